Source: an optimization exercise on an open RTL-to-GDS flow (aim: small area, a short achievable clock period and few clock cycles). Production flows keep margins and buffers that such runs may drop.
RTL that was checked went through simulation tests only; none was proved equivalent to the original.
Runs are listed by start time; runs that overlapped did not see each other's results, and the first one shown may already differ from the original design.
The series may have gaps, and a smaller design here may also do less where the tests do not look.
Only the layout flow was run in runs 2 and 3; the RTL was not checked for function there.

$ cat flow/config.mk
export PLATFORM = sky130hd
export DESIGN_NAME = bu_lane
export DESIGN_NICKNAME = bu_lane
export VERILOG_FILES = /design/flow/design.v
export SDC_FILE = /design/flow/constraint.sdc
export NUM_CORES = 4
export LEC_CHECK = 0
export CAP_MARGIN = 20
export CORE_MARGIN = 2
export CORE_UTILIZATION = 40
export PLACE_DENSITY = 0.6
export SLEW_MARGIN = 20
$ cat flow/constraint.sdc
create_clock -name core_clock -period 25.0 [get_ports {clk}]
set_input_delay 5.0000 -clock core_clock [delete_from_list [all_inputs] [get_ports {clk}]]
set_output_delay 5.0000 -clock core_clock [all_outputs]
set_load 0.01 [all_outputs]
$ cat flow/design.v
module fp32_add (
    input  wire [31:0] a,
    input  wire [31:0] b,
    output reg  [31:0] y
);
    wire       sa = a[31];
    wire       sb = b[31];
    wire [7:0] ea = a[30:23];
    wire [7:0] eb = b[30:23];
    wire [22:0] fa = a[22:0];
    wire [22:0] fb = b[22:0];
    wire a_nan = (ea == 8'hFF) && (fa != 0);
    wire b_nan = (eb == 8'hFF) && (fb != 0);
    wire a_inf = (ea == 8'hFF) && (fa == 0);
    wire b_inf = (eb == 8'hFF) && (fb == 0);
    wire swap = (b[30:0] > a[30:0]);
    wire        s_l = swap ? sb : sa;
    wire        s_s = swap ? sa : sb;
    wire [31:0] l   = swap ? b : a;
    wire [31:0] s   = swap ? a : b;
    wire [7:0]  el = (l[30:23] == 0) ? 8'd1 : l[30:23];
    wire [7:0]  es = (s[30:23] == 0) ? 8'd1 : s[30:23];
    wire [23:0] ml = {(l[30:23] != 0), l[22:0]};
    wire [23:0] ms = {(s[30:23] != 0), s[22:0]};
    wire [7:0]  d = el - es;
    reg  [26:0] ms_al;
    reg  [49:0] ms_wide;
    always @* begin
        ms_wide = {ms, 26'b0} >> ((d > 8'd26) ? 8'd26 : d);
        if (d > 8'd26)
            ms_al = {26'b0, (ms != 0)};
        else
            ms_al = {ms_wide[49:24], (ms_wide[23:0] != 0)};
    end
    wire        sub = s_l ^ s_s;
    wire [27:0] sum = sub ? ({1'b0, ml, 3'b0} - {1'b0, ms_al})
                          : ({1'b0, ml, 3'b0} + {1'b0, ms_al});
    reg [4:0]  lz;
    integer    k;
    always @* begin
        lz = 5'd27;
        for (k = 0; k <= 26; k = k + 1)
            if (sum[k]) lz = 5'd26 - k[4:0];
    end
    reg  [26:0] nm;       
    reg  [9:0]  ne;       
    reg         hid;
    reg  [4:0]  sh;
    always @* begin
        sh = 5'd0;
        if (sum[27]) begin
            nm = {sum[27:2], (sum[1] | sum[0])};
            ne = {2'b0, el} + 10'd1;
        end else begin
            if ({5'b0, lz} < {2'b0, el})
                sh = lz;
            else
                sh = el[4:0] - 5'd1;      
            nm = sum[26:0] << sh;
            ne = {2'b0, el} - {5'b0, sh};
        end
        hid = nm[26];
    end
    wire        round_up = nm[2] & (nm[1] | nm[0] | nm[3]);
    wire [30:0] pk   = {(hid ? ne[7:0] : 8'd0), nm[25:3]};
    wire [30:0] rounded  = pk + {30'b0, round_up};
    always @* begin
        if (a_nan || b_nan || (a_inf && b_inf && (sa != sb)))
            y = 32'h7FC00000;
        else if (a_inf)
            y = {sa, 8'hFF, 23'b0};
        else if (b_inf)
            y = {sb, 8'hFF, 23'b0};
        else if (sum == 0)
            y = {sa & sb, 31'b0};
        else if (ne >= 10'd255)
            y = {s_l, 8'hFF, 23'b0};
        else
            y = {s_l, rounded};
    end
endmodule
module fp32_mul (
    input  wire [31:0] a,
    input  wire [31:0] b,
    output reg  [31:0] y
);
    wire       sy = a[31] ^ b[31];
    wire [7:0] ea = a[30:23];
    wire [7:0] eb = b[30:23];
    wire a_nan  = (ea == 8'hFF) && (a[22:0] != 0);
    wire b_nan  = (eb == 8'hFF) && (b[22:0] != 0);
    wire a_inf  = (ea == 8'hFF) && (a[22:0] == 0);
    wire b_inf  = (eb == 8'hFF) && (b[22:0] == 0);
    wire a_zero = (a[30:0] == 0);
    wire b_zero = (b[30:0] == 0);
    wire [23:0] ma = {(ea != 0), a[22:0]};
    wire [23:0] mb = {(eb != 0), b[22:0]};
    wire [9:0]  xa = (ea == 0) ? 10'd1 : {2'b0, ea};
    wire [9:0]  xb = (eb == 0) ? 10'd1 : {2'b0, eb};
    wire [47:0] p = ma * mb;
    reg [5:0] lz;
    integer   k;
    always @* begin
        lz = 6'd48;
        for (k = 0; k <= 47; k = k + 1)
            if (p[k]) lz = 6'd47 - k[5:0];
    end
    wire signed [11:0] e0 = $signed({2'b0, xa}) + $signed({2'b0, xb}) - 12'sd126
                            - $signed({6'b0, lz});
    wire [47:0] pn = p << lz;
    reg  [49:0] q;        
    reg  [9:0]  rsh;
    reg  [7:0]  ef;
    always @* begin
        if (e0 >= 12'sd1) begin
            q  = {pn, 2'b0};
            ef = e0[7:0];
            rsh = 10'd0;
        end else begin
            rsh = (e0 < -12'sd60) ? 10'd61 : (10'd1 - e0[9:0]);
            q  = {pn, 2'b0} >> rsh;
            if (({pn, 2'b0} & ~({50{1'b1}} << rsh)) != 0) q[0] = 1'b1;
            ef = 8'd0;
        end
    end
    wire        g        = q[25];
    wire        st       = (q[24:0] != 0);
    wire        round_up = g & (st | q[26]);
    wire [30:0] pk   = {ef, q[48:26]};
    wire [30:0] rounded  = pk + {30'b0, round_up};
    always @* begin
        if (a_nan || b_nan || (a_inf && b_zero) || (b_inf && a_zero))
            y = 32'h7FC00000;
        else if (a_inf || b_inf)
            y = {sy, 8'hFF, 23'b0};
        else if (a_zero || b_zero)
            y = {sy, 31'b0};
        else if (e0 >= 12'sd255)
            y = {sy, 8'hFF, 23'b0};
        else
            y = {sy, rounded};
    end
endmodule
module bu_lane (
    input  wire        clk,
    input  wire        rst,
    input  wire        half,
    input  wire [4:0]  cfg_log2n,
    input  wire [10:0] cfg_pixel_size,
    input  wire [15:0] cfg_curve_count,
    input  wire [9:0]  cfg_iter_count,
    input  wire [3:0]  cfg_red_shift,
    input  wire [31:0] cfg_idx_scale,
    input  wire [31:0] cfg_da1,
    input  wire [31:0] cfg_da2,
    input  wire [31:0] cfg_a1_start,
    input  wire [31:0] cfg_a2_start,
    input  wire        start,
    input  wire [31:0] time_in,
    output wire        busy,
    output reg         lut_rd,
    output reg  [16:0] lut_addr,
    input  wire [31:0] lut_data,
    output reg         smp_valid,
    input  wire        smp_ready,
    output reg  [31:0] smp_x,
    output reg  [31:0] smp_y,
    output reg  [5:0]  smp_colour,
    output reg         smp_in_range,
    output reg  [9:0]  smp_row,
    output reg  [9:0]  smp_col,
    output reg         smp_num
);
    localparam [4:0] S_IDLE  = 5'd0,
                     S_INIT1 = 5'd1,
                     S_INIT2 = 5'd2,
                     S_CURVE = 5'd3,
                     S_ADD1  = 5'd4,
                     S_MUL1  = 5'd5,
                     S_ADD2  = 5'd6,
                     S_MUL2  = 5'd7,
                     S_RD0   = 5'd8,
                     S_RD1   = 5'd9,
                     S_RD2   = 5'd10,
                     S_RD3   = 5'd11,
                     S_SUMX  = 5'd12,
                     S_SUMY  = 5'd13,
                     S_EMIT  = 5'd14,
                     S_END1  = 5'd15;
    localparam [4:0] S_END2  = 5'd16;
    reg [4:0]  state;
    reg [4:0]  log2n;
    reg [10:0] pixel_size;
    reg [9:0]  iter_count;
    reg [3:0]  red_shift;
    reg [31:0] idx_scale, da1, da2;
    reg [15:0] half_hi;
    reg [31:0] a1, a2, x, y;
    reg [15:0] i;
    reg [9:0]  j;
    reg [31:0] s;
    reg [15:0] ia, ib;
    reg        ovf;
    reg [31:0] d0, d1, d2;
    reg [31:0] xn;
    assign busy = (state != S_IDLE);
    reg  [31:0] add_a, add_b;
    wire [31:0] add_y;
    fp32_add u_add (.a(add_a), .b(add_b), .y(add_y));
    wire [31:0] mul_y;
    fp32_mul u_mul (.a(s), .b(idx_scale), .y(mul_y));
    always @* begin
        case (state)
            S_INIT1: begin add_a = a1; add_b = cfg_a1_start; end
            S_INIT2: begin add_a = a2; add_b = cfg_a2_start; end
            S_ADD1:  begin add_a = a1; add_b = x;            end
            S_ADD2:  begin add_a = a2; add_b = y;            end
            S_SUMX:  begin add_a = d0; add_b = d1;           end
            S_SUMY:  begin add_a = d2; add_b = lut_data;     end
            S_END1:  begin add_a = a1; add_b = da1;          end
            default: begin add_a = a2; add_b = da2;          end    
        endcase
    end
    wire [16:0] mask_w = (17'h1 << log2n) - 17'h1;
    wire [15:0] mask   = mask_w[15:0];
    reg  [15:0] conv_idx;
    reg         conv_ovf;
    reg  [31:0] mag;
    wire [7:0]  me = mul_y[30:23];
    always @* begin
        mag = 32'd0;
        if (me >= 8'd127 && me <= 8'd150)
            mag = {9'd1, mul_y[22:0]} >> (8'd150 - me);
        else if (me > 8'd150 && me < 8'd158)
            mag = {9'd1, mul_y[22:0]} << (me - 8'd150);
        if (me == 8'hFF && mul_y[22:0] != 0) begin           
            conv_idx = 16'd0;
            conv_ovf = 1'b1;
        end else if (me >= 8'd158) begin                     
            conv_ovf = !(mul_y == 32'hCF000000);              
            conv_idx = mul_y[31] ? 16'd0 : mask;
        end else begin
            conv_ovf = 1'b0;
            conv_idx = (mul_y[31] ? (16'd0 - mag[15:0]) : mag[15:0]) & mask;
        end
    end
    wire [16:0] quarter = 17'h1 << (log2n - 5'd2);
    function [31:0] u2f_half;
        input [10:0] n;
        integer b;
        reg [3:0] msb;
        reg [22:0] frac;
        begin
            msb = 4'd0;
            for (b = 0; b < 11; b = b + 1)
                if (n[b]) msb = b[3:0];
            frac = {n, 12'b0} << (4'd11 - msb);
            if (n == 0)
                u2f_half = 32'd0;
            else
                u2f_half = {1'b0, 8'd126 + {4'd0, msb}, frac};
        end
    endfunction
    function [31:0] u2f;
        input [10:0] n;
        begin
            u2f = (n == 0) ? 32'd0 : u2f_half(n) + 32'h00800000;
        end
    endfunction
    function [9:0] ftrunc;
        input [31:0] v;
        reg [32:0] t;
        begin
            if (v[30:23] < 8'd127)
                ftrunc = 10'd0;
            else begin
                t = {9'd0, 1'b1, v[22:0]} >> (8'd150 - v[30:23]);
                ftrunc = t[9:0];
            end
        end
    endfunction
    wire [31:0] centre  = u2f_half(pixel_size);
    wire [31:0] p_limit = u2f(pixel_size);
    function in_grid;
        input [31:0] v;
        input [31:0] lim;
        begin
            in_grid = (v[30:0] == 0) || (!v[31] && (v[30:0] < lim[30:0]));
        end
    endfunction
    wire [15:0] i_sh  = i >> red_shift;
    wire [1:0]  red   = i_sh[1:0];
    wire [1:0]  green = j[8:7];
    wire [2:0]  bsum  = 3'd7 - ({1'b0, red} + {1'b0, green});
    wire [1:0]  blue  = bsum[2:1];
    always @(posedge clk) begin
        if (rst) begin
            state     <= S_IDLE;
            lut_rd    <= 1'b0;
            smp_valid <= 1'b0;
        end else begin
            lut_rd <= 1'b0;
            case (state)
                S_IDLE: begin
                    if (start && cfg_curve_count != 0) begin
                        log2n      <= cfg_log2n;
                        pixel_size <= cfg_pixel_size;
                        iter_count <= cfg_iter_count;
                        red_shift  <= cfg_red_shift;
                        idx_scale  <= cfg_idx_scale;
                        da1        <= cfg_da1;
                        da2        <= cfg_da2;
                        i          <= half ? {1'b0, cfg_curve_count[15:1]} : 16'd0;
                        half_hi    <= half ? cfg_curve_count : {1'b0, cfg_curve_count[15:1]};
                        a1         <= time_in;
                        a2         <= time_in;
                        state      <= S_INIT1;
                    end
                end
                S_INIT1: begin
                    a1    <= add_y;
                    state <= S_INIT2;
                end
                S_INIT2: begin
                    a2    <= add_y;
                    j     <= 10'd0;
                    x     <= centre;
                    y     <= centre;
                    state <= S_CURVE;
                end
                S_CURVE: begin
                    if (j == iter_count)
                        state <= S_END1;
                    else
                        state <= S_ADD1;
                end
                S_ADD1: begin
                    s     <= add_y;
                    state <= S_MUL1;
                end
                S_MUL1: begin
                    ia    <= conv_idx;
                    ovf   <= conv_ovf;
                    state <= S_ADD2;
                end
                S_ADD2: begin
                    s     <= add_y;
                    state <= S_MUL2;
                end
                S_MUL2: begin
                    ib    <= conv_idx;
                    ovf   <= ovf | conv_ovf;
                    state <= S_RD0;
                end
                S_RD0: begin
                    lut_rd   <= 1'b1;
                    lut_addr <= {1'b0, ia};
                    state    <= S_RD1;
                end
                S_RD1: begin
                    lut_rd   <= 1'b1;
                    lut_addr <= {1'b0, ib};
                    state    <= S_RD2;
                end
                S_RD2: begin
                    d0       <= lut_data;
                    lut_rd   <= 1'b1;
                    lut_addr <= {1'b0, ia} + quarter;
                    state    <= S_RD3;
                end
                S_RD3: begin
                    d1       <= lut_data;
                    lut_rd   <= 1'b1;
                    lut_addr <= {1'b0, ib} + quarter;
                    state    <= S_SUMX;
                end
                S_SUMX: begin
                    d2    <= lut_data;
                    xn    <= add_y;
                    state <= S_SUMY;
                end
                S_SUMY: begin
                    smp_valid    <= 1'b1;
                    smp_x        <= xn;
                    smp_y        <= add_y;
                    smp_colour   <= {blue, green, red};
                    smp_num      <= ovf;
                    smp_in_range <= in_grid(xn, p_limit) && in_grid(add_y, p_limit);
                    if (in_grid(xn, p_limit) && in_grid(add_y, p_limit)) begin
                        smp_row <= ftrunc(add_y);
                        smp_col <= ftrunc(xn);
                    end else begin
                        smp_row <= 10'd0;
                        smp_col <= 10'd0;
                    end
                    x     <= xn;
                    y     <= add_y;
                    j     <= j + 10'd1;
                    state <= S_EMIT;
                end
                S_EMIT: begin
                    if (smp_ready) begin
                        smp_valid <= 1'b0;
                        state     <= S_CURVE;
                    end
                end
                S_END1: begin
                    a1    <= add_y;
                    state <= S_END2;
                end
                S_END2: begin
                    a2 <= add_y;
                    j  <= 10'd0;
                    x  <= centre;
                    y  <= centre;
                    i  <= i + 16'd4;
                    if (i + 16'd4 >= half_hi)
                        state <= S_IDLE;
                    else
                        state <= S_CURVE;
                end
                default: state <= S_IDLE;
            endcase
        end
    end
endmodule
$ cat flow/run.sh
#!/bin/bash
# synth_recipe.tcl (not shown) runs the flow's synth.tcl, then flattens the netlist and writes it again
# the make line also repeats each setting of config.mk as NAME=value (left out here)
make -C /OpenROAD-flow-scripts/flow DESIGN_CONFIG=/design/flow/config.mk WORK_HOME=/design/flow/orfs CLKGATE_MAP_FILE= SYNTH_SCRIPT=/design/flow/synth_recipe.tcl finish
==> metrics.yaml, run 1 <==
synthesis:
  ys_warn_count: 3
  ys_dominant_reg_cell: "edfxtp_1"
  ys_seq_elements: 605
  synth_largest_area_cell: "edfxtp_1"
  synthTopCellsByArea: "edfxtp_1 24%, fa_1 13%, ha_1 6.3%"
  synth.most_common_cell: "nand2_1"
  post_synth_num_cell_types: 140
  async_flop_share_pct: 0
  netlist_instances: 8914
  synth_top_area_share_pct: 23.86
  syn_area_um2: 75270
  synth_edf_count: 598
  synth_nets: 10060
  synthTopCellsByCount: "1093 x nand2_1, 718 x inv_1, 690 x nor2_1"
  synth-seq-area-share_pct: 24.04
  syn_area_per_cell_um2: 8.444
sta:
  fin_worst_skew_ns: 0.08959
  relSlewSlack_pct: 15.99
  fin_setup_tns_ns: 0
  worst_pin_slew_ns: 1.249
  fin_ws_ns: 1.132
  setup_viol: 0
  hold_violations: 0
  period_needed_ns: 23.87
  drv_slew: 0
  max_freq_ghz: 0.04190
  period_share_pct: 95.47
routing:
  wl_met3_mm: 27.88
  highest_layer: "met5"
  drt-met1-wl_mm: 143.4
  dr_total_vias: 78320
  routed_wl_mm: 357.8
  ant_nets: 0
  firstDrtPassIters: 9
  route.detailed.drc: 0
  met2WireLength_mm: 164.7
  wl_per_cell_um: 28.75
  routed_via_density: 6.294
  drtIter0Drc: 9243
clock_network:
  clk_latency_ns: 0.77
  clk_pin_slew_ns: 0.06
  ctsLongestPathBuffers: 3
  cts_max_level: 3
  cts_buffers: 72
  postCtsHoldBufs: 0
  cts_sinks: 605
  cts_tree: "built"
  cts-root-buf: "clkbuf_16"
setup_path:
  timing.rr.start: "idx_scale[10]"
  crit_fanout: 7
  cp.depth: 111
  regToRegSetupSlack_ns: 3.40
  cp_common_cell: "buf_4"
  timing.critical_path.buf_inv: 18
  cp.required_ns: 25.56
  crit_start: "lut_data[18]"
  cp_data_arrival_time_ns: 24.43
  crit_family: "simple AND/OR/NAND/NOR gates"
  crit_end: "smp_row[7]"
  cpPeakStageDelay_ns: 0.64
  critPathLaunchType: "input port"
  r2r_cells: 65
  end_kind: "flop"
  slowest_stage: "or4_4"
  r2r-end: "ia[12]"
  critPathKind: "input port to flop"
die:
  dieWidth_um: 437.8
  core_um2: 187400
  die_area_um2: 191700
  die_y_um: 437.8
  rows: 159
  ios: 387
  initial_core_util_pct: 40.16
status:
  status: "finished clean"
global_routing:
  grt.total_usage_pct: 36.28
  antenna_found_initial: 25
  grt_pass1_vias: 76100
  overflow: 0
  grt_pass1_wl_mm: 522.7
  grt_max_degree: 126
finish:
  num-nets-final: 11020
  nFillCells: 18190
  area_growth_pct: 21.28
  fin_util_pct: 48.71
  fin_cells: 12440
  drive_above_1_share_pct: 15.81
placed_design:
  io_buffers: 386
  dp.cells: 12290
  gp_congestion: 1.001
  hpwlAfterDp_mm: 281.1
  place_ws_ns: -0.6919
worst_hold_path:
  hp-class: "flop to flop"
run:
  maxCapViolations: 0
registers in the layout, summed over array words and instances, names as in the netlist, 32 cells and up:
name,cells
smp_x,32
idx_scale,32
y,32
a1,32
da2,32
d1,32
d2,32
da1,32
x,32
s,32
d0,32
smp_y,32
a2,32
xn,32
logic make-up after synthesis:
kind of cell / Yosys count / synth area share (%)
compound gates: 2386 / 21.96
xor+xnor: 199 / 2.336
fa+ha+maj: 869 / 19.31
buf+inv: 1277 / 6.533
flops: 605 / 24.04
mux: 325 / 4.987
simple gates: 3253 / 20.83
worst min path at each step:
stage / slack, ns / endpoint / depth (start not counted) / from
finish: 0.58 / smp_x[31] / 0 / xn[31]
global route: 0.60 / smp_x[31] / 0 / xn[31]
CTS: 0.59 / smp_x[31] / 0 / xn[31]
detailed placement: 0.57 / smp_x[31] / 0 / xn[31]
global placement: 0.57 / smp_x[31] / 0 / xn[31]
floorplan: 0.43 / smp_num / 0 / ovf
layout by cell type (no fill, tap or decap), types with 46 or more instances in the layout:
master,Yosys,final
nand4_1,120,120
a21oi_1,548,538
and2_1,305,302
nor4_1,106,99
a222oi_1,59,59
a221oi_1,51,46
nor3_1,206,194
o21ai_0,401,385
clkdlybuf4s50_1,0,385
nand2_1,1093,1087
fa_1,488,487
mux2_2,105,104
a211oi_1,100,96
inv_1,718,716
o21a_1,53,53
nor2_1,690,670
ha_1,379,377
and3_1,79,78
buf_4,8,1038
a31oi_1,109,104
o211ai_1,66,66
xor2_1,60,59
nand3_1,276,274
or3_1,53,52
clkbuf_16,0,72
a21o_1,72,72
mux2i_1,189,185
edfxtp_1,598,598
a22oi_1,129,129
a32oi_1,52,52
o22ai_1,101,99
o31ai_1,48,46
nand2b_1,81,80
xnor2_1,137,135
per-stage QoR:
stage                     instance area [um2]  hold slack, ns
after detailed placement                88390          0.5665
final                                   91280          0.5784
after global placement                  88390          0.5725
after global routing                    91260          0.5962
after floorplan                         75360          0.4268
after CTS                               90860          0.5868
area by class of cell:
type / instances / area (um2) / share of cell area (%)
multi-input cells: 7032 / 52980 / 58.04
flip-flops and latches: 605 / 18100 / 19.83
repair buffers: 1434 / 11850 / 12.98
well taps: 2495 / 3122 / 3.420
inverters: 732 / 2750 / 3.013
clock buffers: 86 / 1854 / 2.031
clock inverters: 45 / 594.3 / 0.6511
diodes: 14 / 35.03 / 0.03838
worst reg2reg max path, delay by kind of cell (launching register included):
family	cells	cell delay, ns
buffers and inverters	12	1.95
flip-flops	1	1.07
adder cells (fa/ha/maj)	10	4.64
XOR/XNOR	3	0.72
AND/OR/NAND/NOR	15	5.42
AO/OA/AOI/OAI	25	7.62
repair_timing:
action	in CTS	in global routing
setup endpoints to repair	5	21
resized for setup	2	76
pin swaps	0	29
setup buffers	0	8
routing by layer:
| metal | track usage, % | vias up |
|---|---|---|
| met5 | 0 | - |
| met4 | 18.54 | 13 |
| met3 | 5.003 | 869 |
| met2 | 59.10 | 4219 |
| met1 | 47.04 | 38780 |
| li1 | - | 34440 |
Testbench counts, summed over its fixed seeds: cycles 1,407,924.
Power of run 1 is left out: the tool's default activity adds up to more than one toggle a clock period on the data nets, which glitch-free logic cannot reach.
==> inputs of run 2 (changes only) <==
==> flow/design.v (replaced) <==
module fp32_add (
    input  wire [31:0] a,
    input  wire [31:0] b,
    input  wire        ext,
    output reg  [31:0] y,
    output wire [9:0]  x_exp,
    output wire        x_nan
);
    wire       sa = a[31];
    wire       sb = b[31];
    wire [7:0] ea = a[30:23];
    wire [7:0] eb = b[30:23];
    wire [22:0] fa = a[22:0];
    wire [22:0] fb = b[22:0];
    wire a_max = (ea == 8'hFF);
    wire b_max = (eb == 8'hFF);
    wire a_nan = a_max && (fa != 0);
    wire b_nan = b_max && (fb != 0);
    wire a_inf = a_max && (fa == 0);
    wire b_inf = b_max && (fb == 0);
    wire swap = (b[30:0] > a[30:0]);
    wire        s_l = swap ? sb : sa;
    wire [30:0] l   = swap ? b[30:0] : a[30:0];
    wire [30:0] s   = swap ? a[30:0] : b[30:0];
    wire        l_norm = (l[30:23] != 0);
    wire        s_norm = (s[30:23] != 0);
    wire [7:0]  el = {l[30:24], l[23] | ~l_norm};
    wire [7:0]  es = {s[30:24], s[23] | ~s_norm};
    wire [23:0] ml = {l_norm, l[22:0]};
    wire [23:0] ms = {s_norm, s[22:0]};
    wire [7:0]  d = el - es;
    wire        far = (d > 8'd26);
    wire [4:0]  dd  = far ? 5'd26 : d[4:0];
    wire [49:0] ms_wide = {ms, 26'b0} >> dd;
    wire [26:0] ms_al = far ? {26'b0, (ms != 0)} : {ms_wide[49:24], (ms_wide[23:0] != 0)};
    wire        sub = sa ^ sb;
    wire [27:0] sum = sub ? ({1'b0, ml, 3'b0} - {1'b0, ms_al})
                          : ({1'b0, ml, 3'b0} + {1'b0, ms_al});
    reg [4:0]  lz;
    integer    k;
    always @* begin
        lz = 5'd27;
        for (k = 0; k <= 26; k = k + 1)
            if (sum[k]) lz = 5'd26 - k[4:0];
    end
    reg  [26:0] nm;       
    reg  [9:0]  ne;       
    reg  [4:0]  sh;
    always @* begin
        if (sum[27]) begin
            sh = 5'd0;
            nm = {sum[27:2], (sum[1] | sum[0])};
            ne = {2'b0, el} + 10'd1;
        end else begin
            if (ext || ({5'b0, lz} < {2'b0, el}))
                sh = lz;
            else
                sh = el[4:0] - 5'd1;      
            nm = sum[26:0] << sh;
            ne = {2'b0, el} - {5'b0, sh};
        end
    end
    wire        hid      = nm[26];
    wire        round_up = nm[2] & (nm[1] | nm[0] | nm[3]);
    wire [9:0]  ef       = ext ? ne : (hid ? {2'b0, ne[7:0]} : 10'd0);
    wire [32:0] rounded  = {ef, nm[25:3]} + {32'b0, round_up};
    wire nan_out = a_nan || b_nan || (a_inf && b_inf && (sa != sb));
    wire zero    = (sum == 0);
    wire big     = (ne >= 10'd255) && !ne[9];
    always @* begin
        if (nan_out)
            y = 32'h7FC00000;
        else if (a_inf)
            y = {sa, 8'hFF, 23'b0};
        else if (b_inf)
            y = {sb, 8'hFF, 23'b0};
        else if (zero)
            y = {sa & sb, 31'b0};
        else if (big)
            y = {s_l, 8'hFF, 23'b0};
        else
            y = {s_l, rounded[30:0]};
    end
    assign x_nan = nan_out;
    assign x_exp = (a_max || b_max || big) ? 10'd255 :
                   zero ? 10'h200 : rounded[32:23];
endmodule
module fp32_mul (
    input  wire        a_sign,
    input  wire [9:0]  a_exp,
    input  wire [22:0] a_frac,
    input  wire        a_nan,
    input  wire        b_sign,
    input  wire [9:0]  b_exp,
    input  wire [23:0] b_sig,
    input  wire        b_nan,
    input  wire [15:0] mask,
    output reg  [15:0] idx,
    output reg         ovf
);
    wire sy = a_sign ^ b_sign;
    wire a_zero = a_exp[9] & ~a_exp[8];
    wire b_zero = b_exp[9] & ~b_exp[8];
    wire a_inf  = ~a_exp[9] & (a_exp[8] | (&a_exp[7:0]));
    wire b_inf  = ~b_exp[9] & (b_exp[8] | (&b_exp[7:0]));
    wire [47:0] p = {1'b1, a_frac} * b_sig;
    wire signed [11:0] t0 = $signed({{2{a_exp[9]}}, a_exp}) + $signed({{2{b_exp[9]}}, b_exp})
                            - 12'sd276;
    wire signed [11:0] t  = p[47] ? t0 : t0 - 12'sd1;
    wire [23:0] sig = p[47] ? p[47:24] : p[46:23];
    wire        g   = p[47] ? p[23] : p[22];
    wire        st  = p[47] ? (p[22:0] != 0) : (p[21:0] != 0);
    wire [24:0] sig_r = {1'b0, sig} + {24'b0, g & (st | sig[0])};
    wire big   = (t > 12'sd7) || (t == 12'sd7 && sig_r[24]);
    wire exact = (t == 12'sd8 && sig_r == 25'h0800000) || (t == 12'sd7 && sig_r[24]);
    wire signed [11:0] rsh = 12'sd7 - t;
    wire [31:0] w  = {sig_r, 7'b0} >> rsh[4:0];
    wire [15:0] mag = (rsh > 12'sd31) ? 16'd0 : w[15:0];
    always @* begin
        if (a_nan || b_nan || (a_inf && b_zero) || (b_inf && a_zero)) begin
            idx = 16'd0;
            ovf = 1'b1;
        end else if (a_inf || b_inf) begin
            idx = sy ? 16'd0 : mask;
            ovf = 1'b1;
        end else if (a_zero || b_zero) begin
            idx = 16'd0;
            ovf = 1'b0;
        end else if (big) begin
            idx = sy ? 16'd0 : mask;
            ovf = !(sy && exact);
        end else begin
            idx = (sy ? (16'd0 - mag) : mag) & mask;
            ovf = 1'b0;
        end
    end
endmodule
module bu_lane (
    input  wire        clk,
    input  wire        rst,
    input  wire        half,
    input  wire [4:0]  cfg_log2n,
    input  wire [10:0] cfg_pixel_size,
    input  wire [15:0] cfg_curve_count,
    input  wire [9:0]  cfg_iter_count,
    input  wire [3:0]  cfg_red_shift,
    input  wire [31:0] cfg_idx_scale,
    input  wire [31:0] cfg_da1,
    input  wire [31:0] cfg_da2,
    input  wire [31:0] cfg_a1_start,
    input  wire [31:0] cfg_a2_start,
    input  wire        start,
    input  wire [31:0] time_in,
    output wire        busy,
    output reg         lut_rd,
    output reg  [16:0] lut_addr,
    input  wire [31:0] lut_data,
    output reg         smp_valid,
    input  wire        smp_ready,
    output reg  [31:0] smp_x,
    output reg  [31:0] smp_y,
    output reg  [5:0]  smp_colour,
    output wire        smp_in_range,
    output wire [9:0]  smp_row,
    output wire [9:0]  smp_col,
    output reg         smp_num
);
    localparam [3:0] S_IDLE  = 4'd0,
                     S_INIT1 = 4'd1,
                     S_INIT2 = 4'd2,
                     S_P0    = 4'd3,
                     S_P1    = 4'd4,
                     S_P2    = 4'd5,
                     S_P3    = 4'd6,
                     S_P4    = 4'd7,
                     S_P5    = 4'd8,
                     S_DRAIN = 4'd9;
    reg [3:0]  state;
    reg        first;       
    reg        tail;        
    reg        held;        
    reg [10:0] pixel_size;
    reg [9:0]  sc_exp;
    reg [23:0] sc_sig;
    reg        sc_sign, sc_nan;
    reg [31:0] a1, a2;
    reg [15:0] i;
    reg [9:0]  j;           
    reg [31:0] s;
    reg [9:0]  s_exp;
    reg        s_nan;
    reg [31:0] da2r;        
    reg        ovf;
    assign busy = (state != S_IDLE);
    wire [15:0] half_hi = half ? cfg_curve_count : {1'b0, cfg_curve_count[15:1]};
    function [31:0] u2f_half;
        input [10:0] n;
        integer b;
        reg [3:0] msb;
        reg [22:0] frac;
        begin
            msb = 4'd0;
            for (b = 0; b < 11; b = b + 1)
                if (n[b]) msb = b[3:0];
            frac = {n, 12'b0} << (4'd11 - msb);
            if (n == 0)
                u2f_half = 32'd0;
            else
                u2f_half = {1'b0, 8'd126 + {4'd0, msb}, frac};
        end
    endfunction
    wire [31:0] centre  = u2f_half(pixel_size);
    wire [31:0] p_limit = (pixel_size == 0) ? 32'd0 : centre + 32'h00800000;
    reg  [31:0] add_a, add_b;
    reg         add_ext;
    wire [31:0] add_y;
    wire [9:0]  add_xe;
    wire        add_xnan;
    fp32_add u_add (.a(add_a), .b(add_b), .ext(add_ext), .y(add_y),
                    .x_exp(add_xe), .x_nan(add_xnan));
    always @* begin
        add_ext = 1'b0;
        case (state)
            S_INIT1: begin add_a = a1; add_b = cfg_a1_start; end
            S_INIT2: begin add_a = a2; add_b = cfg_a2_start; end
            S_P1: begin
                add_a = a1;
                add_b = tail ? cfg_da1 : (first ? centre : smp_x);
                add_ext = !tail;
            end
            S_P2: begin add_a = da2r; add_b = smp_y; end
            S_P3: begin
                add_a = a2;
                add_b = tail ? cfg_da2 : (first ? centre : smp_y);
                add_ext = !tail;
            end
            default: begin add_a = s; add_b = lut_data; end    
        endcase
    end
    wire [16:0] mask_w = (17'h1 << cfg_log2n) - 17'h1;
    wire [15:0] mask   = mask_w[15:0];
    wire [15:0] conv_idx;
    wire        conv_ovf;
    fp32_mul u_mul (.a_sign(s[31]), .a_exp(s_exp), .a_frac(s[22:0]), .a_nan(s_nan),
                    .b_sign(sc_sign), .b_exp(sc_exp), .b_sig(sc_sig), .b_nan(sc_nan),
                    .mask(mask), .idx(conv_idx), .ovf(conv_ovf));
    wire [16:0] quarter = 17'h1 << (cfg_log2n - 5'd2);
    function [9:0] ftrunc;
        input [31:0] v;
        reg [32:0] t;
        begin
            if (v[30:23] < 8'd127)
                ftrunc = 10'd0;
            else begin
                t = {9'd0, 1'b1, v[22:0]} >> (8'd150 - v[30:23]);
                ftrunc = t[9:0];
            end
        end
    endfunction
    function in_grid;
        input [31:0] v;
        input [31:0] lim;
        begin
            in_grid = (v[30:0] == 0) || (!v[31] && (v[30:0] < lim[30:0]));
        end
    endfunction
    assign smp_in_range = in_grid(smp_x, p_limit) && in_grid(smp_y, p_limit);
    assign smp_row = smp_in_range ? ftrunc(smp_y) : 10'd0;
    assign smp_col = smp_in_range ? ftrunc(smp_x) : 10'd0;
    wire [15:0] i_sh  = i >> cfg_red_shift;
    wire [1:0]  red   = i_sh[1:0];
    wire [1:0]  green = j[8:7];
    wire [2:0]  bsum  = 3'd7 - ({1'b0, red} + {1'b0, green});
    wire [1:0]  blue  = bsum[2:1];
    wire        i_last = ({1'b0, i} + 17'd4 >= {1'b0, half_hi});
    always @(posedge clk) begin
        if (rst) begin
            state     <= S_IDLE;
            lut_rd    <= 1'b0;
            smp_valid <= 1'b0;
        end else begin
            if (smp_valid && smp_ready)
                smp_valid <= 1'b0;
            if (!sc_sig[23]) begin
                sc_sig <= {sc_sig[22:0], 1'b0};
                sc_exp <= sc_exp - 10'd1;
            end
            case (state)
                S_IDLE: begin
                    if (start && cfg_curve_count != 0) begin
                        pixel_size <= cfg_pixel_size;
                        sc_sign    <= cfg_idx_scale[31];
                        sc_nan     <= (cfg_idx_scale[30:23] == 8'hFF) && (cfg_idx_scale[22:0] != 0);
                        if (cfg_idx_scale[30:23] == 8'hFF) begin
                            sc_exp <= 10'd255;
                            sc_sig <= 24'h800000;
                        end else if (cfg_idx_scale[30:0] == 0) begin
                            sc_exp <= 10'h200;
                            sc_sig <= 24'h800000;
                        end else if (cfg_idx_scale[30:23] == 8'h00) begin
                            sc_exp <= 10'd1;
                            sc_sig <= {1'b0, cfg_idx_scale[22:0]};
                        end else begin
                            sc_exp <= {2'b0, cfg_idx_scale[30:23]};
                            sc_sig <= {1'b1, cfg_idx_scale[22:0]};
                        end
                        i     <= half ? {1'b0, cfg_curve_count[15:1]} : 16'd0;
                        a1    <= time_in;
                        a2    <= time_in;
                        state <= S_INIT1;
                    end
                end
                S_INIT1: begin
                    a1    <= add_y;
                    state <= (cfg_iter_count == 0) ? S_IDLE : S_INIT2;
                end
                S_INIT2: begin
                    a2    <= add_y;
                    j     <= 10'd0;
                    first <= 1'b1;
                    tail  <= 1'b0;
                    held  <= 1'b0;
                    state <= S_P1;
                end
                S_P1: begin
                    if (tail) begin
                        a1 <= add_y;
                    end else begin
                        s     <= add_y;
                        s_exp <= add_xe;
                        s_nan <= add_xnan;
                    end
                    if (!first)
                        smp_y <= lut_data;                  
                    if (sc_sig[23])                          
                        state <= S_P2;
                end
                S_P2: begin
                    if (!tail) begin
                        lut_rd   <= 1'b1;
                        lut_addr <= {1'b0, conv_idx};
                        ovf      <= conv_ovf;
                    end
                    if (!first)
                        smp_y <= add_y;
                    state <= S_P3;
                end
                S_P3: begin
                    lut_addr <= lut_addr + quarter;
                    if (tail) begin
                        a2 <= add_y;
                    end else begin
                        s     <= add_y;
                        s_exp <= add_xe;
                        s_nan <= add_xnan;
                    end
                    if (!first) begin
                        smp_valid  <= 1'b1;
                        smp_colour <= {blue, green, red};
                        j          <= j + 10'd1;
                    end
                    if (tail) begin
                        i     <= i + 16'd4;
                        j     <= 10'd0;
                        first <= 1'b1;
                        tail  <= 1'b0;
                        state <= i_last ? S_DRAIN : S_P1;
                    end else
                        state <= S_P4;
                end
                S_P4: begin
                    lut_addr <= {1'b0, conv_idx};
                    ovf      <= ovf | conv_ovf;
                    s        <= lut_data;                   
                    state    <= S_P5;
                end
                S_P5: begin
                    if (!held)
                        da2r <= lut_data;                   
                    if (smp_valid && !smp_ready) begin
                        held <= 1'b1;
                    end else begin
                        held     <= 1'b0;
                        lut_addr <= lut_addr + quarter;
                        state    <= S_P0;
                    end
                end
                S_P0: begin
                    lut_rd  <= 1'b0;
                    smp_x   <= add_y;
                    smp_num <= ovf;
                    first   <= 1'b0;
                    tail    <= (j + 10'd1 == cfg_iter_count);
                    state   <= S_P1;
                end
                S_DRAIN: begin
                    if (!smp_valid || smp_ready)
                        state <= S_IDLE;
                end
                default: state <= S_IDLE;
            endcase
        end
    end
endmodule
==> metrics.yaml, run 2 <==
clock_network:
  cts_resized: 0  # -2
  cts_tree: "built"
  cts-root-buf: "clkbuf_16"
  postCtsHoldBufs: 0  # unchanged
  post_cts_buffers: 0  # unchanged
  clk_pin_slew_ns: 0.06  # about the same
  ctsLongestPathBuffers: 3  # unchanged
  clk_latency_ns: 0.64  # -0.13 ns
  cts_max_level: 2  # -1
  cts_sinks: 310  # -49%
  cts_buffers: 39  # -46%
setup_path:
  r2r_cells: 83  # +28%
  slowest_stage: "a211oi_1"
  critPathLaunchType: "input port"
  crit_fanout: 25  # +18
  cpPeakStageDelay_ns: 0.96  # +0.32 ns
  timing.rr.start: "pixel_size[10]"
  regToRegSetupSlack_ns: 4.25  # +0.85 ns
  r2r-end: "s[8]"
  cp_common_cell: "o21ai_0"
  end_kind: "flop"
  cp_data_arrival_time_ns: 23.93  # -0.50 ns
  critPathKind: "input port to flop"
  cp.required_ns: 25.45  # -0.11 ns
finish:
  final_common_cell: "nand2_1"
  nFillCells: 13720  # -25%
  drive_above_1_share_pct: 10.11  # -5.7 points
  multi_input_area_um2: 42920  # -19%
  register_area_um2: 9249  # -49%
  num-nets-final: 8515  # -23%
  final_cell_mix: "882 x nand2_1, 717 x inv_1, 487 x fa_1"
  area_growth_pct: 17.10
synthesis:
  synth.most_common_cell: "nand2_1"
  async_flop_share_pct: 0  # unchanged
  synth_edf_count: 304  # -49%
  post_synth_num_cell_types: 130  # -7.1%
  synth_top_area_share_pct: 17.30  # -6.6 points
  synth_nets: 8044  # -20%
  netlist_instances: 6910  # -22%
  synthTopCellsByArea: "fa_1 17%, edfxtp_1 16%, ha_1 8.3%"
  syn_area_um2: 56350  # -25%
  synth_largest_area_cell: "fa_1"
  synthTopCellsByCount: "885 x nand2_1, 718 x inv_1, 487 x fa_1"
  ys_dominant_reg_cell: "edfxtp_1"
  synth-seq-area-share_pct: 16.41  # -7.6 points
  ys_warn_count: 3  # unchanged
  syn_area_per_cell_um2: 8.154  # -3.4%
  ys_seq_elements: 310  # -49%
die:
  rows: 137  # -14%
  ios: 387  # unchanged
  die_y_um: 379.3  # -13%
  dieWidth_um: 379.3  # -13%
  core_um2: 139700  # -25%
  initial_core_util_pct: 40.33  # +0.17 points
  die_area_um2: 143900  # -25%
global_routing:
  grt_pass1_wl_mm: 364.5  # -30%
  antenna_found_initial: 23  # -8.0%
  overflow: 0  # unchanged
  grt_max_degree: 70  # -44%
  grt.total_usage_pct: 33.80  # -2.5 points
  grt_pass1_vias: 56390  # -26%
routing:
  dr_total_vias: 57440  # -27%
  routed_wl_mm: 248.1  # -31%
  wl_per_cell_um: 26.69  # -7.2%
  firstDrtPassIters: 10  # +1
  routed_via_density: 6.178  # -1.8%
  drtIter0Drc: 6585  # -29%
  ant_nets: 0  # unchanged
  route.detailed.drc: 0  # unchanged
sta:
  period_share_pct: 93.93  # -1.5 points
  setup_viol: 0  # unchanged
  fin_worst_skew_ns: 0.05503  # -0.03456 ns
  fin_setup_tns_ns: 0  # unchanged
  hold_violations: 0  # unchanged
  drv_slew: 0  # unchanged
  relSlewSlack_pct: 24.32  # +8.3 points
  rsz0062_at_grt: "no"
  max_freq_ghz: 0.04258  # +1.6%
  period_needed_ns: 23.48  # -0.3844 ns
  worst_pin_slew_ns: 1.128  # -0.1205 ns
worst_hold_path:
  worstHoldStart: "ovf"
  holdPathEnd: "smp_num"
  holdPathStages: 0  # unchanged
  hp-class: "flop to flop"
placed_design:
  hpwlAfterDp_mm: 193.8  # -31%
  gp_congestion: 0.9986  # -0.25%
  io_buffers: 386  # unchanged
status:
  status: "finished clean"
run:
  maxCapViolations: 0  # unchanged
==> run 2: logic make-up (layout without fill, tap and decap cells) <==
group | Yosys count | in the layout | share of synthesized area, %
DFF | 310 | 310 | 16.41
adders and majority gates | 859 | 859 | 25.56
muxes | 261 | 261 | 5.360
AOI/OAI and AO/OA | 1702 | 1702 | 20.53
buffers and inverters | 1140 | 1641 | 7.834
xor gates and xnor gates | 220 | 220 | 3.433
and+or+nand+nor | 2418 | 2418 | 20.87
other | 0 | 10 | 0
==> run 2: area by class of cell <==
| class | instances | share of cell area, % |
|---|---|---|
| Clock buffer | 48 | 1.530 |
| Clock inverter | 23 | 0.4835 |
| Tap cell | 1876 | 3.557 |
| Multi-Input combinational cell | 5460 | 65.04 |
| Timing Repair Buffer | 843 | 11.19 |
| Antenna cell | 10 | 0.03792 |
| Inverter | 727 | 4.139 |
| Sequential cell | 310 | 14.02 |
==> run 2: critical path, delay by kind of cell <==
family                     cells  cell delay [ns]
buffers and inverters          7             0.95
and+or+nand+nor               17             3.57
adders and majority gates      7             1.97
AOI/OAI and AO/OA             46            11.79
muxes                          1             0.37
xor gates and xnor gates       1             0.20
==> run 2: per-layer routing <==
layer / global-route usage (%) / share of wire (%) / vias to the layer above / wire (um)
met2: 52.34 / 44 / 3289 / 109500
li1: - / - / 25410 / -
met3: 7.937 / 10 / 647 / 26050
met5: 0 / 0.047 / - / 116
met4: 18.78 / 6.2 / 18 / 15270
met1: 43.34 / 39 / 28080 / 97220
==> run 2: per-stage QoR <==
stage / cells / setup slack, ns / hold slack, ns / area [um2] / util, %
2_1_floorplan: 6910 / 2.668 / 0.4273 / 56350 / -
3_3_place_gp: 9215 / 1.710 / 0.4757 / 64600 / 46.24
3_5_place_dp: 9215 / 1.185 / 0.4814 / 64600 / 46.24
4_1_cts: 9286 / 1.769 / 0.4957 / 65930 / 47.19
5_1_grt: 9292 / 0.1853 / 0.4981 / 65970 / 47.22
6_report: 9297 / 1.517 / 0.4849 / 65980 / 47.23
==> run 2: worst max-delay path by stage <==
stage	from	endpoint	slack (ns)	cells past startpoint
after floorplan	cfg_a1_start[26]	a1[11]	2.67	92
after global placement	cfg_a2_start[9]	a1[25]	1.71	78
after detailed placement	cfg_a2_start[9]	a2[8]	1.19	79
after CTS	cfg_a2_start[9]	a2[8]	1.77	79
after global routing	cfg_a2_start[9]	a2[8]	0.19	82
final	cfg_a2_start[9]	s[8]	1.52	79
Power of run 2 is left out for the same reason.
==> inputs of run 3 (changes only) <==
--- a/flow/config.mk
+++ b/flow/config.mk
@@ -7,2 +7,3 @@
 export LEC_CHECK = 0
+export ABC_AREA = 1
 export CAP_MARGIN = 20
==> metrics.yaml, run 3 <==
status:
  status: "finished clean"
setup_path:
  slowest_stage: "a31oi_1"
  cp_common_cell: "nand2_1"
  critPathKind: "input port to flop"
  r2r-end: "smp_x[13]"
  end_kind: "flop"
  cp_data_arrival_time_ns: 22.53  # -1.40 ns
  cp.required_ns: 25.27  # -0.18 ns
  regToRegSetupSlack_ns: 4.99  # +0.74 ns
  r2r_cells: 104  # +25%
  timing.rr.start: "state[1]"
  critPathLaunchType: "input port"
  cpPeakStageDelay_ns: 0.88  # -0.08 ns
  crit_fanout: 61  # +140%
routing:
  firstDrtPassIters: 8  # -2
  wl_per_cell_um: 23.41  # -12%
  routed_via_density: 5.620  # -9.0%
  ant_nets: 0  # unchanged
  dr_total_vias: 55880  # -2.7%
  drtIter0Drc: 5806  # -12%
  route.detailed.drc: 0  # unchanged
  routed_wl_mm: 232.8  # -6.2%
synthesis:
  syn_area_per_cell_um2: 6.844  # -16%
  ys_warn_count: 3  # unchanged
  synth_nets: 9095  # +13%
  synth_top_area_share_pct: 17.89  # +0.59 points
  synth_largest_area_cell: "fa_1"
  syn_area_um2: 54490  # -3.3%
  synth-seq-area-share_pct: 16.97  # +0.56 points
  ys_seq_elements: 310  # unchanged
  netlist_instances: 7961  # +15%
  synthTopCellsByCount: "2253 x nand2_1, 1294 x inv_1, 619 x nand3_1"
  synth_edf_count: 304  # unchanged
  synth.most_common_cell: "nand2_1"
  post_synth_num_cell_types: 83  # -36%
  synthTopCellsByArea: "fa_1 18%, edfxtp_1 17%, nand2_1 16%"
  async_flop_share_pct: 0  # unchanged
  ys_dominant_reg_cell: "edfxtp_1"
clock_network:
  cts_sinks: 310  # unchanged
  post_cts_buffers: 0  # unchanged
  cts_tree: "built"
  clk_latency_ns: 0.64  # about the same
  ctsLongestPathBuffers: 3  # unchanged
  postCtsHoldBufs: 0  # unchanged
  cts_buffers: 41  # +5.1%
  clk_pin_slew_ns: 0.07  # about the same
  cts_resized: 0  # unchanged
  cts-root-buf: "clkbuf_16"
  cts_max_level: 2  # unchanged
sta:
  fin_worst_skew_ns: 0.03907  # -0.01596 ns
  max_freq_ghz: 0.04494  # +5.5%
  whs_ns: 0.4536  # -0.03124 ns
  fin_setup_tns_ns: 0  # unchanged
  period_needed_ns: 22.25  # -1.232 ns
  rsz0062_at_grt: "no"
  worst_pin_slew_ns: 1.210  # +0.08152 ns
  relSlewSlack_pct: 18.96  # -5.4 points
  setup_viol: 0  # unchanged
  period_share_pct: 89.01  # -4.9 points
  hold_violations: 0  # unchanged
  drv_slew: 0  # unchanged
die:
  core_um2: 135300  # -3.2%
  ios: 387  # unchanged
  die_y_um: 373.1  # -1.6%
  die_area_um2: 139200  # -3.3%
  dieWidth_um: 373.1  # -1.6%
  initial_core_util_pct: 40.27  # -0.062 points
  rows: 135  # -1.5%
placed_design:
  hpwlAfterDp_mm: 182.0  # -6.1%
  dp.cells: 9855  # +6.9%
  io_buffers: 386  # unchanged
  gp_congestion: 1.013  # +1.5%
global_routing:
  grt_pass1_wl_mm: 343.9  # -5.7%
  overflow: 0  # unchanged
  antenna_found_initial: 24  # +4.3%
  grt.total_usage_pct: 32.58  # -1.2 points
  grt_pass1_vias: 53900  # -4.4%
  grt_max_degree: 62  # -11%
run:
  maxCapViolations: 0  # unchanged
finish:
  num-nets-final: 9252  # +8.7%
  final_common_cell: "nand2_1"
  fin_cells: 9943  # +6.9%
  drive_above_1_share_pct: 4.308  # -5.8 points
  area_growth_pct: 12.63
  final_cell_mix: "2252 x nand2_1, 1293 x inv_1, 619 x nand3_1"
worst_hold_path:
  hp-class: "flop to flop"
  holdPathStages: 0  # unchanged
  worstHoldStart: "ovf"
  holdPathEnd: "smp_num"
## run 3: cell count changes after synthesis, moves of 81 or more
cell,before,now
xnor2_1,151,38
inv_1,718,1294
a21oi_1,410,329
nand3_1,162,619
mux2i_1,178,21
and2_1,245,17
nand2_1,885,2253
o21ai_0,303,549
## run 3: worst max-delay path, delay by kind of cell
kind	cells	cell delay [ns]
and+or+nand+nor	47	5.59
buffers and inverters	15	2.88
AOI/OAI and AO/OA	25	6.35
xor gates and xnor gates	2	0.57
adders and majority gates	6	2.06
## run 3: how the worst max path moves through the flow
stage	from	endpoint	slack, ns	cells after the start
global placement	cfg_a2_start[7]	smp_x[13]	2.62	94
floorplan	cfg_da2[26]	a1[14]	7.01	110
global route	cfg_a1_start[16]	s[13]	1.33	97
detailed placement	cfg_a1_start[16]	smp_x[13]	2.59	95
CTS	cfg_a1_start[16]	smp_x[13]	3.17	95
finish	cfg_a1_start[16]	smp_x[13]	2.75	95
## run 3: cell families after synthesis
kind of cell,share of synthesized area (%)
flops,16.97
fa+ha+maj,26.44
compound gates,12.90
buf+inv,12.20
simple gates,28.33
mux,0.3858
xor+xnor,2.774
## run 3: per-stage QoR
| stage | utilization (%) | setup slack, ns | area, um2 |
|---|---|---|---|
| finish | 45.36 | 2.748 | 61370 |
| floorplan | - | 7.008 | 54490 |
| global route | 45.35 | 1.333 | 61360 |
| global placement | 44.31 | 2.615 | 59950 |
| CTS | 45.32 | 3.172 | 61320 |
| detailed placement | 44.32 | 2.586 | 59970 |
## run 3: layout make-up
class / instances / area (um2)
repair buffers: 502 / 4736
diodes: 15 / 37.54
well taps: 1781 / 2228
clock inverters: 25 / 262.8
clock buffers: 47 / 1090
multi-input cells: 5924 / 38730
fillers: 14050 / 73930
inverters: 1339 / 5029
flip-flops and latches: 310 / 9249
## run 3: routing by layer
metal	GRT usage [%]	wire length (um)	vias to the layer above
li1	-	-	25890
met1	42.58	94370	26840
met2	52.50	105700	2659
met3	5.290	20350	485
met4	15.45	12350	8
met5	0	49	-
Power of run 3 is left out for the same reason.
==> inputs of run 4 (changes only) <==
==> flow/design.v (replaced) <==
module fp32_add (
    input  wire        clk,
    input  wire [31:0] a,
    input  wire [31:0] b,
    input  wire        ext,
    output reg  [31:0] y,
    output wire [9:0]  x_exp,
    output wire        x_nan
);
    wire       sa = a[31];
    wire       sb = b[31];
    wire [7:0] ea = a[30:23];
    wire [7:0] eb = b[30:23];
    wire [22:0] fa = a[22:0];
    wire [22:0] fb = b[22:0];
    wire a_max = (ea == 8'hFF);
    wire b_max = (eb == 8'hFF);
    wire a_nan = a_max && (fa != 0);
    wire b_nan = b_max && (fb != 0);
    wire a_inf = a_max && (fa == 0);
    wire b_inf = b_max && (fb == 0);
    wire        a_ge_b;
    wire [30:0] cmp_unused;
    pfx_add #(31) u_cmp (.a(a[30:0]), .b(~b[30:0]), .cin(1'b1), .s(cmp_unused), .cout(a_ge_b));
    wire swap = ~a_ge_b;
    wire        s_l = swap ? sb : sa;
    wire [30:0] l   = swap ? b[30:0] : a[30:0];
    wire [30:0] s   = swap ? a[30:0] : b[30:0];
    wire        l_norm = (l[30:23] != 0);
    wire        s_norm = (s[30:23] != 0);
    wire [7:0]  el = {l[30:24], l[23] | ~l_norm};
    wire [7:0]  es = {s[30:24], s[23] | ~s_norm};
    wire [23:0] ml = {l_norm, l[22:0]};
    wire [23:0] ms = {s_norm, s[22:0]};
    wire [7:0]  ea1 = {ea[7:1], ea[0] | (ea == 8'd0)};
    wire [7:0]  eb1 = {eb[7:1], eb[0] | (eb == 8'd0)};
    wire [7:0]  dab, dba;
    wire        dab_unused, dba_unused;
    pfx_add #(8) u_dab (.a(ea1), .b(~eb1), .cin(1'b1), .s(dab), .cout(dab_unused));
    pfx_add #(8) u_dba (.a(eb1), .b(~ea1), .cin(1'b1), .s(dba), .cout(dba_unused));
    wire [7:0]  d = swap ? dba : dab;
    wire [4:0]  dd = (d > 8'd26) ? 5'd26 : d[4:0];
    wire [25:0] sh26 = {ms, 2'b0} >> dd;
    reg  [23:0] lowmask;
    integer     q;
    always @* begin
        for (q = 0; q < 24; q = q + 1)
            lowmask[q] = (q + 3 <= dd);
    end
    wire [26:0] ms_al = {sh26, ((ms & lowmask) != 0)};
    wire        sub = sa ^ sb;
    wire [27:0] sum;
    wire        sum_unused;
    pfx_add #(28) u_sum (.a({1'b0, ml, 3'b0}), .b({1'b0, ms_al} ^ {28{sub}}), .cin(sub),
                         .s(sum), .cout(sum_unused));
    wire nan_in = a_nan || b_nan || (a_inf && b_inf && (sa != sb));
    reg [27:0] sum_r;
    reg [7:0]  el_r;
    reg        sl_r, ext_r, nan_r, ainf_r, binf_r, sa_r, sb_r;
    always @(posedge clk) begin
        sum_r  <= sum;
        el_r   <= el;
        sl_r   <= s_l;
        ext_r  <= ext;
        nan_r  <= nan_in;
        ainf_r <= a_inf;
        binf_r <= b_inf;
        sa_r   <= sa;
        sb_r   <= sb;
    end
    reg [4:0]  lz;
    reg [31:0] z0;
    reg [15:0] z1;
    reg [7:0]  z2;
    reg [3:0]  z3;
    reg [1:0]  z4;
    always @* begin
        z0    = {sum_r[26:0], 5'b10000};
        lz[4] = (z0[31:16] == 0);
        z1    = lz[4] ? z0[15:0] : z0[31:16];
        lz[3] = (z1[15:8] == 0);
        z2    = lz[3] ? z1[7:0] : z1[15:8];
        lz[2] = (z2[7:4] == 0);
        z3    = lz[2] ? z2[3:0] : z2[7:4];
        lz[1] = (z3[3:2] == 0);
        z4    = lz[1] ? z3[1:0] : z3[3:2];
        lz[0] = ~z4[1];
    end
    reg  [26:0] nm;       
    reg  [9:0]  ne;       
    reg  [4:0]  sh;
    always @* begin
        if (sum_r[27]) begin
            sh = 5'd0;
            nm = {sum_r[27:2], (sum_r[1] | sum_r[0])};
            ne = {2'b0, el_r} + 10'd1;
        end else begin
            if (ext_r || ({5'b0, lz} < {2'b0, el_r}))
                sh = lz;
            else
                sh = el_r[4:0] - 5'd1;      
            nm = sum_r[26:0] << sh;
            ne = {2'b0, el_r} - {5'b0, sh};
        end
    end
    wire        hid      = nm[26];
    wire        round_up = nm[2] & (nm[1] | nm[0] | nm[3]);
    wire [9:0]  ef       = ext_r ? ne : (hid ? {2'b0, ne[7:0]} : 10'd0);
    wire [32:0] rounded;
    wire        rnd_unused;
    pfx_add #(33) u_rnd (.a({ef, nm[25:3]}), .b(33'd0), .cin(round_up), .s(rounded), .cout(rnd_unused));
    wire zero = (sum_r == 0);
    wire big  = (ne >= 10'd255) && !ne[9];
    always @* begin
        if (nan_r)
            y = 32'h7FC00000;
        else if (ainf_r)
            y = {sa_r, 8'hFF, 23'b0};
        else if (binf_r)
            y = {sb_r, 8'hFF, 23'b0};
        else if (zero)
            y = {sa_r & sb_r, 31'b0};
        else if (big)
            y = {sl_r, 8'hFF, 23'b0};
        else
            y = {sl_r, rounded[30:0]};
    end
    assign x_nan = nan_r;
    assign x_exp = (ainf_r || binf_r || big) ? 10'd255 :
                   zero ? 10'h200 : rounded[32:23];
endmodule
module pfx_add #(parameter W = 8) (
    input  wire [W-1:0] a,
    input  wire [W-1:0] b,
    input  wire         cin,
    output reg  [W-1:0] s,
    output reg          cout
);
    reg [W-1:0] g, p, gn, pn, c;
    integer l, n, m;
    always @* begin
        g = a & b;
        p = a ^ b;
        g[0] = g[0] | (p[0] & cin);
        for (l = 0; (1 << l) < W; l = l + 1) begin
            gn = g;
            pn = p;
            for (n = 0; n < W; n = n + 1)
                if ((n >> l) & 1) begin
                    m = ((n >> l) << l) - 1;
                    gn[n] = g[n] | (p[n] & g[m]);
                    pn[n] = p[n] & p[m];
                end
            g = gn;
            p = pn;
        end
        c = {g[W-2:0], cin};
        s = a ^ b ^ c;
        cout = g[W-1];
    end
endmodule
module fp32_mul (
    input  wire        clk,
    input  wire        a_sign,
    input  wire [9:0]  a_exp,
    input  wire [22:0] a_frac,
    input  wire        a_nan,
    input  wire        b_sign,
    input  wire [9:0]  b_exp,
    input  wire [23:0] b_sig,
    input  wire [25:0] b_sig3,         
    input  wire        b_nan,
    input  wire [15:0] mask,
    output reg  [15:0] idx,
    output reg         ovf
);
    wire a_zero = a_exp[9] & ~a_exp[8];
    wire b_zero = b_exp[9] & ~b_exp[8];
    wire a_inf  = ~a_exp[9] & (a_exp[8] | (&a_exp[7:0]));
    wire b_inf  = ~b_exp[9] & (b_exp[8] | (&b_exp[7:0]));
    wire [23:0] ma = {1'b1, a_frac};
    function [95:0] csa;            
        input [47:0] x, y, z;
        begin
            csa = {x ^ y ^ z, ((x & y) | (x & z) | (y & z)) << 1};
        end
    endfunction
    reg  [47:0] r0 [0:11];
    reg  [47:0] r1 [0:7];
    reg  [47:0] r2 [0:5];
    reg  [47:0] r3 [0:3];
    reg  [47:0] r4 [0:2];
    reg  [47:0] r5 [0:1];
    reg  [25:0] pp;
    integer k;
    always @* begin
        for (k = 0; k < 12; k = k + 1) begin
            case (ma[2*k+1 -: 2])
                2'd0:    pp = 26'd0;
                2'd1:    pp = {2'b0, b_sig};
                2'd2:    pp = {1'b0, b_sig, 1'b0};
                default: pp = b_sig3;
            endcase
            r0[k] = {22'b0, pp} << (2*k);
        end
        for (k = 0; k < 4; k = k + 1)
            {r1[2*k], r1[2*k+1]} = csa(r0[3*k], r0[3*k+1], r0[3*k+2]);
        for (k = 0; k < 2; k = k + 1)
            {r2[2*k], r2[2*k+1]} = csa(r1[3*k], r1[3*k+1], r1[3*k+2]);
        r2[4] = r1[6];
        r2[5] = r1[7];
        for (k = 0; k < 2; k = k + 1)
            {r3[2*k], r3[2*k+1]} = csa(r2[3*k], r2[3*k+1], r2[3*k+2]);
        {r4[0], r4[1]} = csa(r3[0], r3[1], r3[2]);
        r4[2] = r3[3];
        {r5[0], r5[1]} = csa(r4[0], r4[1], r4[2]);
    end
    wire [47:0] p;
    wire        p_unused;
    pfx_add #(48) u_cpa (.a(r5[0]), .b(r5[1]), .cin(1'b0), .s(p), .cout(p_unused));
    wire signed [11:0] t0 = $signed({{2{a_exp[9]}}, a_exp}) + $signed({{2{b_exp[9]}}, b_exp})
                            - 12'sd276;
    reg [25:0] ph_r;           
    reg        pst_r;          
    reg [11:0] t0_r;
    reg        sy_r, nan_r, inf_r, zero_r;
    always @(posedge clk) begin
        ph_r   <= p[47:22];
        pst_r  <= (p[21:0] != 0);
        t0_r   <= t0;
        sy_r   <= a_sign ^ b_sign;
        nan_r  <= a_nan || b_nan || (a_inf && b_zero) || (b_inf && a_zero);
        inf_r  <= a_inf || b_inf;
        zero_r <= a_zero || b_zero;
    end
    wire               p47 = ph_r[25];
    wire signed [11:0] t   = p47 ? $signed(t0_r) : $signed(t0_r) - 12'sd1;
    wire [23:0] sig = p47 ? ph_r[25:2] : ph_r[24:1];
    wire        g   = p47 ? ph_r[1] : ph_r[0];
    wire        st  = p47 ? (ph_r[0] | pst_r) : pst_r;
    wire [24:0] sig_r;
    wire        sig_unused;
    pfx_add #(25) u_rnd (.a({1'b0, sig}), .b(25'd0), .cin(g & (st | sig[0])), .s(sig_r), .cout(sig_unused));
    wire big   = (t > 12'sd7) || (t == 12'sd7 && sig_r[24]);
    wire exact = (t == 12'sd8 && sig_r == 25'h0800000) || (t == 12'sd7 && sig_r[24]);
    wire signed [11:0] rsh = 12'sd7 - t;
    wire [31:0] w   = {sig_r, 7'b0} >> rsh[4:0];
    wire [15:0] mag = (rsh > 12'sd31) ? 16'd0 : w[15:0];
    wire [15:0] neg_mag;
    wire        neg_unused;
    pfx_add #(16) u_neg (.a(~mag), .b(16'd0), .cin(1'b1), .s(neg_mag), .cout(neg_unused));
    always @* begin
        if (nan_r) begin
            idx = 16'd0;
            ovf = 1'b1;
        end else if (inf_r) begin
            idx = sy_r ? 16'd0 : mask;
            ovf = 1'b1;
        end else if (zero_r) begin
            idx = 16'd0;
            ovf = 1'b0;
        end else if (big) begin
            idx = sy_r ? 16'd0 : mask;
            ovf = !(sy_r && exact);
        end else begin
            idx = (sy_r ? neg_mag : mag) & mask;
            ovf = 1'b0;
        end
    end
endmodule
module bu_lane (
    input  wire        clk,
    input  wire        rst,
    input  wire        half,
    input  wire [4:0]  cfg_log2n,
    input  wire [10:0] cfg_pixel_size,
    input  wire [15:0] cfg_curve_count,
    input  wire [9:0]  cfg_iter_count,
    input  wire [3:0]  cfg_red_shift,
    input  wire [31:0] cfg_idx_scale,
    input  wire [31:0] cfg_da1,
    input  wire [31:0] cfg_da2,
    input  wire [31:0] cfg_a1_start,
    input  wire [31:0] cfg_a2_start,
    input  wire        start,
    input  wire [31:0] time_in,
    output reg         busy,
    output reg         lut_rd,
    output reg  [16:0] lut_addr,
    input  wire [31:0] lut_data,
    output reg         smp_valid,
    input  wire        smp_ready,
    output reg  [31:0] smp_x,
    output reg  [31:0] smp_y,
    output reg  [5:0]  smp_colour,
    output reg         smp_in_range,
    output reg  [9:0]  smp_row,
    output reg  [9:0]  smp_col,
    output reg         smp_num
);
    localparam [3:0] S_IDLE  = 4'd0,
                     S_INIT1 = 4'd1,
                     S_INIT2 = 4'd2,
                     S_C0    = 4'd3,
                     S_C1    = 4'd4,
                     S_C2    = 4'd5,
                     S_C3    = 4'd6,
                     S_C4    = 4'd7,
                     S_C5    = 4'd8,
                     S_C6    = 4'd9,
                     S_C7    = 4'd10,
                     S_C8    = 4'd11,
                     S_C9    = 4'd12,
                     S_DRAIN = 4'd13;
    localparam [2:0] D_NONE = 3'd0, D_X = 3'd1, D_Y = 3'd2, D_S = 3'd3,
                     D_A1 = 3'd4, D_A2 = 3'd5;
    localparam [1:0] M_NONE = 2'd0, M_IA = 2'd1, M_IB = 2'd2;
    reg [3:0]  state;
    reg [2:0]  add_dst;
    reg [1:0]  mul_dst;
    reg        first;       
    reg        last;        
    reg        held;        
    reg [4:0]  log2n;
    reg [10:0] pix;         
    reg [15:0] half_hi;     
    reg [7:0]  ctr_e;       
    reg [9:0]  ctr_f;
    reg [9:0]  sc_exp;
    reg [23:0] sc_sig;
    reg        sc_sign, sc_nan;
    reg [25:0] sc_sig3;     
    reg [31:0] a1, a2;
    reg [15:0] i;
    reg [9:0]  j;           
    reg [31:0] s;
    reg [9:0]  s_exp;
    reg        s_nan;
    reg [31:0] da2r;
    reg        ovf;
    function [31:0] u2f_half;
        input [10:0] n;
        integer b;
        reg [3:0] msb;
        reg [22:0] frac;
        begin
            msb = 4'd0;
            for (b = 0; b < 11; b = b + 1)
                if (n[b]) msb = b[3:0];
            frac = {n, 12'b0} << (4'd11 - msb);
            if (n == 0)
                u2f_half = 32'd0;
            else
                u2f_half = {1'b0, 8'd126 + {4'd0, msb}, frac};
        end
    endfunction
    wire [31:0] ctr_w   = u2f_half(pix);
    wire [31:0] centre  = {1'b0, ctr_e, ctr_f, 13'b0};
    wire [31:0] p_limit = {1'b0, ctr_e + {7'b0, (ctr_e != 0)}, ctr_f, 13'b0};
    localparam [3:0] A_A1 = 4'b0001, A_A2 = 4'b0010, A_S = 4'b0100, A_DA2 = 4'b1000;
    localparam [4:0] B_S = 5'b00001, B_DA2 = 5'b00010, B_X = 5'b00100, B_Y = 5'b01000,
                     B_CTR = 5'b10000;
    reg  [3:0]  asel;
    reg  [4:0]  bsel;
    reg         add_ext;
    wire [31:0] add_a = ({32{asel[0]}} & a1) | ({32{asel[1]}} & a2)
                      | ({32{asel[2]}} & s)  | ({32{asel[3]}} & da2r);
    wire [31:0] add_b = ({32{bsel[0]}} & s)     | ({32{bsel[1]}} & da2r)
                      | ({32{bsel[2]}} & smp_x) | ({32{bsel[3]}} & smp_y)
                      | ({32{bsel[4]}} & centre);
    reg  [2:0]  add_iss;
    wire [31:0] add_y;
    wire [9:0]  add_xe;
    wire        add_xnan;
    fp32_add u_add (.clk(clk), .a(add_a), .b(add_b), .ext(add_ext), .y(add_y),
                    .x_exp(add_xe), .x_nan(add_xnan));
    always @* begin
        case (state)
            S_INIT1: add_iss = D_A1;
            S_INIT2: add_iss = D_A2;
            S_C4:    add_iss = D_X;
            S_C5:    add_iss = D_Y;
            S_C6:    add_iss = last ? D_A1 : D_S;
            S_C7:    add_iss = last ? D_A2 : D_S;
            default: add_iss = D_NONE;
        endcase
    end
    wire [16:0] mask_w = (17'h1 << log2n) - 17'h1;
    wire [15:0] mask   = mask_w[15:0];
    wire [15:0] conv_idx;
    wire        conv_ovf;
    fp32_mul u_mul (.clk(clk), .a_sign(s[31]), .a_exp(s_exp), .a_frac(s[22:0]), .a_nan(s_nan),
                    .b_sign(sc_sign), .b_exp(sc_exp), .b_sig(sc_sig), .b_sig3(sc_sig3), .b_nan(sc_nan),
                    .mask(mask), .idx(conv_idx), .ovf(conv_ovf));
    wire [16:0] quarter = 17'h1 << (log2n - 5'd2);
    function [9:0] ftrunc;
        input [31:0] v;
        reg [32:0] t;
        begin
            if (v[30:23] < 8'd127)
                ftrunc = 10'd0;
            else begin
                t = {9'd0, 1'b1, v[22:0]} >> (8'd150 - v[30:23]);
                ftrunc = t[9:0];
            end
        end
    endfunction
    function in_grid;
        input [31:0] v;
        input [31:0] lim;
        begin
            in_grid = (v[30:0] == 0) || (!v[31] && (v[30:0] < lim[30:0]));
        end
    endfunction
    wire in_range = in_grid(smp_x, p_limit) && in_grid(smp_y, p_limit);
    wire [15:0] i_sh  = i >> cfg_red_shift;
    wire [1:0]  red   = i_sh[1:0];
    wire [1:0]  green = j[8:7];
    wire [2:0]  bsum  = 3'd7 - ({1'b0, red} + {1'b0, green});
    wire [1:0]  blue  = bsum[2:1];
    wire        i_last = ({1'b0, i} + 17'd4 >= {1'b0, half_hi});
    always @(posedge clk) begin
        if (rst) begin
            state     <= S_IDLE;
            busy      <= 1'b0;
            asel      <= 4'd0;
            bsel      <= 5'd0;
            add_ext   <= 1'b0;
            add_dst   <= D_NONE;
            mul_dst   <= M_NONE;
            lut_rd    <= 1'b0;
            smp_valid <= 1'b0;
        end else begin
            if (smp_valid && smp_ready)
                smp_valid <= 1'b0;
            sc_sig3 <= {2'b0, sc_sig} + {1'b0, sc_sig, 1'b0};
            if (!sc_sig[23]) begin
                sc_sig <= {sc_sig[22:0], 1'b0};
                sc_exp <= sc_exp - 10'd1;
            end
            add_dst <= add_iss;
            case (add_dst)
                D_X: begin
                    smp_x   <= add_y;
                    smp_num <= ovf;
                end
                D_Y:  smp_y <= add_y;
                D_S: begin
                    s     <= add_y;
                    s_exp <= add_xe;
                    s_nan <= add_xnan;
                end
                D_A1: a1 <= add_y;
                D_A2: a2 <= add_y;
                default: ;
            endcase
            mul_dst <= M_NONE;
            case (mul_dst)
                M_IA: begin
                    lut_addr <= {1'b0, conv_idx};
                    ovf      <= conv_ovf;
                end
                M_IB: begin
                    lut_addr <= {1'b0, conv_idx};
                    ovf      <= ovf | conv_ovf;
                end
                default: ;
            endcase
            case (state)
                S_IDLE: begin
                    log2n   <= cfg_log2n;
                    pix     <= cfg_pixel_size;
                    half_hi <= half ? cfg_curve_count : {1'b0, cfg_curve_count[15:1]};
                    sc_sign <= cfg_idx_scale[31];
                    sc_nan  <= (cfg_idx_scale[30:23] == 8'hFF) && (cfg_idx_scale[22:0] != 0);
                    if (cfg_idx_scale[30:23] == 8'hFF) begin
                        sc_exp <= 10'd255;
                        sc_sig <= 24'h800000;
                    end else if (cfg_idx_scale[30:0] == 0) begin
                        sc_exp <= 10'h200;
                        sc_sig <= 24'h800000;
                    end else if (cfg_idx_scale[30:23] == 8'h00) begin
                        sc_exp <= 10'd1;
                        sc_sig <= {1'b0, cfg_idx_scale[22:0]};
                    end else begin
                        sc_exp <= {2'b0, cfg_idx_scale[30:23]};
                        sc_sig <= {1'b1, cfg_idx_scale[22:0]};
                    end
                    i    <= half ? {1'b0, cfg_curve_count[15:1]} : 16'd0;
                    a1   <= time_in;
                    a2   <= time_in;
                    s    <= cfg_a1_start;
                    da2r <= cfg_a2_start;
                    if (start && cfg_curve_count != 0) begin
                        busy  <= 1'b1;
                        asel    <= A_A1;
                        bsel    <= B_S;
                        add_ext <= 1'b0;
                        state   <= S_INIT1;
                    end
                end
                S_INIT1: begin
                    ctr_e <= ctr_w[30:23];
                    ctr_f <= ctr_w[22:13];
                    if (cfg_iter_count == 0) begin
                        busy  <= 1'b0;
                        state <= S_IDLE;
                    end else begin
                        asel    <= A_A2;
                        bsel    <= B_DA2;
                        add_ext <= 1'b0;
                        state   <= S_INIT2;
                    end
                end
                S_INIT2: begin
                    j     <= 10'd0;
                    first <= 1'b1;
                    last  <= 1'b0;
                    held  <= 1'b0;
                    asel    <= A_A1;
                    bsel    <= B_CTR;
                    add_ext <= 1'b1;
                    state   <= S_C6;
                end
                S_C0: begin
                    mul_dst  <= M_IB;
                    lut_addr <= lut_addr + quarter;
                    state    <= S_C1;
                end
                S_C1: begin
                    s     <= lut_data;                      
                    state <= S_C2;
                end
                S_C2: begin
                    if (!held)
                        da2r <= lut_data;                   
                    if (smp_valid) begin                    
                        held <= 1'b1;
                    end else begin
                        held     <= 1'b0;
                        lut_addr <= lut_addr + quarter;
                        state    <= S_C3;
                    end
                end
                S_C3: begin
                    smp_x <= lut_data;                      
                    last  <= (j + 10'd1 == cfg_iter_count);
                    asel    <= A_S;
                    bsel    <= B_X;
                    add_ext <= 1'b0;
                    state   <= S_C4;
                end
                S_C4: begin
                    smp_y  <= lut_data;                     
                    lut_rd <= 1'b0;
                    first  <= 1'b0;
                    if (last)
                        s <= cfg_da1;
                    asel    <= A_DA2;
                    bsel    <= B_Y;
                    add_ext <= 1'b0;
                    state   <= S_C5;
                end
                S_C5: begin
                    if (last)
                        da2r <= cfg_da2;
                    asel    <= A_A1;
                    bsel    <= last ? B_S : (first ? B_CTR : B_X);
                    add_ext <= !last;
                    state   <= S_C6;
                end
                S_C6: begin
                    if (sc_sig[23]) begin                   
                        asel    <= A_A2;
                        bsel    <= last ? B_DA2 : (first ? B_CTR : B_Y);
                        add_ext <= !last;
                        state   <= S_C7;
                    end
                end
                S_C7: begin
                    if (!first) begin
                        smp_valid    <= 1'b1;
                        smp_colour   <= {blue, green, red};
                        smp_in_range <= in_range;
                        smp_row      <= in_range ? ftrunc(smp_y) : 10'd0;
                        smp_col      <= in_range ? ftrunc(smp_x) : 10'd0;
                        j            <= j + 10'd1;
                    end
                    if (last) begin
                        i     <= i + 16'd4;
                        j     <= 10'd0;
                        first <= 1'b1;
                        last  <= 1'b0;
                        asel    <= A_A1;
                        bsel    <= B_CTR;
                        add_ext <= 1'b1;
                        state <= i_last ? S_DRAIN : S_C6;
                    end else begin
                        asel    <= 4'd0;
                        bsel    <= 5'd0;
                        add_ext <= 1'b0;
                        state   <= S_C8;
                    end
                end
                S_C8: begin
                    mul_dst <= M_IA;
                    state   <= S_C9;
                end
                S_C9: begin
                    lut_rd <= 1'b1;
                    state  <= S_C0;
                end
                S_DRAIN: begin
                    if (!smp_valid) begin
                        busy  <= 1'b0;
                        state <= S_IDLE;
                    end
                end
                default: state <= S_IDLE;
            endcase
        end
    end
endmodule
==> flow/flow/run.sh (new file) <==
#!/bin/bash
set -euo pipefail
bash standard.sh SETUP_SLACK_MARGIN=18 finish > flow_make.log 2>&1
==> flow/standard.sh (new file) <==
#!/bin/bash
# synth_recipe.tcl (not shown) runs the flow's synth.tcl, then flattens the netlist and writes it again
# the make line also repeats each setting of config.mk as NAME=value (left out here)
make -C /OpenROAD-flow-scripts/flow DESIGN_CONFIG=/design/flow/config.mk WORK_HOME=/design/flow/orfs CLKGATE_MAP_FILE= SYNTH_SCRIPT=/design/flow/synth_recipe.tcl "${@:-finish}"
--- a/flow/config.mk
+++ b/flow/config.mk
@@ -7,3 +7,2 @@
 export LEC_CHECK = 0
-export ABC_AREA = 1
 export CAP_MARGIN = 20
@@ -13 +12,2 @@
 export SLEW_MARGIN = 20
+export TNS_END_PERCENT = 20
removed: flow/run.sh
==> metrics.yaml, run 4 <==
status:
  status: "finished clean"
sta:
  fin_worst_skew_ns: 0.06399  # +0.02492 ns
  relSlewSlack_pct: 8.890  # -10 points
  period_share_pct: 30.93  # -58 points
  worst_pin_slew_ns: 1.352  # +0.1424 ns
  setup_viol: 0  # unchanged
  drv_slew: 0  # unchanged
  max_freq_ghz: 0.1293  # +190%
  period_needed_ns: 7.732  # -14.52 ns
  fin_ws_ns: 17.27  # +14.52 ns
  fin_setup_tns_ns: 0  # unchanged
  rsz0062_at_grt: "yes"
  hold_violations: 0  # unchanged
die:
  dieWidth_um: 377.5  # +1.2%
  initial_core_util_pct: 40.14  # -0.13 points
  die_y_um: 377.5  # +1.2%
  core_um2: 139000  # +2.7%
  rows: 137  # +1.5%
  ios: 387  # unchanged
  die_area_um2: 142500  # +2.4%
global_routing:
  grt.total_usage_pct: 34.75  # +2.2 points
  antenna_found_initial: 13  # -46%
  grt_max_degree: 74  # +19%
  overflow: 0  # unchanged
  grt_pass1_vias: 53630  # -0.51%
  grt_pass1_wl_mm: 369.0  # +7.3%
synthesis:
  post_synth_num_cell_types: 111  # +34%
  synth.most_common_cell: "nand2_1"
  async_flop_share_pct: 0  # unchanged
  synth_edf_count: 389  # +28%
  ys_seq_elements: 497  # +60%
  ys_warn_count: 22  # +19
  synth_largest_area_cell: "edfxtp_1"
  ys_dominant_reg_cell: "edfxtp_1"
  synthTopCellsByCount: "696 x nand2_1, 556 x nor2_1, 422 x clkbuf_1"
  syn_area_um2: 55800  # +2.4%
  synthTopCellsByArea: "edfxtp_1 21%, fa_1 8.5%, ha_1 7.3%"
  synth_top_area_share_pct: 20.93  # +3.0 points
  synth-seq-area-share_pct: 24.81  # +7.8 points
  syn_area_per_cell_um2: 8.473  # +24%
  synth_nets: 7426  # -18%
  netlist_instances: 6586  # -17%
clock_network:
  cts_tree: "built"
  cts-root-buf: "clkbuf_16"
  clk_latency_ns: 0.72  # +0.08 ns
  ctsLongestPathBuffers: 3  # unchanged
  postCtsHoldBufs: 0  # unchanged
  cts_max_level: 2  # unchanged
  clk_pin_slew_ns: 0.07  # about the same
  cts_sinks: 497  # +60%
  cts_buffers: 60  # +46%
routing:
  routed_via_density: 6.389  # +14%
  drtIter0Drc: 7399  # +27%
  dr_total_vias: 56920  # +1.9%
  route.detailed.drc: 0  # unchanged
  wl_per_cell_um: 29.30  # +25%
  firstDrtPassIters: 7  # -1
  routed_wl_mm: 261.0  # +12%
  ant_nets: 0  # unchanged
placed_design:
  place_ws_ns: 14.84  # +12.25 ns
  io_buffers: 386  # unchanged
  gp_congestion: 1.006  # -0.67%
  hpwlAfterDp_mm: 186.8  # +2.6%
worst_hold_path:
  hp-class: "flop to flop"
finish:
  fin_util_pct: 49.56  # +4.2 points
  final_cell_mix: "671 x nand2_1, 525 x nor2_1, 389 x edfxtp_1"
  final_common_cell: "nand2_1"
  area_growth_pct: 23.46
  drive_above_1_share_pct: 18.47  # +14 points
  num-nets-final: 7817  # -16%
setup_path:
  timing.critical_path.buf_inv: 5  # -10
  slowest_stage: "ha_1"
  cp_common_cell: "buf_4"
  critPathLaunchType: "flop"
  cpPeakStageDelay_ns: 0.48  # -0.40 ns
  crit_fanout: 23  # -62%
  end_kind: "flop"
  cp_data_arrival_time_ns: 8.33  # -14.20 ns
  critPathKind: "flop to flop"
  cp.required_ns: 25.60  # +0.33 ns
  crit_family: "compound AO/OA/AOI/OAI gates"
run:
  maxCapViolations: 0  # unchanged
-- run 4: cell types whose count changed in the layout (fill, tap and decap cells not counted), moves of 149 or more --
cell,change
mux2i_1,+149
nand2_1,-1581
nand3_1,-449
a22o_1,+176
mux2_2,+281
a22oi_1,+231
o21ai_0,-181
inv_1,-927
buf_4,+235
fa_1,-265
-- run 4: metrics by stage --
stage	instance area (um2)	hold WS, ns	cells
finish	68890	0.4144	8909
global placement	61580	0.3999	8493
global route	68880	0.4183	8905
CTS	66660	0.4016	8765
detailed placement	61600	0.4040	8494
floorplan	56170	0.3311	6586
-- run 4: worst register-to-register path, delay by kind of cell (launching register included) --
| family | cells | cell delay, ns |
|---|---|---|
| flops | 1 | 0.39 |
| simple gates | 9 | 2.14 |
| buf+inv | 5 | 0.96 |
| compound gates | 12 | 2.33 |
| xor+xnor | 2 | 0.34 |
| mux | 1 | 0.34 |
| fa+ha+maj | 3 | 1.13 |
-- run 4: layout make-up --
cell class | count | area [um2]
diodes | 5 | 12.51
clock buffers | 78 | 1680
clock inverters | 35 | 457.9
fillers | 13170 | 70120
inverters | 401 | 1539
multi-input cells | 5182 | 40750
flip-flops and latches | 497 | 13920
well taps | 1876 | 2347
repair buffers | 833 | 8179
repair inverters | 2 | 13.76
-- run 4: path summary, 6_finish.rpt --
check,from,endpoint,slack (ns),depth (start not counted)
worst max-delay path,asel[0],u_add.sum_r[17],17.27,32
worst min-delay path,add_ext,u_add.ext_r,0.41,0
worst max register to register,asel[0],u_add.sum_r[17],17.27,32
worst min register to register,add_ext,u_add.ext_r,0.41,0
-- run 4: logic make-up (layout without fill, tap and decap cells) --
logic type / after synthesis / in the layout / synth area share (%)
adders and majority gates: 566 / 566 / 15.89
DFF: 497 / 497 / 24.81
AOI/OAI and AO/OA: 1784 / 1785 / 21.61
muxes: 493 / 494 / 10.08
buffers and inverters: 912 / 1349 / 6.276
and+or+nand+nor: 2084 / 2087 / 17.40
other: 0 / 5 / 0
xor gates and xnor gates: 250 / 250 / 3.937
-- run 4: timing repair --
action,CTS,global route
setup endpoints to repair,304,300
cloned,19,18
pin swaps,83,130
setup buffers,139,120
resized for setup,353,210
-- run 4: layer usage --
metal  wire length [um]  global-route usage, %
met5                 96                      0
met4              20250                  22.09
met3              30670                  9.192
met2             112000                  53.09
met1              98000                  43.38
Testbench counts for the RTL of run 4, summed over its fixed seeds: cycles 1,173,256.
Power of run 4 is left out for the same reason.
==> inputs of run 5 (changes only) <==
--- a/flow/design.v
+++ b/flow/design.v
@@ -324,2 +324,3 @@
     reg [4:0]  log2n;
+    reg [3:0]  red_shift;
     reg [10:0] pix;         
@@ -397,10 +398,9 @@
         input [31:0] v;
-        reg [32:0] t;
+        reg [7:0] k;
         begin
+            k = v[30:23] - 8'd127;
             if (v[30:23] < 8'd127)
                 ftrunc = 10'd0;
-            else begin
-                t = {9'd0, 1'b1, v[22:0]} >> (8'd150 - v[30:23]);
-                ftrunc = t[9:0];
-            end
+            else
+                ftrunc = {1'b1, v[22:14]} >> (4'd9 - k[3:0]);
         end
@@ -415,3 +415,3 @@
     wire in_range = in_grid(smp_x, p_limit) && in_grid(smp_y, p_limit);
-    wire [15:0] i_sh  = i >> cfg_red_shift;
+    wire [15:0] i_sh  = i >> red_shift;
     wire [1:0]  red   = i_sh[1:0];
@@ -470,4 +470,5 @@
                 S_IDLE: begin
-                    log2n   <= cfg_log2n;
-                    pix     <= cfg_pixel_size;
+                    log2n     <= cfg_log2n;
+                    red_shift <= cfg_red_shift;
+                    pix       <= cfg_pixel_size;
                     half_hi <= half ? cfg_curve_count : {1'b0, cfg_curve_count[15:1]};
--- a/flow/config.mk
+++ b/flow/config.mk
@@ -7,2 +7,3 @@
 export LEC_CHECK = 0
+export ABC_AREA = 1
 export CAP_MARGIN = 20
==> metrics.yaml, run 5 <==
clock_network:
  cts_max_level: 2  # unchanged
  postCtsHoldBufs: 0  # unchanged
  cts-root-buf: "clkbuf_16"
  cts_buffers: 60  # unchanged
  clk_latency_ns: 0.74  # +0.02 ns
  ctsLongestPathBuffers: 3  # unchanged
  cts_sinks: 501  # +0.80%
  clk_pin_slew_ns: 0.07  # about the same
  cts_tree: "built"
finish:
  drive_above_1_share_pct: 12.02  # -6.4 points
  register_area_um2: 13980  # +0.43%
  final_cell_mix: "1383 x nand2_1, 892 x inv_1, 569 x o21ai_0"
  nFillCells: 12570  # -4.6%
  num-nets-final: 8309  # +6.3%
  area_growth_pct: 23.54  # about the same
  final_common_cell: "nand2_1"
  multi_input_area_um2: 33920  # -17%
synthesis:
  ys_dominant_reg_cell: "edfxtp_1"
  synth-seq-area-share_pct: 26.98  # +2.2 points
  synth_largest_area_cell: "edfxtp_1"
  synth_top_area_share_pct: 22.80  # +1.9 points
  syn_area_per_cell_um2: 7.420  # -12%
  ys_seq_elements: 501  # +0.80%
  async_flop_share_pct: 0  # unchanged
  post_synth_num_cell_types: 81  # -27%
  synthTopCellsByCount: "1412 x nand2_1, 937 x inv_1, 590 x o21ai_0"
  synth.most_common_cell: "nand2_1"
  synth_nets: 7817  # +5.3%
  synth_edf_count: 393  # +1.0%
  netlist_instances: 6975  # +5.9%
  ys_warn_count: 22  # unchanged
  synthTopCellsByArea: "edfxtp_1 23%, nand2_1 10%, fa_1 9.2%"
  syn_area_um2: 51750  # -7.3%
setup_path:
  cp.required_ns: 25.54  # -0.06 ns
  cpPeakStageDelay_ns: 0.63  # +0.15 ns
  cp_common_cell: "nand2_1"
  crit_fanout: 8  # -65%
  end_kind: "flop"
  regToRegSetupSlack_ns: 17.63  # +0.36 ns
  r2r-end: "u_mul.ph_r[23]"
  critPathKind: "flop to flop"
  critPathLaunchType: "flop"
  r2r_cells: 40  # +25%
  slowest_stage: "fa_2"
  cp_data_arrival_time_ns: 7.91  # -0.42 ns
  timing.rr.start: "s[7]"
run:
  maxCapViolations: 0  # unchanged
die:
  dieWidth_um: 363.7  # -3.7%
  die_y_um: 363.7  # -3.7%
  core_um2: 128000  # -7.9%
  ios: 387  # unchanged
  rows: 131  # -4.4%
  die_area_um2: 132300  # -7.2%
  initial_core_util_pct: 40.43  # +0.29 points
sta:
  fin_setup_tns_ns: 0  # unchanged
  drv_slew: 0  # unchanged
  period_share_pct: 29.48  # -1.4 points
  fin_worst_skew_ns: 0.1058  # +0.04179 ns
  hold_violations: 0  # unchanged
  setup_viol: 0  # unchanged
  worst_pin_slew_ns: 1.207  # -0.1455 ns
  relSlewSlack_pct: 19.54  # +11 points
  period_needed_ns: 7.371  # -0.3606 ns
  max_freq_ghz: 0.1357  # +4.9%
  rsz0062_at_grt: "yes"
routing:
  route.detailed.drc: 0  # unchanged
  drtIter0Drc: 7907  # +6.9%
  firstDrtPassIters: 9  # +2
  ant_nets: 0  # unchanged
  routed_wl_mm: 262.7  # +0.64%
  routed_via_density: 6.073  # -4.9%
  dr_total_vias: 56230  # -1.2%
  wl_per_cell_um: 28.37  # -3.2%
placed_design:
  io_buffers: 386  # unchanged
  hpwlAfterDp_mm: 196.8  # +5.3%
  gp_congestion: 1.053  # +4.6%
global_routing:
  grt_pass1_vias: 52750  # -1.6%
  grt.total_usage_pct: 38.42  # +3.7 points
  grt_pass1_wl_mm: 370.1  # +0.31%
  antenna_found_initial: 18  # +5
  grt_max_degree: 56  # -24%
  overflow: 0  # unchanged
worst_hold_path:
  holdPathStages: 0  # unchanged
  worstHoldStart: "ovf"
  hp-class: "flop to flop"
  holdPathEnd: "smp_num"
status:
  status: "finished clean"
run 5: changes by cell type after synthesis, sizes merged, moves of 107 or more:
cell    delta
o22ai    +107
mux2i    -166
clkbuf   -113
mux2     -281
o21ai    +245
a22o     -166
xnor2    -118
inv      +559
a22oi    -245
nand2    +740
nand3    +191
run 5: layout make-up:
cell class | instances | area share (%)
Antenna cell | 11 | 0.04305
Clock buffer | 65 | 2.442
Clock inverter | 49 | 1.090
Inverter | 981 | 6.071
Multi-Input combinational cell | 5117 | 53.05
Sequential cell | 501 | 21.86
Tap cell | 1729 | 3.384
Timing Repair Buffer | 798 | 11.97
Timing Repair inverter | 8 | 0.08415
run 5: worst max-delay path by stage:
stage          start         endpoint  slack (ns)  cells after the start
2_1_floorplan    rst       half_hi[0]       17.60                      3
3_3_place_gp    s[3]  u_add.sum_r[17]       15.77                     34
3_5_place_dp    s[3]  u_add.sum_r[16]       15.61                     34
4_1_cts         s[0]   u_mul.ph_r[23]       17.78                     38
5_1_grt         s[0]   u_mul.ph_r[23]       17.32                     40
6_report        s[7]   u_mul.ph_r[23]       17.63                     40
run 5: kinds of logic (layout without fill, tap and decap cells):
| logic type | after synthesis | count (layout) | share of synthesized area [%] |
|---|---|---|---|
| AO/OA/AOI/OAI | 1745 | 1745 | 20.88 |
| XOR/XNOR | 179 | 179 | 3.029 |
| buffers and inverters | 1357 | 1901 | 10.11 |
| adder cells (fa/ha/maj) | 567 | 567 | 17.16 |
| multiplexers | 19 | 19 | 0.3675 |
| flip-flops | 501 | 501 | 26.98 |
| AND/OR/NAND/NOR | 2607 | 2607 | 21.47 |
| other | 0 | 11 | 0 |
run 5: worst max-delay path, delay by kind of cell (launching register included):
family,cells,cell delay (ns)
adder cells (fa/ha/maj),6,3.04
AO/OA/AOI/OAI,9,1.68
AND/OR/NAND/NOR,18,1.41
buffers and inverters,7,0.63
flip-flops,1,0.40
run 5: per-layer routing:
metal / up-vias / wire (um) / track usage, % / share of wire, %
met1: 26710 / 105000 / 50.91 / 40
met3: 781 / 33070 / 11.69 / 13
li1: 24970 / - / - / -
met2: 3745 / 108100 / 56.43 / 41
met5: - / 177 / 0 / 0.067
met4: 24 / 16330 / 19.41 / 6.2
run 5: what timing repair did:
| action | CTS | global route |
|---|---|---|
| cloned | 15 | 3 |
| setup buffers | 229 | 57 |
| endpoints found under the setup margin | 74 | 102 |
| resized for setup | 309 | 111 |
| pin swaps | 59 | 50 |
run 5: metrics by stage:
stage	cell area, um2	worst slack [ns]	hold slack, ns	utilization (%)	instances
after detailed placement	57230	15.61	0.4532	44.71	8829
after CTS	62940	17.78	0.4682	49.17	9187
after floorplan	51810	17.60	0.3311	-	6975
final	63930	17.63	0.4643	49.94	9259
after global placement	57220	15.77	0.4487	44.70	8828
after global routing	63920	17.32	0.4896	49.93	9252
Testbench counts for the RTL of run 5, summed over its fixed seeds: cycles 1,173,256.
Power of run 5 is left out for the same reason.
==> inputs of run 6 (changes only) <==
--- a/flow/design.v
+++ b/flow/design.v
@@ -422,13 +422,3 @@
     always @(posedge clk) begin
-        if (rst) begin
-            state     <= S_IDLE;
-            busy      <= 1'b0;
-            asel      <= 4'd0;
-            bsel      <= 5'd0;
-            add_ext   <= 1'b0;
-            add_dst   <= D_NONE;
-            mul_dst   <= M_NONE;
-            lut_rd    <= 1'b0;
-            smp_valid <= 1'b0;
-        end else begin
+        begin
             if (smp_valid && smp_ready)
@@ -622,2 +612,13 @@
         end
+        if (rst) begin
+            state     <= S_IDLE;
+            busy      <= 1'b0;
+            asel      <= 4'd0;
+            bsel      <= 5'd0;
+            add_ext   <= 1'b0;
+            add_dst   <= D_NONE;
+            mul_dst   <= M_NONE;
+            lut_rd    <= 1'b0;
+            smp_valid <= 1'b0;
+        end
     end
==> metrics.yaml, run 6 <==
clock_network:
  cts_buffers: 66  # +10%
  cts_sinks: 501  # unchanged
  ctsLongestPathBuffers: 3  # unchanged
  cts_max_level: 3  # +1
  clk_pin_slew_ns: 0.06  # about the same
  clk_latency_ns: 0.72  # -0.02 ns
  cts_tree: "built"
  cts-root-buf: "clkbuf_16"
global_routing:
  overflow: 0  # unchanged
  antenna_found_initial: 16  # -2
  grt.total_usage_pct: 37.71  # -0.72 points
  grt_pass1_vias: 52100  # -1.2%
  grt_max_degree: 81  # +45%
  grt_pass1_wl_mm: 362.6  # -2.0%
routing:
  route.detailed.drc: 0  # unchanged
  drtIter0Drc: 8012  # +1.3%
  wl_per_cell_um: 28.00  # -1.3%
  routed_wl_mm: 255.5  # -2.8%
  dr_total_vias: 55510  # -1.3%
  ant_nets: 0  # unchanged
  firstDrtPassIters: 9  # unchanged
  routed_via_density: 6.084  # +0.17%
die:
  core_um2: 127400  # -0.51%
  dieWidth_um: 361.7  # -0.54%
  initial_core_util_pct: 40.19  # -0.24 points
  die_area_um2: 130800  # -1.1%
  ios: 387  # unchanged
  die_y_um: 361.7  # -0.54%
  rows: 131  # unchanged
sta:
  worst_pin_slew_ns: 1.215  # +0.008439 ns
  drv_slew: 0  # unchanged
  period_needed_ns: 7.382  # +0.01110 ns
  relSlewSlack_pct: 18.12  # -1.4 points
  whs_ns: 0.4785  # +0.01426 ns
  rsz0062_at_grt: "yes"
  fin_setup_tns_ns: 0  # unchanged
  period_share_pct: 29.53  # +0.044 points
  hold_violations: 0  # unchanged
  setup_viol: 0  # unchanged
  fin_worst_skew_ns: 0.06088  # -0.04490 ns
  max_freq_ghz: 0.1355  # -0.15%
synthesis:
  synth_edf_count: 317  # -19%
  synthTopCellsByArea: "edfxtp_1 19%, nand2_1 10%, fa_1 9.3%"
  synth-seq-area-share_pct: 25.79  # -1.2 points
  netlist_instances: 6998  # +0.33%
  async_flop_share_pct: 0  # unchanged
  syn_area_per_cell_um2: 7.314  # -1.4%
  post_synth_num_cell_types: 76  # -6.2%
  synth.most_common_cell: "nand2_1"
  synth_top_area_share_pct: 18.60  # -4.2 points
  synth_nets: 7843  # +0.33%
  ys_dominant_reg_cell: "edfxtp_1"
  ys_seq_elements: 501  # unchanged
  synthTopCellsByCount: "1406 x nand2_1, 971 x inv_1, 589 x o21ai_0"
  syn_area_um2: 51190  # -1.1%
  ys_warn_count: 22  # unchanged
  synth_largest_area_cell: "edfxtp_1"
setup_path:
  crit_fanout: 9  # +1
  end_kind: "flop"
  critPathKind: "input port to flop"
  critPathLaunchType: "input port"
  cp.required_ns: 25.66  # +0.12 ns
  cp_data_arrival_time_ns: 8.04  # +0.13 ns
finish:
  final_common_cell: "nand2_1"
  drive_above_1_share_pct: 10.72  # -1.3 points
  final_cell_mix: "1385 x nand2_1, 931 x inv_1, 562 x o21ai_0"
  num-nets-final: 8246  # -0.76%
  area_growth_pct: 21.62
  fin_cells: 9124  # -1.5%
status:
  status: "finished clean"
placed_design:
  hpwlAfterDp_mm: 194.3  # -1.3%
  dp.cells: 8788  # -0.46%
  io_buffers: 386  # unchanged
  gp_congestion: 1.030  # -2.1%
worst_hold_path:
  hp-class: "flop to flop"
run:
  maxCapViolations: 0  # unchanged
## run 6: cell types whose count changed after synthesis, moves of 16 or more
cell	delta
nand3_1	+43
a21oi_1	-31
xnor2_1	+18
nor2_1	-16
edfxtp_1	-76
inv_1	+34
o22ai_1	-23
dfxtp_1	+76
## run 6: critical path: stages
cell and delay [ns]:
clkdlybuf4s50_1 0.62, nor4_1 0.10, nand4_1 0.11, o41ai_2 0.11, nand2_1 0.14, o21ai_0 0.14, nor2_1 0.62, inv_1 0.48
a21oi_1 0.43, nand4_1 0.13, a21oi_1 0.15
## run 6: per-stage QoR
stage	instance area [um2]	setup slack (ns)	utilization (%)
after floorplan	51250	18.01	-
after global placement	56600	15.92	44.44
after detailed placement	56610	15.50	44.45
after CTS	61110	17.64	47.99
after global routing	62230	17.48	48.86
final	62250	17.62	48.88
## run 6: logic make-up (layout without fill, tap and decap cells)
family / after synthesis / in the layout / share of synthesized area, %
AND/OR/NAND/NOR: 2635 / 2638 / 22.09
AO/OA/AOI/OAI: 1710 / 1710 / 20.75
buffers and inverters: 1373 / 1826 / 10.30
adder cells (fa/ha/maj): 570 / 570 / 17.44
flip-flops: 501 / 501 / 25.79
XOR/XNOR: 190 / 190 / 3.251
multiplexers: 19 / 19 / 0.3716
other: 0 / 8 / 0
## run 6: repair_timing
action / 4_1_cts / 5_1_grt
pin swaps: 38 / 49
resized for setup: 265 / 132
gates cloned: 10 / 7
hold buffers: 0 / 0
setup buffers: 129 / 61
endpoints found under the hold margin: 0 / 0
setup endpoints to repair: 181 / 210
## run 6: worst paths after layout
| check | startpoint | endpoint | slack (ns) | cells after the start |
|---|---|---|---|---|
| hold / removal | ovf | smp_num | 0.48 | 0 |
| hold reg to reg | ovf | smp_num | 0.48 | 0 |
| setup / recovery | cfg_curve_count[14] | asel[0] | 17.62 | 11 |
| setup reg to reg | sc_sig3[20] | u_mul.ph_r[25] | 17.86 | 28 |
## run 6: cell type report
| cell class | count | area (um2) |
|---|---|---|
| flip-flops and latches | 501 | 13290 |
| well taps | 1662 | 2079 |
| clock buffers | 87 | 1844 |
| inverters | 1002 | 3975 |
| repair inverters | 7 | 48.80 |
| fillers | 12560 | 65110 |
| diodes | 8 | 20.02 |
| repair buffers | 696 | 6643 |
| clock inverters | 34 | 449.2 |
| multi-input cells | 5127 | 33910 |
## run 6: metal layers
metal	wire length, um	track usage (%)	part of all wire, %	vias to the layer above
li1	-	-	-	24780
met1	102000	49.56	40	26240
met2	105800	55.65	41	3635
met3	31870	11.91	12	829
met4	15490	18.64	6.1	24
met5	281	0.5919	0.11	-
Testbench counts for the RTL of run 6, summed over its fixed seeds: cycles 1,173,256.
Power of run 6 is left out for the same reason.
==> inputs of run 7 (changes only) <==
--- a/flow/design.v
+++ b/flow/design.v
@@ -465,16 +465,4 @@
                     sc_sign <= cfg_idx_scale[31];
-                    sc_nan  <= (cfg_idx_scale[30:23] == 8'hFF) && (cfg_idx_scale[22:0] != 0);
-                    if (cfg_idx_scale[30:23] == 8'hFF) begin
-                        sc_exp <= 10'd255;
-                        sc_sig <= 24'h800000;
-                    end else if (cfg_idx_scale[30:0] == 0) begin
-                        sc_exp <= 10'h200;
-                        sc_sig <= 24'h800000;
-                    end else if (cfg_idx_scale[30:23] == 8'h00) begin
-                        sc_exp <= 10'd1;
-                        sc_sig <= {1'b0, cfg_idx_scale[22:0]};
-                    end else begin
-                        sc_exp <= {2'b0, cfg_idx_scale[30:23]};
-                        sc_sig <= {1'b1, cfg_idx_scale[22:0]};
-                    end
+                    sc_exp  <= {2'b0, cfg_idx_scale[30:23]};
+                    sc_sig  <= {1'b0, cfg_idx_scale[22:0]};
                     i    <= half ? {1'b0, cfg_curve_count[15:1]} : 16'd0;
@@ -484,8 +472,8 @@
                     da2r <= cfg_a2_start;
+                    asel    <= A_A1;
+                    bsel    <= B_S;
+                    add_ext <= 1'b0;
                     if (start && cfg_curve_count != 0) begin
                         busy  <= 1'b1;
-                        asel    <= A_A1;
-                        bsel    <= B_S;
-                        add_ext <= 1'b0;
-                        state   <= S_INIT1;
+                        state <= S_INIT1;
                     end
@@ -493,2 +481,16 @@
                 S_INIT1: begin
+                    sc_nan <= (sc_exp[7:0] == 8'hFF) && (sc_sig[22:0] != 0);
+                    if (sc_exp[7:0] == 8'hFF) begin
+                        sc_exp <= 10'd255;
+                        sc_sig <= 24'h800000;
+                    end else if (sc_exp[7:0] == 8'h00 && sc_sig[22:0] == 0) begin
+                        sc_exp <= 10'h200;
+                        sc_sig <= 24'h800000;
+                    end else if (sc_exp[7:0] == 8'h00) begin
+                        sc_exp <= 10'd1;
+                        sc_sig <= {1'b0, sc_sig[22:0]};
+                    end else begin
+                        sc_exp <= sc_exp;
+                        sc_sig <= {1'b1, sc_sig[22:0]};
+                    end
                     ctr_e <= ctr_w[30:23];
==> metrics.yaml, run 7 <==
setup_path:
  crit_family: "flip-flops"
  crit_fanout: 6  # -3
  critPathKind: "flop to primary output"
  cp.required_ns: 20.00  # -5.66 ns
  cp_data_arrival_time_ns: 2.09  # -5.95 ns
  worstPathCellList: "clkdlybuf4s50_1"
  timing.critical_path.buf_inv: 1  # -1
  end_kind: "primary output"
  critPathLaunchType: "flop"
  slowest_stage: "edfxtp_1"
  cpPeakStageDelay_ns: 0.72  # +0.10 ns
sta:
  fin_setup_tns_ns: 0  # unchanged
  fin_worst_skew_ns: 0.06845  # +0.007572 ns
  setup_viol: 0  # unchanged
  max_freq_ghz: 0.1410  # +4.1%
  hold_violations: 0  # unchanged
  period_share_pct: 28.37  # -1.2 points
  rsz0062_at_grt: "yes"
  period_needed_ns: 7.093  # -0.2895 ns
  worst_pin_slew_ns: 1.202  # -0.01367 ns
  drv_slew: 0  # unchanged
  relSlewSlack_pct: 19.04  # +0.92 points
global_routing:
  antenna_found_initial: 23  # +7
  grt_max_degree: 136  # +68%
  overflow: 0  # unchanged
  grt_pass1_wl_mm: 357.0  # -1.5%
  grt.total_usage_pct: 36.74  # -0.97 points
  grt_pass1_vias: 51740  # -0.69%
status:
  status: "finished clean"
clock_network:
  cts_sinks: 501  # unchanged
  cts-root-buf: "clkbuf_16"
  ctsLongestPathBuffers: 3  # unchanged
  clk_pin_slew_ns: 0.07  # about the same
  cts_max_level: 3  # unchanged
  clk_latency_ns: 0.69  # -0.03 ns
  cts_buffers: 66  # unchanged
  cts_tree: "built"
die:
  die_y_um: 364.0  # +0.62%
  rows: 132  # +0.76%
  die_area_um2: 132500  # +1.2%
  core_um2: 129000  # +1.3%
  dieWidth_um: 364.0  # +0.62%
  initial_core_util_pct: 40.18  # about the same
  ios: 387  # unchanged
finish:
  final_area_um2: 62990  # +1.2%
  nFillCells: 12840  # +2.2%
  final_cell_mix: "1418 x nand2_1, 887 x inv_1, 591 x nor2_1"
  area_growth_pct: 21.53  # about the same
  drive_above_1_share_pct: 11.08  # +0.36 points
  final_common_cell: "nand2_1"
  num-nets-final: 8413  # +2.0%
synthesis:
  synthTopCellsByCount: "1453 x nand2_1, 924 x inv_1, 612 x nor2_1"
  syn_area_um2: 51830  # +1.3%
  async_flop_share_pct: 0  # unchanged
  syn_area_per_cell_um2: 7.243  # -0.98%
  ys_warn_count: 22  # unchanged
  synthTopCellsByArea: "edfxtp_1 18%, nand2_1 11%, fa_1 9.2%"
  netlist_instances: 7156  # +2.3%
  synth_top_area_share_pct: 18.37  # -0.23 points
  synth_nets: 8010  # +2.1%
  synth_edf_count: 317  # unchanged
  ys_seq_elements: 501  # unchanged
  synth_largest_area_cell: "edfxtp_1"
  synth.most_common_cell: "nand2_1"
  ys_dominant_reg_cell: "edfxtp_1"
  synth-seq-area-share_pct: 25.47  # -0.32 points
  post_synth_num_cell_types: 75  # -1.3%
routing:
  route.detailed.drc: 0  # unchanged
  routed_wl_mm: 254.3  # -0.47%
  routed_via_density: 5.985  # -1.6%
  wl_per_cell_um: 27.16  # -3.0%
  firstDrtPassIters: 9  # unchanged
  dr_total_vias: 56040  # +0.96%
  drtIter0Drc: 7356  # -8.2%
  ant_nets: 0  # unchanged
worst_hold_path:
  hp-class: "flop to flop"
placed_design:
  hpwlAfterDp_mm: 195.2  # +0.47%
  gp_congestion: 1.008  # -2.2%
  io_buffers: 386  # unchanged
  post_dp_cell_area_um2: 57320  # +1.3%
run:
  maxCapViolations: 0  # unchanged
run 7: per-stage QoR:
| stage | instances | utilization (%) | hold slack (ns) | setup slack (ns) |
|---|---|---|---|---|
| global placement | 9022 | 44.44 | 0.4482 | 15.79 |
| global route | 9354 | 48.82 | 0.4651 | 17.81 |
| detailed placement | 9022 | 44.44 | 0.4534 | 15.62 |
| CTS | 9205 | 46.98 | 0.4531 | 17.80 |
| finish | 9363 | 48.83 | 0.4547 | 17.91 |
| floorplan | 7156 | - | 0.3259 | 18.11 |
run 7: per-layer routing:
| metal | up-vias | GRT usage, % | wire length [um] |
|---|---|---|---|
| li1 | 25240 | - | - |
| met1 | 26470 | 48.78 | 103100 |
| met2 | 3476 | 54.83 | 106500 |
| met3 | 816 | 11.47 | 30870 |
| met4 | 36 | 15.79 | 13500 |
| met5 | - | 0 | 248 |
run 7: final cells by class:
| class | instances | area [um2] | area share (%) |
|---|---|---|---|
| Timing Repair inverter | 5 | 36.28 | 0.05760 |
| Multi-Input combinational cell | 5305 | 34650 | 55.01 |
| Clock inverter | 28 | 290.3 | 0.4608 |
| Timing Repair Buffer | 708 | 6790 | 10.78 |
| Antenna cell | 13 | 32.53 | 0.05165 |
| Clock buffer | 89 | 1852 | 2.940 |
| Sequential cell | 501 | 13290 | 21.10 |
| Inverter | 972 | 3864 | 6.134 |
| Tap cell | 1742 | 2180 | 3.460 |
run 7: logic make-up after synthesis:
group           after synthesis  share of synthesized area, %
compound gates             1692                         19.93
xor+xnor                    184                         3.109
fa+ha+maj                   579                         17.43
buf+inv                    1350                         10.04
flops                       501                         25.47
mux                          17                        0.3283
simple gates               2833                         23.69
run 7: path summary, 6_finish.rpt:
| path | slack, ns | cells past startpoint | from | endpoint |
|---|---|---|---|---|
| worst max register to register | 18.03 | 29 | sc_sig3[8] | u_mul.ph_r[9] |
| worst min-delay path | 0.45 | 0 | ovf | smp_num |
| worst min register to register | 0.45 | 0 | ovf | smp_num |
| worst max-delay path | 17.91 | 1 | smp_x[21] | smp_x[21] |
run 7: what timing repair did:
action / 4_1_cts / 5_1_grt
pin swaps: 11 / 76
setup endpoints to repair: 68 / 153
gates cloned: 5 / 8
setup buffers: 61 / 136
hold buffers: 0 / 0
gates resized for setup: 188 / 282
Testbench counts for the RTL of run 7, summed over its fixed seeds: cycles 1,173,256.
Power of run 7 is left out for the same reason.
==> inputs of run 8 (changes only) <==
==> flow/flow/run.sh (replaced) <==
#!/bin/bash
set -euo pipefail
bash standard.sh SETUP_SLACK_MARGIN=18.5 finish > flow_make.log 2>&1
--- a/flow/config.mk
+++ b/flow/config.mk
@@ -8,3 +8,3 @@
 export ABC_AREA = 1
-export CAP_MARGIN = 20
+export CAP_MARGIN = 5
 export CORE_MARGIN = 2
@@ -12,3 +12,3 @@
 export PLACE_DENSITY = 0.6
-export SLEW_MARGIN = 20
+export SLEW_MARGIN = 5
 export TNS_END_PERCENT = 20
==> metrics.yaml, run 8 <==
die:
  dieWidth_um: 364.0  # unchanged
  ios: 387  # unchanged
  die_area_um2: 132500  # unchanged
  core_um2: 129000  # unchanged
  rows: 132  # unchanged
  initial_core_util_pct: 40.18  # unchanged
  die_y_um: 364.0  # unchanged
sta:
  hold_violations: 0  # unchanged
  fin_worst_skew_ns: 0.1053  # +0.03687 ns
  max_freq_ghz: 0.1469  # +4.2%
  drv_slew: 0  # unchanged
  rsz0062_at_grt: "yes"
  relSlewSlack_pct: 9.770  # -9.3 points
  period_share_pct: 27.24  # -1.1 points
  setup_viol: 0  # unchanged
  worst_pin_slew_ns: 1.339  # +0.1376 ns
  fin_setup_tns_ns: 0  # unchanged
  period_needed_ns: 6.810  # -0.2831 ns
routing:
  routed_via_density: 6.025  # +0.67%
  dr_total_vias: 57900  # +3.3%
  route.detailed.drc: 0  # unchanged
  firstDrtPassIters: 9  # unchanged
  routed_wl_mm: 264.9  # +4.2%
  ant_nets: 0  # unchanged
  drtIter0Drc: 7248  # -1.5%
  wl_per_cell_um: 27.57  # +1.5%
setup_path:
  end_kind: "flop"
  r2r_cells: 34  # +17%
  critPathKind: "flop to flop"
  slowest_stage: "dfxtp_1"
  r2r-end: "u_mul.pst_r"
  crit_fanout: 8  # +2
  cp.required_ns: 25.53  # +5.53 ns
  critPathLaunchType: "flop"
  cpPeakStageDelay_ns: 0.66  # -0.06 ns
  crit_end: "u_mul.pst_r"
  timing.rr.start: "sc_sig3[1]"
  cp_common_cell: "buf_4"
  crit_start: "sc_sig3[1]"
  regToRegSetupSlack_ns: 18.19  # +0.16 ns
  cp_data_arrival_time_ns: 7.34  # +5.25 ns
clock_network:
  ctsLongestPathBuffers: 3  # unchanged
  cts-root-buf: "clkbuf_16"
  cts_max_level: 2  # -1
  cts_tree: "built"
  clk_latency_ns: 0.75  # +0.06 ns
  cts_sinks: 501  # unchanged
  clk_pin_slew_ns: 0.06  # about the same
  cts_buffers: 60  # -9.1%
finish:
  final_cell_mix: "1386 x nand2_1, 862 x inv_1, 576 x nor2_1"
  num-nets-final: 8657  # +2.9%
  drive_above_1_share_pct: 17.10  # +6.0 points
  nFillCells: 12560  # -2.1%
  final_common_cell: "nand2_1"
  area_growth_pct: 28.70
placed_design:
  hpwlAfterDp_mm: 195.2  # about the same
  gp_congestion: 1.019  # +1.2%
  io_buffers: 386  # unchanged
worst_hold_path:
  hp-class: "flop to flop"
synthesis:
  synth_top_area_share_pct: 18.37  # unchanged
  ys_warn_count: 22  # unchanged
  synth.most_common_cell: "nand2_1"
  netlist_instances: 7156  # unchanged
  synth-seq-area-share_pct: 25.47  # unchanged
  synth_edf_count: 317  # unchanged
  ys_dominant_reg_cell: "edfxtp_1"
  synth_nets: 8010  # unchanged
  ys_seq_elements: 501  # unchanged
  syn_area_per_cell_um2: 7.243  # unchanged
  post_synth_num_cell_types: 75  # unchanged
  synth_largest_area_cell: "edfxtp_1"
  synthTopCellsByArea: "edfxtp_1 18%, nand2_1 11%, fa_1 9.2%"
  async_flop_share_pct: 0  # unchanged
  syn_area_um2: 51830  # unchanged
  synthTopCellsByCount: "1453 x nand2_1, 924 x inv_1, 612 x nor2_1"
run:
  maxCapViolations: 0  # unchanged
global_routing:
  antenna_found_initial: 42  # +83%
  grt_max_degree: 80  # -41%
  grt_pass1_wl_mm: 371.1  # +3.9%
  overflow: 0  # unchanged
  grt.total_usage_pct: 38.27  # +1.5 points
  grt_pass1_vias: 53510  # +3.4%
status:
  status: "finished clean"
-- run 8: cell count changes in the layout (fill, tap and decap cells not counted), moves of 23 or more --
cell             delta
buf_4             +202
clkdlybuf4s50_1    -65
dlygate4sd2_1      +65
inv_1              -25
nand2_1            -32
nand2_2            +23
o21ai_0            -28
o21ai_2            +24
-- run 8: area by class of cell --
| class | count | area [um2] | share of cell area [%] |
|---|---|---|---|
| antenna | 14 | 35.03 | 0.05252 |
| multi-input combinational | 5306 | 35970 | 53.93 |
| tap | 1742 | 2180 | 3.268 |
| inverter | 972 | 3974 | 5.957 |
| clock inverter | 43 | 538.0 | 0.8066 |
| timing repair inverter | 8 | 62.56 | 0.09379 |
| clock buffer | 70 | 1614 | 2.420 |
| sequential | 501 | 13330 | 19.99 |
| timing repair buffer | 954 | 8994 | 13.48 |
-- run 8: how the worst min path moves through the flow --
stage,from,to,slack (ns),cells past startpoint
2_1_floorplan,add_ext,u_add.ext_r,0.33,0
3_3_place_gp,ovf,smp_num,0.45,0
3_5_place_dp,ovf,smp_num,0.45,0
4_1_cts,ovf,smp_num,0.47,0
5_1_grt,ovf,smp_num,0.48,0
6_report,ovf,smp_num,0.46,0
-- run 8: metal layers --
layer	GRT usage (%)	wire, um
met3	12.61	34160
met5	0	302
met2	56.52	108900
met4	19.16	17170
met1	49.88	104400
-- run 8: kinds of logic (layout without fill, tap and decap cells) --
family | after synthesis | in the layout | synth area share, %
AO/OA/AOI/OAI | 1692 | 1692 | 19.93
multiplexers | 17 | 17 | 0.3283
XOR/XNOR | 184 | 184 | 3.109
buffers and inverters | 1350 | 2047 | 10.04
AND/OR/NAND/NOR | 2833 | 2834 | 23.69
adder cells (fa/ha/maj) | 579 | 579 | 17.43
flip-flops | 501 | 501 | 25.47
other | 0 | 14 | 0
-- run 8: timing repair --
action,in CTS,in global routing
pin swaps,102,149
hold buffers,0,0
gates resized for setup,596,351
cloned,12,8
setup endpoints to repair,223,335
setup buffers,310,141
-- run 8: critical path: cells and delay by family (launching register included) --
kind / cells / cell delay [ns]
buf+inv: 19 / 2.53
fa+ha+maj: 6 / 2.10
compound gates: 4 / 0.79
flops: 1 / 0.66
simple gates: 4 / 0.41
xor+xnor: 1 / 0.14
-- run 8: per-stage QoR --
step           worst slack [ns]  instance area (um2)  std cells  util (%)  hold slack (ns)
2_1_floorplan             18.41                51910       7156         -           0.3259
3_3_place_gp              16.05                57280       9012     44.41           0.4500
3_5_place_dp              15.86                57280       9012     44.41           0.4514
4_1_cts                   18.26                63990       9447     49.61           0.4665
5_1_grt                   17.93                66680       9601     51.70           0.4795
6_report                  18.19                66700       9610     51.71           0.4617
Power of run 8 is left out for the same reason.

==> afterwards: timing with drivers on the ports <==
No port has a modelled driver above. Below, the same layouts with a new extraction and two added sets of constraints.
Step 1: set_driving_cell puts a clkbuf_16 on clk and a buf_2 on each other input, an assumption about the parent block.
Step 2 times the ports against the registers' clock, not the clock port: input delays grow and output delays shrink by t, the midpoint of the rising clock arrivals with the driver on.
Three values: no drivers, after step 1, after step 2; two values: the first two.
| run | shift t [ns] | slack for setup (ns) | latest minus earliest clock arrival (ns) |
|---|---|---|---|
| run 1 | 0.808 | 1.132 / 1.188 / 0.380 | 0.092 / 0.092 |
| run 2 | 0.682 | 1.516 / 1.563 / 0.881 | 0.057 / 0.058 |
| run 3 | 0.702 | 2.748 / 2.810 / 2.109 | 0.043 / 0.043 |
| run 4 | 0.783 | 17.268 / 17.268 / 16.980 | 0.064 / 0.064 |
| run 5 | 0.762 | 17.629 / 17.629 / 17.116 | 0.106 / 0.106 |
| run 6 | 0.780 | 17.618 / 17.680 / 16.900 | 0.061 / 0.061 |
| run 7 | 0.742 | 17.907 / 17.818 / 17.353 | 0.068 / 0.069 |
| run 8 | 0.778 | 18.190 / 18.156 / 17.570 | 0.105 / 0.105 |
After both steps setup and hold are still met in every run listed. For run 1, which loses most, drivers alone change the setup slack by +0.056 ns; drivers and shift together by -0.752 ns.
